This design comes from an exercise in tuning for small area on the open sky130 flow, not from production work.
At most, simulation tests tie the RTL to the original design; equivalence was not proved.
Runs are listed by start time; runs that overlapped did not see each other's results, and the first one shown may already differ from the original design.
Not every run is shown, and edits may drop behaviour that the tests do not exercise.
For run 1, only the layout was checked, not whether the RTL still works.

$ cat design.v
module mb_crc16_step (
    input  wire [15:0] crc_in,
    input  wire [7:0]  data,
    output reg  [15:0] crc_out
);
    integer i;
    always @(*) begin
        crc_out = crc_in ^ {8'h00, data};
        for (i = 0; i < 8; i = i + 1)
            crc_out = crc_out[0] ? ((crc_out >> 1) ^ 16'hA001) : (crc_out >> 1);
    end
endmodule
module mb_regfile (
    input  wire         clk,
    input  wire         rst,
    input  wire         host_we,
    input  wire [1:0]   host_bank,
    input  wire [15:0]  host_addr,
    input  wire [15:0]  host_wdata,
    output reg  [15:0]  host_rdata,
    input  wire         coil_we,
    input  wire [5:0]   coil_waddr,
    input  wire         coil_wdata,
    input  wire         hr_we,
    input  wire [3:0]   hr_waddr,
    input  wire [15:0]  hr_wdata,
    output reg  [63:0]  di,
    output reg  [63:0]  coil,
    output wire [255:0] ir_flat,
    output wire [255:0] hr_flat
);
    localparam BANK_DI = 2'd0, BANK_COIL = 2'd1, BANK_IR = 2'd2, BANK_HR = 2'd3;
    reg [15:0] ir [0:15];
    reg [15:0] hr [0:15];
    wire bit_in_range  = (host_addr < 16'd64);
    wire word_in_range = (host_addr < 16'd16);
    wire host_bit      = (host_wdata != 16'd0);
    integer k;
    always @(posedge clk) begin
        if (rst) begin
            di   <= 64'd0;
            coil <= 64'd0;
            for (k = 0; k < 16; k = k + 1) begin
                ir[k] <= 16'd0;
                hr[k] <= 16'd0;
            end
        end else begin
            if (host_we) begin
                case (host_bank)
                    BANK_DI:   if (bit_in_range)  di[host_addr[5:0]]   <= host_bit;
                    BANK_COIL: if (bit_in_range)  coil[host_addr[5:0]] <= host_bit;
                    BANK_IR:   if (word_in_range) ir[host_addr[3:0]]   <= host_wdata;
                    BANK_HR:   if (word_in_range) hr[host_addr[3:0]]   <= host_wdata;
                endcase
            end
            if (coil_we)
                coil[coil_waddr] <= coil_wdata;
            if (hr_we)
                hr[hr_waddr] <= hr_wdata;
        end
    end
    always @(*) begin
        host_rdata = 16'd0;
        case (host_bank)
            BANK_DI:   if (bit_in_range)  host_rdata = {15'd0, di[host_addr[5:0]]};
            BANK_COIL: if (bit_in_range)  host_rdata = {15'd0, coil[host_addr[5:0]]};
            BANK_IR:   if (word_in_range) host_rdata = ir[host_addr[3:0]];
            BANK_HR:   if (word_in_range) host_rdata = hr[host_addr[3:0]];
        endcase
    end
    genvar g;
    generate
        for (g = 0; g < 16; g = g + 1) begin : g_flat
            assign ir_flat[16*g +: 16] = ir[g];
            assign hr_flat[16*g +: 16] = hr[g];
        end
    endgenerate
endmodule
module mbslave_rtu (
    input  wire        clk,
    input  wire        rst,
    input  wire [7:0]  slave_id,
    input  wire [7:0]  handler_en,
    input  wire        rx_valid,
    input  wire [7:0]  rx_data,
    input  wire        rx_eof,
    output wire        tx_valid,
    output reg  [7:0]  tx_data,
    output wire        tx_last,
    input  wire        tx_ready,
    output wire        busy,
    output reg  [1:0]  disp_out,
    input  wire        host_we,
    input  wire [1:0]  host_bank,
    input  wire [15:0] host_addr,
    input  wire [15:0] host_wdata,
    output wire [15:0] host_rdata
);
    localparam ACC_DEPTH = 265;
    localparam D_UNADDRESSED = 2'd0, D_PARSE_FAILED = 2'd1,
               D_DISPATCHED  = 2'd2, D_BROADCAST    = 2'd3;
    localparam S_RX       = 4'd0,
               S_DEC      = 4'd1,
               S_CRC      = 4'd2,
               S_CHK_LO   = 4'd3,
               S_CHK_HI   = 4'd4,
               S_EXEC     = 4'd5,
               S_WR_COILS = 4'd6,
               S_WR_REGS0 = 4'd7,
               S_WR_REGS1 = 4'd8,
               S_TX       = 4'd9;
    localparam R_READ = 2'd0, R_WRITE = 2'd1, R_EXC = 2'd2;
    reg [3:0]  state;
    reg [7:0]  acc [0:ACC_DEPTH-1];
    reg [8:0]  len;           
    reg [8:0]  rd_idx;
    reg [8:0]  len_ptr;       
    wire [7:0] rd_byte = acc[rd_idx];
    always @(posedge clk) begin
        if (state == S_RX && rx_valid && len < ACC_DEPTH)
            acc[len] <= rx_data;
    end
    wire [7:0]  f_id   = acc[0];
    wire [7:0]  f_func = acc[1];
    wire [15:0] f_addr = {acc[2], acc[3]};
    wire [15:0] f_qty  = {acc[4], acc[5]};
    wire [7:0]  f_bc   = acc[6];
    wire is_rd   = (f_func >= 8'd1) && (f_func <= 8'd4);
    wire is_ws   = (f_func == 8'd5) || (f_func == 8'd6);
    wire is_wm   = (f_func == 8'd15) || (f_func == 8'd16);
    wire known   = is_rd || is_ws || is_wm;
    wire len_ok  = (is_rd || is_ws) ? (len == 9'd8) :
                   is_wm            ? (len >= 9'd7 && len == 9'd9 + {1'b0, f_bc}) :
                                      1'b0;
    reg en_bit;
    always @(*) begin
        case (f_func)
            8'd1:    en_bit = handler_en[0];
            8'd2:    en_bit = handler_en[1];
            8'd3:    en_bit = handler_en[2];
            8'd4:    en_bit = handler_en[3];
            8'd5:    en_bit = handler_en[4];
            8'd6:    en_bit = handler_en[5];
            8'd15:   en_bit = handler_en[6];
            8'd16:   en_bit = handler_en[7];
            default: en_bit = 1'b0;
        endcase
    end
    wire        is_bcast  = (f_id == 8'd255);
    wire        addressed = (f_id == slave_id) || is_bcast;
    wire [16:0] addr_end  = {1'b0, f_addr} + {1'b0, f_qty};    
    wire        bit_range_ok  = addr_end < 17'd64;
    wire        word_range_ok = addr_end < 17'd16;
    reg  [15:0] crc;
    wire [15:0] crc_rx_next;
    reg         crc_lo_ok;
    reg         crc_ok;
    mb_crc16_step u_crc_rx (.crc_in(crc), .data(rd_byte), .crc_out(crc_rx_next));
    reg         coil_we;
    reg  [5:0]  coil_waddr;
    reg         coil_wdata;
    reg         hr_we;
    reg  [3:0]  hr_waddr;
    reg  [15:0] hr_wdata;
    wire [63:0] di_bits, coil_bits;
    wire [255:0] ir_flat, hr_flat;
    mb_regfile u_regs (
        .clk(clk), .rst(rst),
        .host_we(host_we && !busy), .host_bank(host_bank), .host_addr(host_addr),
        .host_wdata(host_wdata), .host_rdata(host_rdata),
        .coil_we(coil_we), .coil_waddr(coil_waddr), .coil_wdata(coil_wdata),
        .hr_we(hr_we), .hr_waddr(hr_waddr), .hr_wdata(hr_wdata),
        .di(di_bits), .coil(coil_bits), .ir_flat(ir_flat), .hr_flat(hr_flat)
    );
    reg [1:0]  resp_kind;
    reg [7:0]  resp_func;
    reg [1:0]  resp_err;
    reg [5:0]  resp_dlen;      
    reg [5:0]  resp_len;       
    reg        reply;
    reg [5:0]  tx_idx;
    reg [15:0] tx_crc;
    wire [15:0] tx_crc_next;
    reg [6:0]  wj;             
    reg [7:0]  hr_hi;
    mb_crc16_step u_crc_tx (.crc_in(tx_crc), .data(tx_data), .crc_out(tx_crc_next));
    wire [5:0]  dk        = tx_idx - 6'd3;
    wire [63:0] bit_bank  = (f_func == 8'd1) ? coil_bits : di_bits;
    wire [255:0] word_bank = (f_func == 8'd3) ? hr_flat : ir_flat;
    wire [63:0] bit_win   = bit_bank >> (f_addr[5:0] + {dk[2:0], 3'b000});
    reg  [7:0]  bit_byte;
    integer b;
    always @(*) begin
        for (b = 0; b < 8; b = b + 1)
            bit_byte[b] = bit_win[b] && ({4'd0, dk[2:0], 3'd0} + b < f_qty);
    end
    wire [3:0]  wsel      = f_addr[3:0] + dk[4:1];
    wire [15:0] word_val  = word_bank[{wsel, 4'b0000} +: 16];
    wire [7:0]  word_byte = dk[0] ? word_val[7:0] : word_val[15:8];
    wire [7:0]  data_byte = (f_func <= 8'd2) ? bit_byte : word_byte;
    wire [6:0]  bit_qty7  = {1'b0, f_qty[5:0]} + 7'd7;
    wire [5:0]  bit_dlen  = {2'b00, bit_qty7[6:3]};       
    always @(*) begin
        if (tx_idx == resp_len - 6'd2)
            tx_data = tx_crc[7:0];
        else if (tx_idx == resp_len - 6'd1)
            tx_data = tx_crc[15:8];
        else if (tx_idx == 6'd0)
            tx_data = f_id;
        else if (tx_idx == 6'd1)
            tx_data = resp_func;
        else begin
            case (resp_kind)
                R_READ:  tx_data = (tx_idx == 6'd2) ? {2'b00, resp_dlen} : data_byte;
                R_WRITE: tx_data = acc[tx_idx[2:0]];
                default: tx_data = {6'd0, resp_err};
            endcase
        end
    end
    assign tx_valid = (state == S_TX);
    assign tx_last  = (tx_idx == resp_len - 6'd1);
    assign busy     = (state != S_RX);
    always @(*) begin
        case (state)
            S_WR_COILS: rd_idx = 9'd7 + {5'd0, wj[6:3]};
            S_WR_REGS0: rd_idx = 9'd7 + {1'b0, wj, 1'b0};
            S_WR_REGS1: rd_idx = 9'd8 + {1'b0, wj, 1'b0};
            default:    rd_idx = len_ptr;
        endcase
    end
    wire [10:0] wm_bits   = {f_bc, 3'b000};
    wire        coils_more = ({4'd0, wj} < f_qty[10:0]) && (f_qty[15:11] == 5'd0) &&
                             ({4'd0, wj} < wm_bits);
    wire        regs_more  = ({9'd0, wj} < f_qty) && ({1'b0, wj} < f_bc[7:1]);
    always @(*) begin
        coil_we    = 1'b0;
        coil_waddr = f_addr[5:0];
        coil_wdata = (f_qty != 16'd0);       
        hr_we      = 1'b0;
        hr_waddr   = f_addr[3:0];
        hr_wdata   = f_qty;                  
        case (state)
            S_EXEC: begin
                if (addressed && len >= 9'd2 && !(known && !(len_ok && crc_ok)) &&
                    known && en_bit) begin
                    if (f_func == 8'd5 && f_addr < 16'd64) coil_we = 1'b1;
                    if (f_func == 8'd6 && f_addr < 16'd16) hr_we   = 1'b1;
                end
            end
            S_WR_COILS: begin
                coil_we    = coils_more;
                coil_waddr = f_addr[5:0] + wj[5:0];
                coil_wdata = rd_byte[wj[2:0]];
            end
            S_WR_REGS1: begin
                hr_we    = 1'b1;
                hr_waddr = f_addr[3:0] + wj[3:0];
                hr_wdata = {hr_hi, rd_byte};
            end
            default: ;
        endcase
    end
    always @(posedge clk) begin
        if (rst) begin
            state     <= S_RX;
            len       <= 9'd0;
            len_ptr   <= 9'd0;
            crc       <= 16'hFFFF;
            crc_lo_ok <= 1'b0;
            crc_ok    <= 1'b0;
            disp_out  <= D_UNADDRESSED;
            resp_kind <= R_READ;
            resp_func <= 8'd0;
            resp_err  <= 2'd0;
            resp_dlen <= 6'd0;
            resp_len  <= 6'd0;
            reply     <= 1'b0;
            tx_idx    <= 6'd0;
            tx_crc    <= 16'hFFFF;
            wj        <= 7'd0;
            hr_hi     <= 8'd0;
        end else begin
            case (state)
                S_RX: begin
                    if (rx_valid && len != 9'd511)
                        len <= len + 9'd1;
                    if (rx_eof && len != 9'd0)
                        state <= S_DEC;
                end
                S_DEC: begin
                    len_ptr <= 9'd0;
                    crc     <= 16'hFFFF;
                    crc_ok  <= 1'b0;
                    if (known && len_ok)
                        state <= S_CRC;
                    else
                        state <= S_EXEC;
                end
                S_CRC: begin
                    crc     <= crc_rx_next;
                    len_ptr <= len_ptr + 9'd1;
                    if (len_ptr == len - 9'd3)
                        state <= S_CHK_LO;
                end
                S_CHK_LO: begin
                    crc_lo_ok <= (rd_byte == crc[7:0]);
                    len_ptr   <= len_ptr + 9'd1;
                    state     <= S_CHK_HI;
                end
                S_CHK_HI: begin
                    crc_ok <= crc_lo_ok && (rd_byte == crc[15:8]);
                    state  <= S_EXEC;
                end
                S_EXEC: begin
                    tx_idx    <= 6'd0;
                    tx_crc    <= 16'hFFFF;
                    wj        <= 7'd0;
                    resp_func <= f_func;
                    resp_err  <= 2'd0;
                    resp_dlen <= 6'd0;
                    resp_kind <= R_EXC;
                    resp_len  <= 6'd5;
                    reply     <= 1'b0;
                    state     <= S_RX;
                    len       <= 9'd0;       
                    if (!addressed) begin
                        disp_out <= D_UNADDRESSED;
                    end else if (len < 9'd2 || (known && !(len_ok && crc_ok))) begin
                        disp_out <= D_PARSE_FAILED;
                    end else begin
                        disp_out <= is_bcast ? D_BROADCAST : D_DISPATCHED;
                        reply    <= !is_bcast;
                        if (!(known && en_bit)) begin
                            resp_func <= f_func | 8'h80;
                            resp_err  <= 2'd1;
                            if (!is_bcast) state <= S_TX;
                        end else begin
                            case (f_func)
                                8'd1, 8'd2: begin
                                    if (!bit_range_ok) begin
                                        resp_func <= f_func | 8'h80;
                                        resp_err  <= 2'd2;
                                        if (!is_bcast) state <= S_TX;
                                    end else begin
                                        resp_kind <= R_READ;
                                        resp_dlen <= bit_dlen;
                                        resp_len  <= 6'd5 + bit_dlen;
                                        if (!is_bcast && f_qty != 16'd0)
                                            state <= S_TX;
                                    end
                                end
                                8'd3, 8'd4: begin
                                    if (!word_range_ok) begin
                                        resp_func <= f_func | 8'h80;
                                        resp_err  <= 2'd2;
                                        if (!is_bcast) state <= S_TX;
                                    end else begin
                                        resp_kind <= R_READ;
                                        resp_dlen <= {f_qty[4:0], 1'b0};
                                        resp_len  <= 6'd5 + {f_qty[4:0], 1'b0};
                                        if (!is_bcast && f_qty != 16'd0)
                                            state <= S_TX;
                                    end
                                end
                                8'd5, 8'd6: begin
                                    if ((f_func == 8'd5) ? (f_addr >= 16'd64) : (f_addr >= 16'd16)) begin
                                        resp_func <= f_func | 8'h80;
                                        resp_err  <= 2'd2;
                                    end else begin
                                        resp_kind <= R_WRITE;
                                        resp_len  <= 6'd8;
                                    end
                                    if (!is_bcast) state <= S_TX;
                                end
                                8'd15: begin
                                    if (!bit_range_ok) begin
                                        resp_func <= f_func | 8'h80;
                                        resp_err  <= 2'd2;
                                        if (!is_bcast) state <= S_TX;
                                    end else begin
                                        resp_kind <= R_WRITE;
                                        resp_len  <= 6'd8;
                                        state     <= S_WR_COILS;
                                    end
                                end
                                default: begin   
                                    if (!word_range_ok || f_bc[0]) begin
                                        resp_func <= f_func | 8'h80;
                                        resp_err  <= word_range_ok ? 2'd3 : 2'd2;
                                        if (!is_bcast) state <= S_TX;
                                    end else begin
                                        resp_kind <= R_WRITE;
                                        resp_len  <= 6'd8;
                                        state     <= S_WR_REGS0;
                                    end
                                end
                            endcase
                        end
                    end
                end
                S_WR_COILS: begin
                    wj <= wj + 7'd1;
                    if (!coils_more) begin
                        state <= reply ? S_TX : S_RX;
                    end
                end
                S_WR_REGS0: begin
                    if (regs_more) begin
                        hr_hi <= rd_byte;
                        state <= S_WR_REGS1;
                    end else if (reply) begin
                        state <= S_TX;
                    end else begin
                        state <= S_RX;
                    end
                end
                S_WR_REGS1: begin
                    wj    <= wj + 7'd1;
                    state <= S_WR_REGS0;
                end
                S_TX: begin
                    if (tx_ready) begin
                        if (tx_idx < resp_len - 6'd2)
                            tx_crc <= tx_crc_next;
                        tx_idx <= tx_idx + 6'd1;
                        if (tx_idx == resp_len - 6'd1)
                            state <= S_RX;
                    end
                end
                default: state <= S_RX;
            endcase
        end
    end
endmodule
$ cat run.sh
#!/bin/bash
# synth_recipe.tcl (not shown) runs the flow's synth.tcl, then flattens the netlist and writes it again
# the make line also repeats each setting of config.mk as NAME=value (left out here)
make -C /OpenROAD-flow-scripts/flow DESIGN_CONFIG=/design/flow/config.mk WORK_HOME=/design/flow/orfs CLKGATE_MAP_FILE= SYNTH_SCRIPT=/design/flow/synth_recipe.tcl finish
$ cat config.mk
export PLATFORM = sky130hd
export DESIGN_NAME = mbslave_rtu
export DESIGN_NICKNAME = mbslave_rtu
export VERILOG_FILES = /design/flow/design.v
export SDC_FILE = /design/flow/constraint.sdc
export NUM_CORES = 4
export LEC_CHECK = 0
export CAP_MARGIN = 20
export CORE_MARGIN = 2
export CORE_UTILIZATION = 40
export SLEW_MARGIN = 20
$ cat constraint.sdc
create_clock -name core_clock -period 12.0 [get_ports {clk}]
set_input_delay 2.4000 -clock core_clock [delete_from_list [all_inputs] [get_ports {clk}]]
set_output_delay 2.4000 -clock core_clock [all_outputs]
set_load 0.01 [all_outputs]
==> flow_metrics.tcl, run 1 <==
set metrics [dict create \
    status "finished clean" \
    drt-wirelength-per-cell_um 34.16 \
    post_synth_most_frequent_cells "2688 x edfxtp_1, 2122 x nand2_1, 819 x nand3_1" \
    cp-end-kind "output pin" \
    r2r_start "state[3]" \
    cts_hold_buf 0 \
    hold_path_class "reg2reg" \
    drv_slew 0 \
    htree_levels 5 \
    gp_congestion 1.027 \
    fmax_mhz 101.3 \
    synth_edf_count 2688 \
    design.die.area_sq_um 345900 \
    grt_pass1_wl_um 750200 \
    cts-buffers-inserted 321 \
    crit_chain "buf_4, inv_1, ha_1, ha_1, inv_1, fa_1, buf_4, clkinv_1, buf_4, nor2_2, buf_4, a32oi_1, and3_1, a31oi_1, nand3_1, a311oi_1, nor2_1, clkdlybuf4s50_1" \
    synth-xor-area-share_pct 0.8635 \
    ys_seq_area_share_pct 62.58 \
    routed_wl_um 539800 \
    fp.dieW_um 588.2 \
    synthTopCellsByArea "edfxtp_1 59%, mux4_2 7.0%, nand2_1 5.8%, dfxtp_1 3.4%, nand3_1 3.0%" \
    drive_above_1_share_pct 12.51 \
    setup_violations 0 \
    yosysUniqueCellTypes 98 \
    synth.yosys.warnings 3 \
    cp_common_cell "buf_4" \
    cp_top_family "buffers and inverters" \
    synth_comb_area_leader "simple AND/OR/NAND/NOR gates" \
    worst_pin_slew_ns 1.319 \
    max_cap_violations 0 \
    overflow 0 \
    hold_viol 0 \
    synth_top_cell_area_share_pct 59.13 \
    fill_cells 30230 \
    synth-compound-area-share_pct 8.018 \
    min_period_ns 9.869 \
    cts_sinks 2923 \
    dr_total_vias 101700 \
    clk_latency_ns 0.98 \
    track_usage_pct 30.30 \
    cts_tree "built" \
    port_buffers 92 \
    syn_area_sq_um 136500 \
    fin_area_sq_um 153500 \
    postCtsSetupBuffers 0 \
    ys_async_sr_fraction_pct 0 \
    drtIter0Drc 15760 \
    syn_inst 11040 \
    place_hpwl_um 347100 \
    synthAdderAreaFrac_pct 0.8048 \
    slew_headroom_pct 11.13 \
    critPathArrivalTime_ns 7.47 \
    worstPathMaxFanout 16 \
    drc_errors 0 \
    antenna_left 0 \
    cts_buffer_depth 4 \
    yosys.area_share.simple_pct 14.94 \
    yosys.area.top_type "edfxtp_1" \
    dpl_cell_area_sq_um 143000 \
    io_pins 93 \
    design.core.area_sq_um 339800 \
    start_kind "flip-flop" \
    cts_root_buffer "clkbuf_16" \
    tns_ns 0 \
    cp_slowest_stage_delay_ns 0.88 \
    synth_ff_type "edfxtp_1" \
    grt_pass1_vias 94790 \
    synth.area.mux_share_pct 9.872 \
    rsz0062_at_grt "false" \
    critPathBufInv 8 \
    flow.area_growth_from_synthesis_pct 12.44 \
    ys_ff_latch 2923 \
    dr.pass1.iters 9 \
    chipHeight_um 588.2 \
    fin_worst_skew_ns 0.1034 \
    vias_per_cell 6.433 \
    clkTransAtPathRegs_ns 0.06 \
    hp-start "resp_func[0]" \
    nets 11130 \
    cts-resized-gates 0 \
    startpoint "tx_idx[0]" \
    cp.required_ns 9.60 \
    synth.avg_cell_area_sq_um 12.37 \
    antenna_found_initial 36 \
    num_rows 214 \
    grt_max_degree 154 \
    period_share_pct 82.24 \
    initial_utilization_pct 40.17 \
    critical_path_class "reg2out" \
    cp_slowest_cell "a311oi_1" \
    yosys.cell_count.top_type "edfxtp_1" \
]
[sequential cells by signal, indices dropped and copies added (netlist names), 7 cells and up, named ones only]
signal,count
acc,2176
crc,16
hr_hi,8
len,9
len_ptr,9
resp_func,8
tx_crc,16
u_regs.coil,64
u_regs.di,64
u_regs.hr,256
u_regs.ir,256
wj,7
[worst min-delay path: cells and delay by family (launching register included)]
kind | cells | cell delay [ns]
and+or+nand+nor | 1 | 0.05
AOI/OAI and AO/OA | 1 | 0.05
DFF | 1 | 0.31
[layout by cell type, fill, tap and decap left out, drive strengths merged, types with 70 or more instances in the layout]
cell / n
nand2: 2122
clkinv: 143
a311oi: 79
dfxtp: 235
nor2: 785
a32oi: 120
a31oi: 142
and3: 163
clkdlybuf4s50: 78
and2: 277
clkbuf: 392
nor3: 87
nand3: 819
a21oi: 368
mux2i: 366
a211oi: 116
buf: 328
inv: 76
edfxtp: 2688
xnor2: 70
a22oi: 99
o21ai: 302
nand4: 118
mux4: 423
ha: 83
[kinds of logic (layout without fill, tap and decap cells)]
group | after synthesis | after routing
muxes | 814 | 814
adders and majority gates | 86 | 86
and+or+nand+nor | 4577 | 4577
xor gates and xnor gates | 129 | 129
buffers and inverters | 881 | 1052
AOI/OAI and AO/OA | 1627 | 1627
other | 1 | 61
DFF | 2923 | 2923
[cell type report]
class | count | area, sq um | share of cell area, %
Inverter | 63 | 236.5 | 0.1541
Multi-Input combinational cell | 7265 | 48010 | 31.28
Sequential cell | 2923 | 85420 | 55.66
Clock buffer | 392 | 8481 | 5.526
Antenna cell | 29 | 72.57 | 0.04728
Timing Repair Buffer | 406 | 3799 | 2.475
Tap cell | 4536 | 5675 | 3.698
Clock inverter | 191 | 1784 | 1.163
[final timing paths]
check	to	slack, ns	depth (start not counted)
worst max-delay path	tx_data[1]	2.13	18
worst min register to register	resp_func[0]	0.47	2
worst min-delay path	resp_func[0]	0.47	2
worst max register to register	u_regs.coil[19]	2.45	20
[stage by stage]
stage	setup slack (ns)	hold slack, ns	cells	utilization, %
global placement	2.842	0.4479	15180	42.00
floorplan	4.224	0.4260	11070	-
finish	2.131	0.4650	15810	45.17
CTS	2.347	0.4624	15770	45.11
global route	2.172	0.4784	15790	45.15
detailed placement	3.270	0.4544	15190	42.09
[per-layer routing]
layer | up-vias | track usage (%) | part of all wire [%]
met2 | 7483 | 45.40 | 44
met1 | 51200 | 40.17 | 37
met5 | - | 0 | 0.020
li1 | 41510 | - | -
met4 | 16 | 16.37 | 6.4
met3 | 1474 | 8.098 | 12
Power of run 1 is not shown: the default activity estimate is doubtful for this run.
==> inputs of run 2 (changes only) <==
==> design.v (replaced) <==
module mb_crc16_step (
    input  wire [15:0] crc_in,
    input  wire        data,
    output wire [15:0] crc_out
);
    wire c0 = crc_in[0] ^ data;
    assign crc_out = {1'b0, crc_in[15:1]} ^ ({16{c0}} & 16'hA001);
endmodule
module mb_regfile (
    input  wire         clk,
    input  wire         rst,
    input  wire         wen,       
    input  wire [1:0]   bank,      
    input  wire [5:0]   addr,
    input  wire         wbit,      
    input  wire [15:0]  wword,     
    output reg  [15:0]  rdata      
);
    reg [63:0] di;
    reg [63:0] coil;
    reg [255:0] ir;
    reg [255:0] hr;
    wire        bit_d  = wbit & ~rst;
    wire [15:0] word_d = wword & {16{~rst}};
    wire we_di   = wen & (bank == 2'd0);
    wire we_coil = wen & (bank == 2'd1);
    wire we_ir   = wen & (bank == 2'd2);
    wire we_hr   = wen & (bank == 2'd3);
    genvar g;
    generate
        for (g = 0; g < 64; g = g + 1) begin : g_bits
            always @(posedge clk) begin
                if (rst | (we_di & (addr == g)))
                    di[g] <= bit_d;
                if (rst | (we_coil & (addr == g)))
                    coil[g] <= bit_d;
            end
        end
        for (g = 0; g < 16; g = g + 1) begin : g_words
            always @(posedge clk) begin
                if (rst | (we_ir & (addr[3:0] == g)))
                    ir[16*g +: 16] <= word_d;
                if (rst | (we_hr & (addr[3:0] == g)))
                    hr[16*g +: 16] <= word_d;
            end
        end
    endgenerate
    always @(*) begin
        case (bank)
            2'd0:    rdata = {15'd0, di[addr]};
            2'd1:    rdata = {15'd0, coil[addr]};
            2'd2:    rdata = ir[{addr[3:0], 4'd0} +: 16];
            default: rdata = hr[{addr[3:0], 4'd0} +: 16];
        endcase
    end
endmodule
module mbslave_rtu (
    input  wire        clk,
    input  wire        rst,
    input  wire [7:0]  slave_id,
    input  wire [7:0]  handler_en,
    input  wire        rx_valid,
    input  wire [7:0]  rx_data,
    input  wire        rx_eof,
    output wire        tx_valid,
    output wire [7:0]  tx_data,
    output wire        tx_last,
    input  wire        tx_ready,
    output wire        busy,
    output reg  [1:0]  disp_out,
    input  wire        host_we,
    input  wire [1:0]  host_bank,
    input  wire [15:0] host_addr,
    input  wire [15:0] host_wdata,
    output wire [15:0] host_rdata
);
    localparam DEPTH = 30;               
    localparam S_IDLE  = 4'd0,
               S_DEC   = 4'd1,
               S_WS    = 4'd2,           
               S_ALIGN = 4'd3,           
               S_WC    = 4'd4,           
               S_WR    = 4'd5,           
               S_WR2   = 4'd6,
               S_TXLD  = 4'd7,           
               S_TXSND = 4'd8;           
    localparam P_ID = 4'd0, P_FN = 4'd1, P_B2 = 4'd2, P_B3 = 4'd3, P_B4 = 4'd4,
               P_B5 = 4'd5, P_DATA = 4'd6, P_CLO = 4'd7, P_CHI = 4'd8;
    reg [3:0]  state;
    reg [8:0]  count;        
    reg        idm, idb;     
    reg [7:0]  func;
    reg        abig;         
    reg [5:0]  addr;
    reg [7:0]  qhi, qlo;
    reg [7:0]  bc;
    reg [7:0]  dch [0:DEPTH-1];
    reg [15:0] crc;
    reg [7:0]  br;           
    reg        rot;          
    reg [2:0]  bitcnt;
    reg [3:0]  ph;
    reg        lo;
    reg        reply;
    reg        exc;
    reg [1:0]  ecode;
    assign busy     = (state != S_IDLE);
    assign tx_valid = (state == S_TXSND) && !rot;
    assign tx_data  = br;
    assign tx_last  = (ph == P_CHI);
    wire is_rdb = (func == 8'd1) || (func == 8'd2);
    wire is_rdw = (func == 8'd3) || (func == 8'd4);
    wire is_ws  = (func == 8'd5) || (func == 8'd6);
    wire is_wc  = (func == 8'd15);
    wire is_wr  = (func == 8'd16);
    wire known  = is_rdb || is_rdw || is_ws || is_wc || is_wr;
    wire len_ok = (is_rdb || is_rdw || is_ws) ? (count == 9'd8) :
                  (is_wc || is_wr) ? (count >= 9'd7 && count == 9'd9 + {1'b0, bc}) : 1'b0;
    wire crc_ok = (crc == 16'd0);
    reg en_bit;
    always @(*) begin
        case (func)
            8'd1:    en_bit = handler_en[0];
            8'd2:    en_bit = handler_en[1];
            8'd3:    en_bit = handler_en[2];
            8'd4:    en_bit = handler_en[3];
            8'd5:    en_bit = handler_en[4];
            8'd6:    en_bit = handler_en[5];
            8'd15:   en_bit = handler_en[6];
            8'd16:   en_bit = handler_en[7];
            default: en_bit = 1'b0;
        endcase
    end
    wire [5:0] q6    = qlo[5:0];
    wire [6:0] aq    = {1'b0, addr} + {1'b0, q6};
    wire       qsm64 = (qhi == 8'd0) && (qlo[7:6] == 2'd0);
    wire       bits_ok  = !abig && qsm64 && !aq[6];
    wire       words_ok = !abig && (addr[5:4] == 2'd0) && qsm64 && (qlo[5:4] == 2'd0) && !aq[4];
    wire       q_zero   = (qlo == 8'd0) && (qhi == 8'd0);
    wire       addressed = idm || idb;
    wire [5:0]  eaddr = addr + count[5:0];
    reg  [1:0]  ebank;
    always @(*) begin
        case (func[3:0])
            4'd1, 4'd5, 4'd15: ebank = 2'd1;     
            4'd2:              ebank = 2'd0;     
            4'd4:              ebank = 2'd2;     
            default:           ebank = 2'd3;     
        endcase
    end
    reg         ewe;
    reg         ebit;
    reg  [15:0] eword;
    wire [7:0]  hd0 = dch[0];
    wire [7:0]  hd1 = dch[1];
    wire        host_ok = host_bank[1] ? (host_addr[15:4] == 12'd0) : (host_addr[15:6] == 10'd0);
    wire        p_wen   = busy ? ewe   : (host_we && host_ok);
    wire [1:0]  p_bank  = busy ? ebank : host_bank;
    wire [5:0]  p_addr  = busy ? eaddr : host_addr[5:0];
    wire        p_bit   = busy ? ebit  : (host_wdata != 16'd0);
    wire [15:0] p_word  = busy ? eword : host_wdata;
    wire [15:0] rdata;
    mb_regfile u_regs (
        .clk(clk), .rst(rst), .wen(p_wen), .bank(p_bank), .addr(p_addr),
        .wbit(p_bit), .wword(p_word), .rdata(rdata)
    );
    assign host_rdata = host_ok ? rdata : 16'd0;
    wire        bitsmode = (state == S_TXSND) && (ph == P_DATA) && is_rdb;
    wire        rbit     = (count[6:0] < {1'b0, q6}) && rdata[0];
    wire        sbit     = bitsmode ? rbit : br[0];
    wire [15:0] crc_next;
    mb_crc16_step u_crc (.crc_in(crc), .data(sbit), .crc_out(crc_next));
    always @(*) begin
        ewe   = 1'b0;
        ebit  = !q_zero;
        eword = {qhi, qlo};
        case (state)
            S_WS: ewe = 1'b1;
            S_WC: begin
                ewe  = ({3'd0, count[5:0]} < {3'd0, q6}) && ({5'd0, count[5:3]} < bc);
                ebit = hd0[count[2:0]];
            end
            S_WR: begin
                ewe   = ({3'd0, count[5:0]} < {3'd0, q6}) && ({2'd0, count[5:0]} < {1'b0, bc[7:1]});
                eword = {hd0, hd1};
            end
            default: ;
        endcase
    end
    wire rx_take = (state == S_IDLE) && rx_valid;
    reg  dshift;
    always @(*) begin
        case (state)
            S_IDLE:  dshift = rx_valid && (count >= 9'd7) && (count < 9'd37);
            S_ALIGN: dshift = (count < 9'd37);
            S_WC:    dshift = (count[2:0] == 3'd7);
            S_WR:    dshift = 1'b1;
            S_WR2:   dshift = 1'b1;
            default: dshift = 1'b0;
        endcase
    end
    integer k;
    always @(posedge clk) begin
        if (dshift) begin
            for (k = 0; k < DEPTH - 1; k = k + 1)
                dch[k] <= dch[k + 1];
            dch[DEPTH - 1] <= rx_data;
        end
    end
    always @(posedge clk) begin
        if (rx_take) begin
            case (count)
                9'd0: begin
                    idm <= (rx_data == slave_id);
                    idb <= (rx_data == 8'hFF);
                end
                9'd1: func <= rx_data;
                9'd2: abig <= (rx_data != 8'd0);
                9'd3: begin
                    addr <= rx_data[5:0];
                    abig <= abig || (rx_data[7:6] != 2'd0);
                end
                9'd4: qhi <= rx_data;
                9'd5: qlo <= rx_data;
                9'd6: bc  <= rx_data;
                default: ;
            endcase
        end
    end
    wire [6:0] q7p = {1'b0, q6} + 7'd7;
    reg  [7:0] src;
    always @(*) begin
        case (ph)
            P_ID:   src = slave_id;
            P_FN:   src = {func[7] | exc, func[6:0]};
            P_B2:   src = exc ? {6'd0, ecode} : is_rdb ? {4'd0, q7p[6:3]} :
                          is_rdw ? {2'd0, q6[4:0], 1'b0} : 8'd0;
            P_B3:   src = {2'd0, addr};
            P_B4:   src = qhi;
            P_B5:   src = qlo;
            P_DATA: src = lo ? rdata[7:0] : rdata[15:8];
            P_CLO:  src = crc[7:0];
            default: src = crc[15:8];
        endcase
    end
    always @(posedge clk) begin
        if (rst) begin
            state    <= S_IDLE;
            count    <= 9'd0;
            crc      <= 16'hFFFF;
            rot      <= 1'b0;
            bitcnt   <= 3'd0;
            disp_out <= 2'd0;
            ph       <= P_ID;
        end else begin
            if (rot) begin
                crc    <= crc_next;
                br     <= {sbit, br[7:1]};
                bitcnt <= bitcnt + 3'd1;
                if (bitcnt == 3'd7) rot <= 1'b0;
                if (bitsmode) count <= count + 9'd1;
            end
            case (state)
                S_IDLE: begin
                    if (rx_valid) begin
                        br     <= rx_data;
                        rot    <= 1'b1;
                        bitcnt <= 3'd0;
                        if (count != 9'd511) count <= count + 9'd1;
                    end
                    if (rx_eof && count != 9'd0)
                        state <= S_DEC;
                end
                S_DEC: begin
                    crc   <= 16'hFFFF;
                    count <= 9'd0;
                    ph    <= P_ID;
                    lo    <= 1'b0;
                    exc   <= 1'b0;
                    ecode <= 2'd1;
                    reply <= !idb;
                    state <= S_IDLE;
                    if (!addressed) begin
                        disp_out <= 2'd0;
                    end else if (count < 9'd2 || (known && !(len_ok && crc_ok))) begin
                        disp_out <= 2'd1;
                    end else begin
                        disp_out <= idb ? 2'd3 : 2'd2;
                        if (!(known && en_bit)) begin
                            exc <= 1'b1;
                            if (!idb) state <= S_TXLD;
                        end else if (is_rdb || is_rdw) begin
                            if (is_rdb ? !bits_ok : !words_ok) begin
                                exc   <= 1'b1;
                                ecode <= 2'd2;
                                if (!idb) state <= S_TXLD;
                            end else if (!idb && !q_zero) begin
                                state <= S_TXLD;
                            end
                        end else if (is_ws) begin
                            if (abig || (func[1] && addr[5:4] != 2'd0)) begin
                                exc   <= 1'b1;
                                ecode <= 2'd2;
                                if (!idb) state <= S_TXLD;
                            end else begin
                                state <= S_WS;
                            end
                        end else begin
                            if (is_wc ? !bits_ok : !words_ok) begin
                                exc   <= 1'b1;
                                ecode <= 2'd2;
                                if (!idb) state <= S_TXLD;
                            end else if (is_wr && bc[0]) begin
                                exc   <= 1'b1;
                                ecode <= 2'd3;
                                if (!idb) state <= S_TXLD;
                            end else begin
                                count <= count;
                                state <= S_ALIGN;
                            end
                        end
                    end
                end
                S_WS: begin
                    state <= reply ? S_TXLD : S_IDLE;
                end
                S_ALIGN: begin
                    if (count < 9'd37) begin
                        count <= count + 9'd1;
                    end else begin
                        count <= 9'd0;
                        state <= is_wc ? S_WC : S_WR;
                    end
                end
                S_WC: begin
                    if (ewe) begin
                        count <= count + 9'd1;
                    end else begin
                        count <= 9'd0;
                        state <= reply ? S_TXLD : S_IDLE;
                    end
                end
                S_WR: begin
                    if (ewe) begin
                        state <= S_WR2;
                    end else begin
                        count <= 9'd0;
                        state <= reply ? S_TXLD : S_IDLE;
                    end
                end
                S_WR2: begin
                    count <= count + 9'd1;
                    state <= S_WR;
                end
                S_TXLD: begin
                    br     <= src;
                    bitcnt <= 3'd0;
                    rot    <= (ph != P_CLO) && (ph != P_CHI);
                    state  <= S_TXSND;
                end
                S_TXSND: begin
                    if (!rot && tx_ready) begin
                        state <= S_TXLD;
                        case (ph)
                            P_B2:   ph <= exc ? P_CLO : (is_rdb || is_rdw) ? P_DATA : P_B3;
                            P_B5:   ph <= P_CLO;
                            P_DATA: begin
                                if (is_rdb) begin
                                    if (count[6:0] >= {1'b0, q6}) ph <= P_CLO;
                                end else begin
                                    lo <= !lo;
                                    if (lo) begin
                                        count <= count + 9'd1;
                                        if (count[5:0] + 6'd1 == q6) ph <= P_CLO;
                                    end
                                end
                            end
                            P_CHI: begin
                                state <= S_IDLE;
                                count <= 9'd0;
                                crc   <= 16'hFFFF;
                            end
                            default: ph <= ph + 4'd1;
                        endcase
                    end
                end
                default: state <= S_IDLE;
            endcase
        end
    end
endmodule
==> run 2 against run 1 <==
Compared with the run above: still clean on timing, DRC and antenna; critical path depth shrank 7; register-to-register slack gained 3.8 ns; fmax grew 7.6%; global-route usage shrank 8.6 points; routed wire length shrank 79%; die area shrank 70%; largest cell class unchanged.
==> flow_metrics.tcl, run 2 <==
set metrics [dict create \
    layout_common_cells "934 x edfxtp_1, 573 x nand2_1, 199 x nand3_1" \
    initial_utilization_pct 40.41 \
    min_period_ns 9.173 \
    yosys.area.top_type "edfxtp_1" \
    ys_seq_area_share_pct 71.14 \
    ys_ff_latch 973 \
    grt_pass1_vias 24540 \
    design.die.area_sq_um 103900 \
    track_usage_pct 21.71 \
    overflow 0 \
    final_common_cell "edfxtp_1" \
    synth_top_cell_area_share_pct 69.21 \
    rr_worst_depth 13 \
    synth_edf_count 934 \
    setup_violations 0 \
    synth.avg_cell_area_sq_um 13.33 \
    routed_wl_um 114500 \
    worst-r2r-setup-slack_ns 6.26 \
    drv_slew 0 \
    r2r_start "count[0]" \
    syn_inst 3039 \
    synth_ff_type "edfxtp_1" \
    nets 3222 \
    grt_pass1_wl_um 166300 \
    grt_max_degree 212 \
    antenna_left 0 \
    gp_congestion 0.9068 \
    fp.dieW_um 322.3 \
    critPathArrivalTime_ns 6.77 \
    critical_path_class "in2out" \
    chipHeight_um 322.3 \
    dr_total_vias 26280 \
    cts-buffers-inserted 97 \
    hold_viol 0 \
    num_rows 116 \
    tns_ns 0 \
    design.core.area_sq_um 100300 \
    dr.pass1.iters 7 \
    reg_top3 "u_regs.hr: 256 flops, u_regs.ir: 256 flops, dch: 240 flops" \
    cts-resized-gates 0 \
    worstPathMaxFanout 125 \
    fin_worst_skew_ns 0.04618 \
    clkTransAtPathRegs_ns 0.06 \
    htree_levels 3 \
    max_cap_violations 0 \
    place_hpwl_um 68210 \
    slew_headroom_pct 21.40 \
    postCtsSetupBuffers 0 \
    antenna_cells 0 \
    post_synth_most_frequent_cells "934 x edfxtp_1, 573 x nand2_1, 199 x nand3_1" \
    flow.area_growth_from_synthesis_pct 15.11 \
    drc_errors 0 \
    period_share_pct 76.44 \
    antenna_found_initial 3 \
    fmax_mhz 109.0 \
    hold_path_class "reg2reg" \
    clk_latency_ns 0.68 \
    min_delay_worst_endpoint "dch[9][6]" \
    worst_pin_slew_ns 1.179 \
    synthTopCellsByArea "edfxtp_1 69%, nand2_1 5.3%, mux2i_1 2.7%, nand3_1 2.5%, dfxtp_1 1.9%" \
    rsz0062_at_grt "false" \
    drt-wirelength-per-cell_um 25.15 \
    cp-end-kind "output pin" \
    cts_root_buffer "clkbuf_16" \
    hold_depth 0 \
    timing.rr.end "br[2]" \
    synth.yosys.warnings 3 \
    yosys.cell_count.top_type "edfxtp_1" \
    start_kind "primary input" \
    io_pins 93 \
    drtIter0Drc 3590 \
    fill_cells 8873 \
    cts_buffer_depth 3 \
    yosysUniqueCellTypes 86 \
    port_buffers 92 \
    cp.required_ns 9.60 \
    cts_hold_buf 0 \
    ys_async_sr_fraction_pct 0 \
    cts_tree "built" \
    hp-start "dch[10][6]" \
    cts_sinks 973 \
    status "finished clean" \
    drive_above_1_share_pct 9.355 \
    syn_area_sq_um 40520 \
    vias_per_cell 5.772 \
]
## run 2: changes by cell type after synthesis, sizes merged, moves of 168 or more
cell / delta
and2: -257
o21ai: -168
dfxtp: -196
mux2i: -258
nand2: -1549
nand3: -620
buf: -358
edfxtp: -1754
clkbuf: -273
nor2: -669
a21oi: -304
mux4: -418
## run 2: how the worst max path moves through the flow
stage / start / to / slack, ns / depth (start not counted)
after CTS: host_bank[0] / host_rdata[10] / 2.80 / 11
after detailed placement: host_bank[0] / host_rdata[10] / 2.83 / 11
final: host_bank[0] / host_rdata[10] / 2.83 / 11
after global routing: host_bank[0] / host_rdata[10] / 2.59 / 11
after global placement: host_bank[0] / host_rdata[10] / 2.87 / 11
after floorplan: rst / u_regs.coil[0] / 4.59 / 5
## run 2: area by class of cell
cell class	instances	area [sq um]	share of cell area (%)
clock buffers	118	2547	5.461
clock inverters	56	503.0	1.078
inverters	33	125.1	0.2682
multi-input cells	1846	11310	24.24
flip-flops and latches	973	28830	61.80
well taps	1357	1698	3.640
repair buffers	170	1640	3.516
## run 2: worst max-delay path, stage by stage
cell and delay [ns]:
clkdlybuf4s50_1 0.50, nand2b_1 0.31, mux2_8 0.84, buf_12 0.51, nand2_1 0.12, a32oi_1 0.21, a31oi_1 0.13, nor4_1 0.55
nand2_1 0.15, nor2_1 0.35, clkdlybuf4s50_1 0.61
## run 2: kinds of logic after synthesis
group	after synthesis	synth area share [%]
mux	119	3.112
flops	973	71.14
fa+ha+maj	37	1.161
simple gates	1068	11.74
compound gates	578	9.769
xor+xnor	44	0.9510
buf+inv	220	2.134
## run 2: per-layer routing
metal | part of all wire (%) | track usage, %
met1 | 45 | 32.53
met3 | 8.2 | 3.956
met4 | 2.4 | 6.127
met5 | 0.031 | 0
met2 | 44 | 32.30
## run 2: metrics by stage
step	instance area, sq um	utilization [%]	instances	setup slack [ns]	hold slack (ns)
4_1_cts	46520	46.38	4545	2.798	0.4080
5_1_grt	46650	46.51	4553	2.593	0.4192
3_5_place_dp	43470	43.34	4371	2.828	0.4045
2_1_floorplan	40520	-	3039	4.592	0.4003
6_report	46650	46.51	4553	2.827	0.4001
3_3_place_gp	43440	43.32	4369	2.866	0.4007
Power of run 2 is not shown: the default activity estimate is doubtful for this run.
==> inputs of run 3 (changes only) <==
--- a/design.v
+++ b/design.v
@@ -16,41 +16,76 @@
     input  wire [15:0]  wword,     
     output reg  [15:0]  rdata      
 );
-    reg [63:0] di;
-    reg [63:0] coil;
+    reg [63:0]  di;
+    reg [63:0]  coil;
     reg [255:0] ir;
     reg [255:0] hr;
     wire        bit_d  = wbit & ~rst;
     wire [15:0] word_d = wword & {16{~rst}};
-    wire we_di   = wen & (bank == 2'd0);
-    wire we_coil = wen & (bank == 2'd1);
-    wire we_ir   = wen & (bank == 2'd2);
-    wire we_hr   = wen & (bank == 2'd3);
+    wire [3:0] we_b;
+    assign we_b[0] = rst | (wen & (bank == 2'd0));
+    assign we_b[1] = rst | (wen & (bank == 2'd1));
+    assign we_b[2] = rst | (wen & (bank == 2'd2));
+    assign we_b[3] = rst | (wen & (bank == 2'd3));
+    wire [7:0] row_di, row_coil, col;
+    wire [15:0] sel_w;
     genvar g;
     generate
+        for (g = 0; g < 8; g = g + 1) begin : g_dec
+            assign row_di[g]   = we_b[0] & (rst | (addr[5:3] == g));
+            assign row_coil[g] = we_b[1] & (rst | (addr[5:3] == g));
+            assign col[g]      = rst | (addr[2:0] == g);
+        end
+        for (g = 0; g < 16; g = g + 1) begin : g_decw
+            assign sel_w[g] = rst | (addr[3:0] == g);
+        end
         for (g = 0; g < 64; g = g + 1) begin : g_bits
             always @(posedge clk) begin
-                if (rst | (we_di & (addr == g)))
+                if (row_di[g / 8] & col[g % 8])
                     di[g] <= bit_d;
-                if (rst | (we_coil & (addr == g)))
+                if (row_coil[g / 8] & col[g % 8])
                     coil[g] <= bit_d;
             end
         end
         for (g = 0; g < 16; g = g + 1) begin : g_words
             always @(posedge clk) begin
-                if (rst | (we_ir & (addr[3:0] == g)))
+                if (we_b[2] & sel_w[g])
                     ir[16*g +: 16] <= word_d;
-                if (rst | (we_hr & (addr[3:0] == g)))
+                if (we_b[3] & sel_w[g])
                     hr[16*g +: 16] <= word_d;
             end
         end
     endgenerate
+    wire [15:0] rs_w;
+    wire [7:0]  rs_r, rs_c;
+    generate
+        for (g = 0; g < 16; g = g + 1) begin : g_rsw
+            assign rs_w[g] = (addr[3:0] == g);
+        end
+        for (g = 0; g < 8; g = g + 1) begin : g_rsb
+            assign rs_r[g] = (addr[5:3] == g);
+            assign rs_c[g] = (addr[2:0] == g);
+        end
+    endgenerate
+    reg [15:0] rw_ir, rw_hr;
+    reg [7:0]  rb_di, rb_coil;
+    integer i;
     always @(*) begin
+        rw_ir = 16'd0; rw_hr = 16'd0;
+        for (i = 0; i < 16; i = i + 1) begin
+            rw_ir = rw_ir | (ir[16*i +: 16] & {16{rs_w[i]}});
+            rw_hr = rw_hr | (hr[16*i +: 16] & {16{rs_w[i]}});
+        end
+        rb_di = 8'd0; rb_coil = 8'd0;
+        for (i = 0; i < 8; i = i + 1) begin
+            rb_di   = rb_di   | (di[8*i +: 8]   & {8{rs_r[i]}});
+            rb_coil = rb_coil | (coil[8*i +: 8] & {8{rs_r[i]}});
+        end
         case (bank)
-            2'd0:    rdata = {15'd0, di[addr]};
-            2'd1:    rdata = {15'd0, coil[addr]};
-            2'd2:    rdata = ir[{addr[3:0], 4'd0} +: 16];
-            default: rdata = hr[{addr[3:0], 4'd0} +: 16];
+            2'd0:    rdata = {15'd0, |(rb_di & rs_c)};
+            2'd1:    rdata = {15'd0, |(rb_coil & rs_c)};
+            2'd2:    rdata = rw_ir;
+            default: rdata = rw_hr;
         endcase
     end
 endmodule
==> run 3 against run 2 <==
Compared with the run above: cell count decreased by 5.5%; sequential share of layout area up 1.1 points; largest cell class unchanged; still clean; routed wire length rose by 7.2%; clock skew grew 0.0068 ns; critical endpoint is now host_rdata[0]; die area is 2.1% lower; area after synthesis shrank 2.1%; via count grew 0.94%; core utilization up 0.057 points; register-to-register slack got worse by 0.60 ns; fmax shrank 5.5%; worst setup slack worse by 0.53 ns; highest routed layer unchanged.
==> flow_metrics.tcl, run 3 <==
set metrics [dict create \
    htree_levels 3 \
    cts_buffer_depth 3 \
    synth.avg_cell_area_sq_um 14.20 \
    drtIter0Drc 4184 \
    grt_pass1_vias 25540 \
    cts_root_buffer "clkbuf_16" \
    min_period_ns 9.702 \
    grt_max_degree 129 \
    critPathArrivalTime_ns 7.30 \
    cp_common_cell "nor2_1" \
    status "finished clean" \
    cts_sinks 973 \
    holdWs_ns 0.4053 \
    ys_seq_area_share_pct 72.65 \
    io_pins 93 \
    fill_cells 8607 \
    yosys.cell_count.top_type "edfxtp_1" \
    post_synth_most_frequent_cells "934 x edfxtp_1, 314 x nor2_1, 212 x nand2_1" \
    r2r_start "state[3]" \
    dr.pass1.iters 8 \
    flow.area_growth_from_synthesis_pct 15.51 \
    routed_wl_um 122800 \
    cts-resized-gates 0 \
    fp.dieW_um 319.0 \
    vias_per_cell 6.168 \
    period_share_pct 80.85 \
    fin_worst_skew_ns 0.05299 \
    slew_headroom_pct 23.93 \
    nets 3044 \
    crit_chain "clkdlybuf4s50_1, nor2_1, nor2_1, a31oi_1, and2_1, a222oi_1, a21oi_1, a21boi_0, nor4_2, a21oi_1, nor2_1, nor4_1, clkdlybuf4s50_1" \
    initial_utilization_pct 40.32 \
    syn_inst 2794 \
    syn_area_sq_um 39680 \
    synth.yosys.warnings 3 \
    track_usage_pct 23.67 \
    place_hpwl_um 77980 \
    port_buffers 92 \
    critical_path_class "in2out" \
    cts_hold_buf 0 \
    clk_latency_ns 0.69 \
    final_common_cell "edfxtp_1" \
    chipHeight_um 319.0 \
    cp.required_ns 9.60 \
    rsz0062_at_grt "false" \
    drc_errors 0 \
    drive_above_1_share_pct 10.52 \
    reg_top3 "u_regs.hr: 256 flops, u_regs.ir: 256 flops, dch: 240 flops" \
    cts_tree "built" \
    yosys.area.top_type "edfxtp_1" \
    worstPathMaxFanout 25 \
    overflow 0 \
    start_kind "primary input" \
    max_cap_violations 0 \
    synth_top_cell_area_share_pct 70.69 \
    dr_total_vias 26530 \
    setup_violations 0 \
    postCtsSetupBuffers 0 \
    fmax_mhz 103.1 \
    worst_pin_slew_ns 1.137 \
    cp-end-kind "output pin" \
    num_rows 115 \
    ys_ff_latch 973 \
    antenna_found_initial 3 \
    cp_slowest_cell "and2_1" \
    layout_common_cells "934 x edfxtp_1, 304 x nor2_1, 212 x nand2_1" \
    hold_path_class "reg2reg" \
    drt-wirelength-per-cell_um 28.55 \
    critPathBufInv 2 \
    drv_slew 0 \
    grt_pass1_wl_um 177500 \
    antenna_cells 0 \
    clkTransAtPathRegs_ns 0.06 \
    cp_top_family "simple AND/OR/NAND/NOR gates" \
    ys_async_sr_fraction_pct 0 \
    startpoint "host_addr[4]" \
    cts-buffers-inserted 99 \
    antenna_left 0 \
    tns_ns 0 \
    synthTopCellsByArea "edfxtp_1 71%, nor2_1 3.0%, nand2_1 2.0%, dfxtp_1 2.0%, mux2i_1 1.9%" \
    cp_slowest_stage_delay_ns 0.86 \
    design.die.area_sq_um 101700 \
    design.core.area_sq_um 98420 \
    gp_congestion 0.9346 \
    synth_ff_type "edfxtp_1" \
    hp-start "dch[15][7]" \
    synth_edf_count 934 \
    yosysUniqueCellTypes 82 \
    hold_viol 0 \
]
run 3: final cells by class:
class                   count  area (sq um)  share of cell area, %
inverters                  34         127.6                 0.2784
multi-input cells        1635         10410                  22.72
clock buffers             122          2574                  5.615
clock inverters            50         539.3                  1.177
repair buffers            200          1744                  3.805
flip-flops and latches    973         28830                  62.90
well taps                1287          1610                  3.513
run 3: per-layer routing:
layer / vias up / global-route usage (%) / wire (um)
met5: - / 0 / 13
met4: 2 / 6.216 / 3047
met3: 224 / 4.477 / 12610
met2: 1651 / 36.25 / 55020
met1: 13370 / 34.71 / 52120
li1: 11280 / - / -
run 3: logic make-up after synthesis:
logic type | share of synthesized area [%]
multiplexers | 2.368
flip-flops | 72.65
AO/OA/AOI/OAI | 11.89
buffers and inverters | 1.832
adder cells (fa/ha/maj) | 1.186
XOR/XNOR | 0.8830
AND/OR/NAND/NOR | 9.186
run 3: worst register-to-register path, stage by stage (launching register included):
cell	delay, ns
dfxtp_1	0.67
nor4_4	0.11
inv_2	0.45
buf_4	0.61
mux2_2	0.55
o21ai_1	0.23
buf_4	0.29
nor2_1	0.20
buf_4	0.29
a222oi_1	0.40
nand3_1	0.13
a2111oi_0	0.95
nor3_1	0.23
mux2i_1	0.45
o21ai_0	0.19
a221o_1	0.32
run 3: final timing paths:
kind                                 endpoint  slack (ns)  cells past startpoint
worst max-delay path            host_rdata[0]        2.30                     13
worst min-delay path               dch[14][7]        0.41                      0
worst max register to register          br[6]        5.66                     15
worst min register to register     dch[14][7]        0.41                      0
run 3: per-stage QoR:
stage / cell area (sq um) / util (%) / worst slack [ns] / cells
after global routing: 45830 / 46.57 / 2.109 / 4301
after detailed placement: 42700 / 43.38 / 2.464 / 4129
after CTS: 45810 / 46.55 / 2.434 / 4301
after floorplan: 39680 / - / 2.835 / 2794
final: 45830 / 46.57 / 2.298 / 4301
after global placement: 42660 / 43.35 / 2.572 / 4128
Power of run 3 is not shown: the default activity estimate is doubtful for this run.
==> inputs of run 4 (changes only) <==
--- a/config.mk
+++ b/config.mk
@@ -5,7 +5,8 @@
 export SDC_FILE = /design/flow/constraint.sdc
 export NUM_CORES = 4
 export LEC_CHECK = 0
-export CAP_MARGIN = 20
+export CAP_MARGIN = 0
 export CORE_MARGIN = 2
 export CORE_UTILIZATION = 40
-export SLEW_MARGIN = 20
+export CTS_BUF_LIST = sky130_fd_sc_hd__clkbuf_4
+export SLEW_MARGIN = 0
==> run 4 against run 3 <==
Compared with the run above: global-route usage up 0.35 points; cell count up 6.1%; area after synthesis unchanged; sequential share of layout area up 0.064 points; via count up 3.2%; worst setup slack worse by 0.026 ns; worst hold slack worse by 0.054 ns; clock skew up 0.040 ns; final area down 0.10%; critical path type unchanged.
==> flow_metrics.tcl, run 4 <==
set metrics [dict create \
    cts_sinks 973 \
    vias_per_cell 5.996 \
    drv_slew 0 \
    clk_latency_ns 1.18 \
    cts-buffers-inserted 237 \
    fin_cells 4565 \
    dp_cells 4128 \
    fp.dieW_um 319.0 \
    critical_path_class "in2out" \
    cts-resized-gates 0 \
    seqCellArea_sq_um 28830 \
    yosysUniqueCellTypes 82 \
    fin_util_pct 46.52 \
    ys_seq_area_share_pct 72.65 \
    cp.required_ns 9.60 \
    synth_ff_type "edfxtp_1" \
    fin_worst_skew_ns 0.09279 \
    period_share_pct 81.06 \
    num_rows 115 \
    design.die.area_sq_um 101700 \
    cts_tree "built" \
    flow.area_growth_from_synthesis_pct 15.40 \
    drtIter0Drc 4012 \
    gp_congestion 0.9346 \
    fmax_mhz 102.8 \
    syn_area_sq_um 39680 \
    antenna_found_initial 9 \
    status "finished clean" \
    critPathArrivalTime_ns 7.33 \
    worstPathMaxFanout 40 \
    synth_top_cell_area_share_pct 70.69 \
    drc_errors 0 \
    worst_pin_slew_ns 1.362 \
    overflow 0 \
    drive_above_1_share_pct 16.73 \
    max_cap_violations 0 \
    synthTopCellsByArea "edfxtp_1 71%, nor2_1 3.0%, nand2_1 2.0%, dfxtp_1 2.0%, mux2i_1 1.9%" \
    min_period_ns 9.728 \
    slew_headroom_pct 8.834 \
    start_kind "primary input" \
    initial_utilization_pct 40.32 \
    track_usage_pct 24.03 \
    holdWs_ns 0.3515 \
    fill_cells 8815 \
    chipHeight_um 319.0 \
    synth.avg_cell_area_sq_um 14.20 \
    dr_total_vias 27370 \
    cp-end-kind "output pin" \
    layout_common_cells "934 x edfxtp_1, 354 x clkbuf_4, 314 x nor2_1" \
    postCtsSetupBuffers 0 \
    cts_buffer_depth 3 \
    clkTransAtPathRegs_ns 0.07 \
    port_buffers 92 \
    reg_top3 "u_regs.hr: 256 flops, u_regs.ir: 256 flops, dch: 240 flops" \
    syn_inst 2794 \
    grt_pass1_wl_um 179600 \
    htree_levels 4 \
    drt-wirelength-per-cell_um 27.23 \
    synth_edf_count 934 \
    grt_max_degree 129 \
    post_synth_most_frequent_cells "934 x edfxtp_1, 314 x nor2_1, 212 x nand2_1" \
    antenna_left 0 \
    hold_path_class "reg2reg" \
    design.core.area_sq_um 98420 \
    setup_violations 0 \
    routed_wl_um 124300 \
    dr.pass1.iters 6 \
    tns_ns 0 \
    cts_root_buffer "clkbuf_4" \
    place_hpwl_um 78010 \
    cts_hold_buf 0 \
    hold_viol 0 \
    ys_ff_latch 973 \
    grt_pass1_vias 26760 \
    nets 3182 \
    final_common_cell "edfxtp_1" \
    yosys.cell_count.top_type "edfxtp_1" \
    multi_input_area_sq_um 10370 \
    io_pins 93 \
    synth.yosys.warnings 3 \
    rsz0062_at_grt "false" \
    yosys.area.top_type "edfxtp_1" \
    ys_async_sr_fraction_pct 0 \
]
[run 4: cell counts after synthesis]
No cell type changed its count.
[run 4: metrics by stage]
step                      instance area (sq um)  setup WS (ns)
after global placement                    42660          2.572
after floorplan                           39680          2.835
after CTS                                 45750          2.445
after detailed placement                  42660          2.474
after global routing                      45780          2.067
final                                     45790          2.272
[run 4: per-layer routing]
layer	routed length, um	share of wire [%]	GRT usage (%)	up-vias
met3	13860	11	5.925	214
met2	55910	45	36.25	1730
li1	-	-	-	11730
met4	3102	2.5	8.166	2
met1	51390	41	34.01	13700
met5	17	0.014	0	-
[run 4: layout make-up]
cell class / instances / share of cell area, %
Antenna cell: 8 / 0.04372
Clock buffer: 354 / 5.804
Clock inverter: 74 / 0.9482
Inverter: 34 / 0.2787
Multi-Input combinational cell: 1635 / 22.66
Sequential cell: 973 / 62.96
Tap cell: 1287 / 3.517
Timing Repair Buffer: 200 / 3.793
[run 4: cells by family (layout without fill, tap and decap cells)]
kind of cell,after synthesis,count (layout),synth area share [%]
buf+inv,186,662,1.832
simple gates,805,805,9.186
mux,90,90,2.368
flops,973,973,72.65
compound gates,663,663,11.89
xor+xnor,40,40,0.8830
fa+ha+maj,37,37,1.186
other cells,0,8,0
[run 4: critical path, stage by stage]
cell and delay (ns):
clkdlybuf4s50_1 0.58, nand2_1 0.40, a21boi_4 0.23, buf_4 0.53, nor2_1 0.35, buf_4 0.29, a222oi_1 0.38, nand3_1 0.13
a2111oi_0 1.03, nor3_1 0.24, nor2b_1 0.22, clkdlybuf4s50_1 0.49
[run 4: final timing paths]
kind,startpoint,endpoint,slack [ns],cells after the start
hold reg to reg,dch[16][1],dch[15][1],0.35,0
setup reg to reg,state[3],br[6],5.53,15
setup / recovery,host_addr[3],host_rdata[6],2.27,12
hold / removal,dch[16][1],dch[15][1],0.35,0
Power of run 4 is not shown: the default activity estimate is doubtful for this run.
==> inputs of run 5 (changes only) <==
==> flow/run.sh (new file) <==
#!/bin/bash
# The standard layout, with the port buffers made from the smallest buffer
# cell instead of the one buffer_ports picks by itself.
cp standard.sh standard_sh_copy.txt 2>/dev/null
export BUFFER_PORTS_ARGS="-buffer_cell sky130_fd_sc_hd__buf_1"
bash standard.sh > standard_flow.log 2>&1
==> standard.sh (new file) <==
#!/bin/bash
# synth_recipe.tcl (not shown) runs the flow's synth.tcl, then flattens the netlist and writes it again
# the make line also repeats each setting of config.mk as NAME=value (left out here)
make -C /OpenROAD-flow-scripts/flow DESIGN_CONFIG=/design/flow/config.mk WORK_HOME=/design/flow/orfs CLKGATE_MAP_FILE= SYNTH_SCRIPT=/design/flow/synth_recipe.tcl "${@:-finish}"
--- a/config.mk
+++ b/config.mk
@@ -8,5 +8,7 @@
 export CAP_MARGIN = 0
 export CORE_MARGIN = 2
 export CORE_UTILIZATION = 40
-export CTS_BUF_LIST = sky130_fd_sc_hd__clkbuf_4
+export CTS_BUF_LIST = sky130_fd_sc_hd__clkbuf_8
+export CTS_CLUSTER_DIAMETER = 60
+export CTS_CLUSTER_SIZE = 16
 export SLEW_MARGIN = 0
removed: run.sh
==> run 5 against run 4 <==
Compared with the run above: via count down 3.2%; flip-flop and latch count unchanged; register-to-register slack got worse by 0.04 ns; routed wire length is 1.8% lower; critical path type is now reg2out.
==> flow_metrics.tcl, run 5 <==
set metrics [dict create \
    status "finished clean" \
    design.core.area_sq_um 98420 \
    syn_inst 2794 \
    synth_comb_area_leader "compound AO/OA/AOI/OAI gates" \
    dr_total_vias 26510 \
    io_pins 93 \
    clkTransAtPathRegs_ns 0.10 \
    rsz0062_at_grt "false" \
    clk_latency_ns 0.76 \
    fin_worst_skew_ns 0.05754 \
    cp_slowest_stage_delay_ns 0.93 \
    yosysUniqueCellTypes 82 \
    track_usage_pct 23.42 \
    fmax_mhz 109.7 \
    startpoint "state[2]" \
    synth.yosys.warnings 3 \
    rr_worst_depth 15 \
    hold_path_class "reg2reg" \
    cts-resized-gates 0 \
    postCtsSetupBuffers 0 \
    cp_top_family "simple AND/OR/NAND/NOR gates" \
    layout_common_cells "934 x edfxtp_1, 313 x nor2_1, 212 x nand2_1" \
    synth-xor-area-share_pct 0.8829 \
    drt-wirelength-per-cell_um 28.67 \
    dr.pass1.iters 8 \
    design.die.area_sq_um 101700 \
    max_cap_violations 0 \
    critical_path_class "reg2out" \
    synth-compound-area-share_pct 11.89 \
    synthTopCellsByArea "edfxtp_1 71%, nor2_1 3.0%, nand2_1 2.0%, dfxtp_1 2.0%, mux2i_1 1.9%" \
    antenna_found_initial 6 \
    cts-buffers-inserted 81 \
    grt_pass1_vias 25170 \
    synth_edf_count 934 \
    chipHeight_um 319.0 \
    hold_viol 0 \
    grt_max_degree 129 \
    gp_congestion 0.9125 \
    cp_common_cell "nor4_1" \
    tns_ns 0 \
    syn_area_sq_um 39680 \
    initial_utilization_pct 40.32 \
    synth_top_cell_area_share_pct 70.69 \
    cp-end-kind "output pin" \
    flow.area_growth_from_synthesis_pct 10.15 \
    setup_violations 0 \
    num_rows 115 \
    drive_above_1_share_pct 9.468 \
    min_period_ns 9.113 \
    ys_seq_area_share_pct 72.65 \
    synthAdderAreaFrac_pct 1.186 \
    ys_ff_latch 973 \
    crit_chain "nor4_4, inv_2, buf_4, o21ai_2, nor4_1, or2_1, a222oi_1, and3_1, a211oi_1, a2111oi_2, a21oi_1, nor2_1, nor4_1, buf_1" \
    timing.rr.end "br[7]" \
    cts_root_buffer "clkbuf_8" \
    fin_util_pct 44.41 \
    final_common_cell "edfxtp_1" \
    htree_levels 3 \
    nets 3022 \
    hold_depth 0 \
    yosys.area_share.simple_pct 9.186 \
    drv_slew 0 \
    yosys.cell_count.top_type "edfxtp_1" \
    yosys.area.top_type "edfxtp_1" \
    vias_per_cell 6.227 \
    drc_errors 0 \
    cts_tree "built" \
    routed_wl_um 122000 \
    fp.dieW_um 319.0 \
    period_share_pct 75.94 \
    critPathArrivalTime_ns 6.71 \
    r2r_start "state[2]" \
    overflow 0 \
    worstPathMaxFanout 40 \
    critPathBufInv 3 \
    grt_pass1_wl_um 175200 \
    slew_headroom_pct 6.028 \
    start_kind "flip-flop" \
    hp-start "dch[14][5]" \
    cts_buffer_depth 3 \
    cts_sinks 973 \
    synth.avg_cell_area_sq_um 14.20 \
    cp.required_ns 9.60 \
    drtIter0Drc 4188 \
    cts_hold_buf 0 \
    worst-r2r-setup-slack_ns 5.49 \
    cp_slowest_cell "nor4_1" \
    reg_top3 "u_regs.hr: 256 flops, u_regs.ir: 256 flops, dch: 240 flops" \
    synth_ff_type "edfxtp_1" \
    antenna_left 0 \
    min_delay_worst_endpoint "dch[13][5]" \
    worst_pin_slew_ns 1.405 \
    place_hpwl_um 76930 \
    post_synth_most_frequent_cells "934 x edfxtp_1, 314 x nor2_1, 212 x nand2_1" \
    ys_async_sr_fraction_pct 0 \
    port_buffers 92 \
    synth.area.mux_share_pct 2.368 \
]
run 5: area by class of cell:
cell class | count | area (sq um)
diodes | 2 | 5.005
clock buffers | 85 | 1170
flip-flops and latches | 973 | 28830
well taps | 1287 | 1610
fillers | 8832 | 54710
clock inverters | 45 | 446.7
repair buffers | 196 | 1130
multi-input cells | 1635 | 10390
inverters | 34 | 127.6
run 5: cells by family after synthesis:
| group | after synthesis |
|---|---|
| buffers and inverters | 186 |
| flip-flops | 973 |
| AND/OR/NAND/NOR | 805 |
| multiplexers | 90 |
| XOR/XNOR | 40 |
| adder cells (fa/ha/maj) | 37 |
| AO/OA/AOI/OAI | 663 |
run 5: worst max-delay path by stage:
stage / slack [ns] / cells past startpoint / endpoint
CTS: 2.98 / 14 / host_rdata[0]
floorplan: 2.84 / 3 / dch[0][0]
detailed placement: 3.05 / 13 / host_rdata[0]
global placement: 3.18 / 13 / host_rdata[0]
global route: 2.56 / 13 / host_rdata[0]
finish: 2.89 / 14 / host_rdata[0]
run 5: layer usage:
layer | GRT usage (%) | routed length, um
met5 | 0 | 25
met4 | 7.348 | 4064
met3 | 4.521 | 12790
met2 | 35.80 | 54420
met1 | 33.83 | 50740
run 5: metrics by stage:
step                hold slack [ns]  instance area [sq um]  instances  worst slack, ns
floorplan                    0.4003                  39680       2794            2.835
global placement             0.4007                  42080       4125            3.175
detailed placement           0.4045                  42080       4125            3.048
CTS                          0.3699                  43700       4255            2.981
global route                 0.3634                  43700       4256            2.561
finish                       0.3684                  43710       4257            2.887
Power of run 5 is not shown: the default activity estimate is doubtful for this run.
==> inputs of run 6 (changes only) <==
--- a/design.v
+++ b/design.v
@@ -109,14 +109,13 @@
     input  wire [15:0] host_wdata,
     output wire [15:0] host_rdata
 );
-    localparam DEPTH = 30;               
     localparam S_IDLE  = 4'd0,
                S_DEC   = 4'd1,
                S_WS    = 4'd2,           
-               S_ALIGN = 4'd3,           
+               S_WCW   = 4'd3,           
+               S_WRW   = 4'd9,
                S_WC    = 4'd4,           
                S_WR    = 4'd5,           
-               S_WR2   = 4'd6,
                S_TXLD  = 4'd7,           
                S_TXSND = 4'd8;           
     localparam P_ID = 4'd0, P_FN = 4'd1, P_B2 = 4'd2, P_B3 = 4'd3, P_B4 = 4'd4,
@@ -129,7 +128,8 @@
     reg [5:0]  addr;
     reg [7:0]  qhi, qlo;
     reg [7:0]  bc;
-    reg [7:0]  dch [0:DEPTH-1];
+    reg [239:0] ring;
+    reg [7:0]  rph;          
     reg [15:0] crc;
     reg [7:0]  br;           
     reg        rot;          
@@ -186,8 +186,6 @@
     reg         ewe;
     reg         ebit;
     reg  [15:0] eword;
-    wire [7:0]  hd0 = dch[0];
-    wire [7:0]  hd1 = dch[1];
     wire        host_ok = host_bank[1] ? (host_addr[15:4] == 12'd0) : (host_addr[15:6] == 10'd0);
     wire        p_wen   = busy ? ewe   : (host_we && host_ok);
     wire [1:0]  p_bank  = busy ? ebank : host_bank;
@@ -213,35 +211,36 @@
             S_WS: ewe = 1'b1;
             S_WC: begin
                 ewe  = ({3'd0, count[5:0]} < {3'd0, q6}) && ({5'd0, count[5:3]} < bc);
-                ebit = hd0[count[2:0]];
+                ebit = ring[0];
             end
             S_WR: begin
-                ewe   = ({3'd0, count[5:0]} < {3'd0, q6}) && ({2'd0, count[5:0]} < {1'b0, bc[7:1]});
-                eword = {hd0, hd1};
+                ewe   = (rph[3:0] == 4'd0) && ({3'd0, count[5:0]} < {3'd0, q6}) &&
+                        ({2'd0, count[5:0]} < {1'b0, bc[7:1]});
+                eword = {ring[7:0], ring[15:8]};
             end
             default: ;
         endcase
     end
-    wire rx_take = (state == S_IDLE) && rx_valid;
-    reg  dshift;
-    always @(*) begin
-        case (state)
-            S_IDLE:  dshift = rx_valid && (count >= 9'd7) && (count < 9'd37);
-            S_ALIGN: dshift = (count < 9'd37);
-            S_WC:    dshift = (count[2:0] == 3'd7);
-            S_WR:    dshift = 1'b1;
-            S_WR2:   dshift = 1'b1;
-            default: dshift = 1'b0;
-        endcase
-    end
-    integer k;
-    always @(posedge clk) begin
-        if (dshift) begin
-            for (k = 0; k < DEPTH - 1; k = k + 1)
-                dch[k] <= dch[k + 1];
-            dch[DEPTH - 1] <= rx_data;
+    wire       rx_take = (state == S_IDLE) && rx_valid;
+    wire       ins     = rot && (state == S_IDLE) && (count >= 9'd8) && (count <= 9'd37);
+    wire [4:0] dbyte   = count[4:0] - 5'd8;                
+    wire [4:0] rt      = rph[7:3];                         
+    wire [5:0] mraw    = {1'b0, dbyte} - {1'b0, rt} - 6'd1;
+    wire [4:0] mpt     = mraw[5] ? mraw[4:0] + 5'd30 : mraw[4:0];    
+    wire [2:0] bsel    = rph[2:0] - bitcnt;                 
+    wire       nbit    = br[bsel];
+    wire [239:0] imask;
+    genvar gm, gb;
+    generate
+        for (gm = 0; gm < 30; gm = gm + 1) begin : g_ins
+            assign imask[8*gm+7] = ins && (mpt == gm);
+            for (gb = 0; gb < 7; gb = gb + 1) begin : g_zero
+                assign imask[8*gm+gb] = 1'b0;
+            end
         end
-    end
+    endgenerate
+    always @(posedge clk)
+        ring <= ({ring[0], ring[239:1]} & ~imask) | ({240{nbit}} & imask);
     always @(posedge clk) begin
         if (rx_take) begin
             case (count)
@@ -287,7 +286,9 @@
             bitcnt   <= 3'd0;
             disp_out <= 2'd0;
             ph       <= P_ID;
+            rph      <= 8'd0;
         end else begin
+            rph <= (rph == 8'd239) ? 8'd0 : rph + 8'd1;
             if (rot) begin
                 crc    <= crc_next;
                 br     <= {sbit, br[7:1]};
@@ -350,8 +351,7 @@
                                 ecode <= 2'd3;
                                 if (!idb) state <= S_TXLD;
                             end else begin
-                                count <= count;
-                                state <= S_ALIGN;
+                                state <= is_wc ? S_WCW : S_WRW;
                             end
                         end
                     end
@@ -359,13 +359,13 @@
                 S_WS: begin
                     state <= reply ? S_TXLD : S_IDLE;
                 end
-                S_ALIGN: begin
-                    if (count < 9'd37) begin
-                        count <= count + 9'd1;
-                    end else begin
-                        count <= 9'd0;
-                        state <= is_wc ? S_WC : S_WR;
-                    end
+                S_WCW: begin
+                    count <= 9'd0;
+                    if (rph == 8'd239) state <= S_WC;
+                end
+                S_WRW: begin
+                    count <= 9'd0;
+                    if (rph == 8'd239) state <= S_WR;
                 end
                 S_WC: begin
                     if (ewe) begin
@@ -376,17 +376,13 @@
                     end
                 end
                 S_WR: begin
-                    if (ewe) begin
-                        state <= S_WR2;
-                    end else begin
+                    if (rph[3:0] == 4'd15)
+                        count <= count + 9'd1;
+                    if (rph[3:0] == 4'd0 && !ewe) begin
                         count <= 9'd0;
                         state <= reply ? S_TXLD : S_IDLE;
                     end
                 end
-                S_WR2: begin
-                    count <= count + 9'd1;
-                    state <= S_WR;
-                end
                 S_TXLD: begin
                     br     <= src;
                     bitcnt <= 3'd0;
==> run.sh (new file) <==
#!/bin/bash
# synth_recipe.tcl (not shown) runs the flow's synth.tcl, then flattens the netlist and writes it again
# the make line also repeats each setting of config.mk as NAME=value (left out here)
make -C /OpenROAD-flow-scripts/flow DESIGN_CONFIG=/design/flow/config.mk WORK_HOME=/design/flow/orfs CLKGATE_MAP_FILE= SYNTH_SCRIPT=/design/flow/synth_recipe.tcl finish
--- a/config.mk
+++ b/config.mk
@@ -9,6 +9,6 @@
 export CORE_MARGIN = 2
 export CORE_UTILIZATION = 40
 export CTS_BUF_LIST = sky130_fd_sc_hd__clkbuf_8
-export CTS_CLUSTER_DIAMETER = 60
-export CTS_CLUSTER_SIZE = 16
+export CTS_CLUSTER_DIAMETER = 50
+export CTS_CLUSTER_SIZE = 12
 export SLEW_MARGIN = 0
removed: flow/run.sh
removed: standard.sh
==> run 6 against run 5 <==
Compared with the run above: clock-buffer cell count grew 18; largest cell class unchanged; area after synthesis decreased by 2.2%; flip-flop and latch count grew 8; critical path type is now in2out; still clean; final area grew 0.29%; die area shrank 2.1%; critical path depth shrank 2.
==> flow_metrics.tcl, run 6 <==
set metrics [dict create \
    status "finished clean" \
    clk_latency_ns 0.79 \
    ys_ff_latch 981 \
    post_synth_most_frequent_cells "694 x edfxtp_1, 287 x dfxtp_1, 218 x nor2_1" \
    antenna_left 0 \
    initial_utilization_pct 40.26 \
    final_common_cell "edfxtp_1" \
    cts_sinks 981 \
    max_cap_violations 0 \
    design.die.area_sq_um 99550 \
    vias_per_cell 6.109 \
    overflow 0 \
    track_usage_pct 23.97 \
    postCtsSetupBuffers 0 \
    drc_errors 0 \
    layout_common_cells "694 x edfxtp_1, 287 x dfxtp_1, 215 x nand2_1" \
    crit_chain "clkdlybuf4s50_1, nor2_1, a21oi_4, buf_4, and2_1, mux2i_1, o2111ai_1, a21oi_1, nand4b_1, a21oi_1, nor3b_1, clkdlybuf4s50_1" \
    fp.dieW_um 315.5 \
    drt-wirelength-per-cell_um 27.32 \
    syn_inst 2981 \
    critPathBufInv 3 \
    cts_buffer_depth 3 \
    synth-xor-area-share_pct 1.557 \
    design.core.area_sq_um 96420 \
    synth_ff_type "edfxtp_1" \
    synth.avg_cell_area_sq_um 13.02 \
    cts_hold_buf 0 \
    reg_top3 "u_regs.hr: 256 flops, u_regs.ir: 256 flops, ring: 240 flops" \
    cts-buffers-inserted 103 \
    clkTransAtPathRegs_ns 0.08 \
    num_rows 114 \
    ys_async_sr_fraction_pct 0 \
    hold_path_class "reg2reg" \
    fmax_mhz 109.0 \
    cts_root_buffer "clkbuf_8" \
    worst_pin_slew_ns 1.334 \
    cp_slowest_cell "clkdlybuf4s50_1" \
    antenna_found_initial 6 \
    tns_ns 0 \
    setup_violations 0 \
    worstPathMaxFanout 44 \
    rsz0062_at_grt "false" \
    dr_total_vias 27120 \
    hold_viol 0 \
    routed_wl_um 121300 \
    yosys.cell_count.top_type "edfxtp_1" \
    grt_pass1_vias 25390 \
    synth_top_cell_area_share_pct 53.69 \
    slew_headroom_pct 8.773 \
    syn_area_sq_um 38820 \
    chipHeight_um 315.5 \
    flow.area_growth_from_synthesis_pct 12.91 \
    critical_path_class "in2out" \
    drive_above_1_share_pct 11.73 \
    dr.pass1.iters 6 \
    start_kind "primary input" \
    rr_worst_depth 16 \
    fin_worst_skew_ns 0.07587 \
    yosysUniqueCellTypes 81 \
    synth_comb_area_leader "compound AO/OA/AOI/OAI gates" \
    yosys.area.top_type "edfxtp_1" \
    cts-resized-gates 0 \
    r2r_start "count[0]" \
    nets 3220 \
    yosys.area_share.simple_pct 8.667 \
    cp_top_family "buffers and inverters" \
    min_delay_worst_endpoint "ring[18]" \
    synth.area.mux_share_pct 2.492 \
    synth.yosys.warnings 2 \
    gp_congestion 0.9100 \
    critPathArrivalTime_ns 6.78 \
    synth-compound-area-share_pct 14.80 \
    cp.required_ns 9.60 \
    drv_slew 0 \
    drtIter0Drc 3950 \
    grt_max_degree 129 \
    ys_seq_area_share_pct 68.49 \
    io_pins 93 \
    cts_tree "built" \
    cp-end-kind "output pin" \
    cp_slowest_stage_delay_ns 0.67 \
    synthAdderAreaFrac_pct 1.637 \
    timing.rr.end "br[5]" \
    worst-r2r-setup-slack_ns 6.07 \
    period_share_pct 76.49 \
    hp-start "ring[19]" \
    htree_levels 3 \
    port_buffers 92 \
    synthTopCellsByArea "edfxtp_1 54%, dfxtp_1 15%, a22oi_1 2.7%, o21ai_0 2.7%, nor2_1 2.1%" \
    grt_pass1_wl_um 175700 \
    hold_depth 0 \
    min_period_ns 9.178 \
    synth_edf_count 694 \
    place_hpwl_um 75860 \
]
run 6: cell count changes after synthesis, sizes merged, moves of 25 or more:
cell and delta:
mux2i -25, edfxtp -240, a22oi +41, inv +29, nor2 -96, dfxtp +248, o21ai +139
run 6: per-layer routing:
layer / wire, um / GRT usage [%] / vias to the layer above
met5: 52 / 0 / -
met4: 4157 / 8.132 / 8
met3: 13110 / 5.267 / 253
met2: 52210 / 35.21 / 1598
met1: 51750 / 35.10 / 13570
li1: - / - / 11700
run 6: cells by family after synthesis:
logic type	count (synthesis)
simple gates	719
xor+xnor	69
flops	981
mux	89
buf+inv	237
fa+ha+maj	49
compound gates	837
run 6: cell type report:
class                   instances  area (sq um)
multi-input cells            1763         11800
well taps                    1276          1597
inverters                      65         245.2
fillers                      8809         52590
clock buffers                 103          1418
flip-flops and latches        981         26590
clock inverters                58         511.7
diodes                          1         2.502
repair buffers                193          1677
run 6: worst max-delay path by stage:
stage / end / slack [ns] / from / depth (start not counted)
3_5_place_dp: host_rdata[0] / 2.96 / host_addr[5] / 12
4_1_cts: host_rdata[0] / 2.95 / host_addr[5] / 12
6_report: host_rdata[0] / 2.82 / host_addr[5] / 12
3_3_place_gp: host_rdata[0] / 3.03 / host_addr[5] / 12
5_1_grt: host_rdata[0] / 2.68 / host_addr[5] / 12
2_1_floorplan: u_regs.coil[0] / 2.24 / rst / 5
run 6: through the flow:
| step | cell area (sq um) | setup WS [ns] | utilization [%] | instances | hold slack [ns] |
|---|---|---|---|---|---|
| after floorplan | 38820 | 2.244 | - | 2981 | 0.3096 |
| after global placement | 41900 | 3.030 | 43.45 | 4278 | 0.3095 |
| after detailed placement | 41900 | 2.958 | 43.45 | 4278 | 0.3121 |
| final | 43830 | 2.822 | 45.46 | 4440 | 0.3080 |
| after global routing | 43830 | 2.677 | 45.46 | 4440 | 0.2983 |
| after CTS | 43830 | 2.953 | 45.45 | 4439 | 0.2926 |
Power of run 6 is not shown: the default activity estimate is doubtful for this run.
==> inputs of run 7 (changes only) <==
==> flow/run.sh (new file) <==
#!/bin/bash
# The standard layout, with the port buffers made from the smallest buffer
# cell instead of the one buffer_ports picks by itself.
cp standard.sh standard_sh_copy.txt 2>/dev/null
export BUFFER_PORTS_ARGS="-buffer_cell sky130_fd_sc_hd__buf_1"
bash standard.sh > standard_flow.log 2>&1
==> standard.sh (new file) <==
#!/bin/bash
# synth_recipe.tcl (not shown) runs the flow's synth.tcl, then flattens the netlist and writes it again
# the make line also repeats each setting of config.mk as NAME=value (left out here)
make -C /OpenROAD-flow-scripts/flow DESIGN_CONFIG=/design/flow/config.mk WORK_HOME=/design/flow/orfs CLKGATE_MAP_FILE= SYNTH_SCRIPT=/design/flow/synth_recipe.tcl "${@:-finish}"
--- a/config.mk
+++ b/config.mk
@@ -7,8 +7,8 @@
 export LEC_CHECK = 0
 export CAP_MARGIN = 0
 export CORE_MARGIN = 2
-export CORE_UTILIZATION = 40
+export CORE_UTILIZATION = 50
 export CTS_BUF_LIST = sky130_fd_sc_hd__clkbuf_8
-export CTS_CLUSTER_DIAMETER = 50
-export CTS_CLUSTER_SIZE = 12
+export CTS_CLUSTER_DIAMETER = 60
+export CTS_CLUSTER_SIZE = 16
 export SLEW_MARGIN = 0
removed: run.sh
==> run 7 against run 6 <==
Compared with the run above: clock-buffer cell count decreased by 23; non-clock buffer count unchanged; cell count down 6.1%; clock skew is 0.028 ns lower; die area fell by 20%; global-route usage up 5.5 points; critical path depth decreased by 1; flip-flop and latch count unchanged; highest routed layer unchanged.
==> flow_metrics.tcl, run 7 <==
set metrics [dict create \
    status "finished clean" \
    seqCellArea_sq_um 26590 \
    ys_ff_latch 981 \
    rsz0062_at_grt "false" \
    layout_common_cells "694 x edfxtp_1, 287 x dfxtp_1, 215 x nand2_1" \
    chipHeight_um 282.6 \
    overflow 0 \
    yosysUniqueCellTypes 81 \
    max_cap_violations 0 \
    critical_path_class "in2out" \
    flow.area_growth_from_synthesis_pct 9.328 \
    clk_latency_ns 0.76 \
    slew_headroom_pct 9.414 \
    cts_tree "built" \
    worst_pin_slew_ns 1.355 \
    synthTopCellsByArea "edfxtp_1 54%, dfxtp_1 15%, a22oi_1 2.7%, o21ai_0 2.7%, nor2_1 2.1%" \
    initial_utilization_pct 50.28 \
    syn_area_sq_um 38820 \
    cp.required_ns 9.60 \
    worstPathMaxFanout 15 \
    hold_viol 0 \
    dp_cells 4042 \
    drv_slew 0 \
    hold_path_class "reg2reg" \
    cp_slowest_cell "a21oi_2" \
    critPathBufInv 3 \
    cp_slowest_stage_delay_ns 0.72 \
    cp-end-kind "output pin" \
    antenna_left 0 \
    routed_wl_um 118600 \
    fin_cells 4168 \
    dr_total_vias 26600 \
    synth_ff_type "edfxtp_1" \
    grt_pass1_wl_um 170900 \
    drt-wirelength-per-cell_um 28.45 \
    design.core.area_sq_um 77210 \
    drtIter0Drc 3899 \
    synth.yosys.warnings 2 \
    final_common_cell "edfxtp_1" \
    cts_buffer_depth 3 \
    yosys.area.top_type "edfxtp_1" \
    dr.pass1.iters 9 \
    multi_input_area_sq_um 11700 \
    gp_congestion 0.9247 \
    port_buffers 92 \
    drive_above_1_share_pct 10.65 \
    tns_ns 0 \
    fill_cells 6432 \
    r2r_start "state[3]" \
    ys_seq_area_share_pct 68.49 \
    place_hpwl_um 73350 \
    cts-resized-gates 0 \
    period_share_pct 68.38 \
    track_usage_pct 29.47 \
    io_pins 93 \
    cts_hold_buf 0 \
    hp-start "ring[177]" \
    critPathArrivalTime_ns 5.81 \
    startpoint "host_addr[3]" \
    postCtsSetupBuffers 0 \
    ys_async_sr_fraction_pct 0 \
    synth_edf_count 694 \
    htree_levels 3 \
    cts_sinks 981 \
    yosys.cell_count.top_type "edfxtp_1" \
    syn_inst 2981 \
    antenna_found_initial 6 \
    fin_worst_skew_ns 0.04781 \
    setup_violations 0 \
    fp.dieW_um 282.6 \
    vias_per_cell 6.381 \
    cp_common_cell "buf_1" \
    num_rows 102 \
    synth_top_cell_area_share_pct 53.69 \
    nets 3197 \
    start_kind "primary input" \
    reg_top3 "u_regs.hr: 256 flops, u_regs.ir: 256 flops, ring: 240 flops" \
    grt_pass1_vias 25300 \
    synth.avg_cell_area_sq_um 13.02 \
    cp_top_family "compound AO/OA/AOI/OAI gates" \
    design.die.area_sq_um 79880 \
    cts-buffers-inserted 80 \
    grt_max_degree 129 \
    post_synth_most_frequent_cells "694 x edfxtp_1, 287 x dfxtp_1, 218 x nor2_1" \
    fmax_mhz 121.9 \
    drc_errors 0 \
    clkTransAtPathRegs_ns 0.09 \
    cts_root_buffer "clkbuf_8" \
    crit_chain "buf_1, nor2_1, nand2_1, a21oi_2, buf_4, a222oi_1, nand3_1, a211oi_1, a21oi_1, nor3b_1, buf_1" \
    min_period_ns 8.205 \
]
-- run 7: layout make-up --
| type | instances | area share [%] |
|---|---|---|
| inverters | 65 | 0.5749 |
| diodes | 2 | 0.01179 |
| well taps | 1040 | 3.066 |
| flip-flops and latches | 981 | 62.64 |
| clock buffers | 80 | 2.594 |
| clock inverters | 44 | 0.9257 |
| multi-input cells | 1763 | 27.57 |
| repair buffers | 193 | 2.609 |
-- run 7: stage by stage --
stage                     hold slack [ns]  utilization (%)  area [sq um]  worst slack [ns]
after detailed placement           0.3121            53.02         40940             3.871
after global placement             0.3097            53.02         40940             3.889
after global routing               0.3306            54.97         42440             3.695
final                              0.3273            54.97         42440             3.795
after CTS                          0.3214            54.96         42430             3.853
after floorplan                    0.3096                -         38820             2.244
-- run 7: final timing paths --
kind                         to  slack, ns  cells after the start
setup reg to reg          br[3]       6.35                     13
hold reg to reg       ring[176]       0.33                      0
setup / recovery  host_rdata[0]       3.79                     11
hold / removal        ring[176]       0.33                      0
-- run 7: logic make-up (layout without fill, tap and decap cells) --
logic type / count (synthesis) / in the layout / share of synthesized area [%]
AOI/OAI and AO/OA: 837 / 837 / 14.80
xor gates and xnor gates: 69 / 69 / 1.557
adders and majority gates: 49 / 49 / 1.637
buffers and inverters: 237 / 382 / 2.359
DFF: 981 / 981 / 68.49
muxes: 89 / 89 / 2.492
other: 0 / 2 / 0
and+or+nand+nor: 719 / 719 / 8.667
-- run 7: per-layer routing --
layer  routed length [um]  vias up  track usage, %
met2                53380     1481           45.24
met1                49570    13250           42.64
met5                   27        -               0
li1                     -    11620               -
met4                 3961        4           9.687
met3                11640      243           5.195
-- run 7: worst reg2reg max path, delay by kind of cell (launching register included) --
family / cells / cell delay (ns)
AND/OR/NAND/NOR: 6 / 1.64
flip-flops: 1 / 0.48
AO/OA/AOI/OAI: 4 / 2.00
multiplexers: 1 / 0.27
buffers and inverters: 2 / 0.98
Power of run 7 is not shown: the default activity estimate is doubtful for this run.
==> inputs of run 8 (changes only) <==
--- a/config.mk
+++ b/config.mk
@@ -7,7 +7,7 @@
 export LEC_CHECK = 0
 export CAP_MARGIN = 0
 export CORE_MARGIN = 2
-export CORE_UTILIZATION = 50
+export CORE_UTILIZATION = 65
 export CTS_BUF_LIST = sky130_fd_sc_hd__clkbuf_8
 export CTS_CLUSTER_DIAMETER = 60
 export CTS_CLUSTER_SIZE = 16
==> run 8 against run 7 <==
Compared with the run above: sequential share of layout area up 0.85 points; still clean; critical endpoint is now host_rdata[13]; non-clock buffer count fell by 1; global-route usage increased by 6.7 points; core utilization rose by 16 points; largest cell class unchanged; register-to-register slack worse by 0.48 ns; worst setup slack worse by 0.23 ns.
==> flow_metrics.tcl, run 8 <==
set metrics [dict create \
    synth_top_cell_area_share_pct 53.69 \
    place_hpwl_um 69790 \
    slew_headroom_pct 17.93 \
    cts_sinks 981 \
    grt_pass1_vias 25680 \
    cp_slowest_stage_delay_ns 0.90 \
    drt-wirelength-per-cell_um 28.77 \
    synthTopCellsByArea "edfxtp_1 54%, dfxtp_1 15%, a22oi_1 2.7%, o21ai_0 2.7%, nor2_1 2.1%" \
    antenna_found_initial 3 \
    max_cap_violations 0 \
    multi_input_area_sq_um 11650 \
    grt_pass1_wl_um 162300 \
    startpoint "host_addr[3]" \
    synth_edf_count 694 \
    cts-buffers-inserted 76 \
    ys_async_sr_fraction_pct 0 \
    clk_latency_ns 0.75 \
    ys_seq_area_share_pct 68.49 \
    htree_levels 3 \
    synth.yosys.warnings 2 \
    syn_area_sq_um 38820 \
    final_common_cell "edfxtp_1" \
    status "finished clean" \
    min_period_ns 8.435 \
    synth_ff_type "edfxtp_1" \
    synth-compound-area-share_pct 14.80 \
    track_usage_pct 36.20 \
    seqCellArea_sq_um 26590 \
    grt_max_degree 130 \
    period_share_pct 70.29 \
    dr.pass1.iters 6 \
    dr_wl_met3_um 13630 \
    synth-xor-area-share_pct 1.557 \
    yosys.area_share.simple_pct 8.667 \
    yosys.cell_count.top_type "edfxtp_1" \
    synth.area.mux_share_pct 2.492 \
    post-route-worst-setup-slack_ns 3.565 \
    drtIter0Drc 3336 \
    critPathBufInv 4 \
    initial_utilization_pct 65.77 \
    flow.area_growth_from_synthesis_pct 7.862 \
    syn_inst 2981 \
    fill_cells 4059 \
    yosysUniqueCellTypes 81 \
    rr_worst_depth 16 \
    cts_root_buffer "clkbuf_8" \
    synth_comb_area_leader "compound AO/OA/AOI/OAI gates" \
    drv_slew 0 \
    critPathArrivalTime_ns 6.03 \
    hold_path_class "reg2reg" \
    cp_top_family "compound AO/OA/AOI/OAI gates" \
    cts_tree "built" \
    holdWs_ns 0.3202 \
    worstPathMaxFanout 31 \
    post_synth_most_frequent_cells "694 x edfxtp_1, 287 x dfxtp_1, 218 x nor2_1" \
    critical_path_class "in2out" \
    nets 3192 \
    reg_top3 "u_regs.hr: 256 flops, u_regs.ir: 256 flops, ring: 240 flops" \
    synth.avg_cell_area_sq_um 13.02 \
    chipHeight_um 248.4 \
    cp.required_ns 9.60 \
    hp-start "ring[47]" \
    synthAdderAreaFrac_pct 1.637 \
    r2r_start "state[1]" \
    fin_util_pct 70.94 \
    dr_total_vias 26880 \
    overflow 0 \
    dp_slack_ns 3.770 \
    design.core.area_sq_um 59020 \
    start_kind "primary input" \
    clkTransAtPathRegs_ns 0.10 \
    fmax_mhz 118.6 \
    cts_buffer_depth 3 \
    rsz0062_at_grt "false" \
    crit_end "host_rdata[13]" \
    tns_ns 0 \
    layout_common_cells "694 x edfxtp_1, 287 x dfxtp_1, 215 x nand2_1" \
    routed-wl-met2_um 50780 \
    cts_hold_buf 0 \
    ys_ff_latch 981 \
    drc_errors 0 \
    wl_met1_um 42010 \
    yosys.area.top_type "edfxtp_1" \
    hold_viol 0 \
    port_buffers 92 \
    worst-r2r-setup-slack_ns 5.87 \
    cts-resized-gates 0 \
    gp_congestion 0.9560 \
    cp_slowest_cell "a2111oi_0" \
    cp.depth 13 \
    cp-end-kind "output pin" \
    worst_pin_slew_ns 1.230 \
    crit_chain "buf_1, nand2_1, o31a_1, buf_4, and2_1, buf_4, a22oi_1, nand3_1, a2111oi_0, a31oi_1, nand2_1, nor2_1, buf_1" \
    antenna_left 0 \
    routed_wl_um 111800 \
    timing.rr.end "br[5]" \
    setup_violations 0 \
    fp.dieW_um 248.4 \
    fin_worst_skew_ns 0.04093 \
    vias_per_cell 6.920 \
    design.die.area_sq_um 61690 \
    io_pins 93 \
    num_rows 89 \
    highest_layer "met5" \
    drive_above_1_share_pct 9.707 \
    postCtsSetupBuffers 0 \
]
==> run 8: cell types whose count changed in the layout (fill, tap and decap cells not counted), moves of 2 or more <==
| cell | change |
|---|---|
| clkinvlp_4 | -4 |
| nor2_2 | -13 |
| clkinv_8 | -2 |
| bufinv_16 | -2 |
| nor2_1 | +13 |
| clkinv_2 | -5 |
| clkbuf_8 | -4 |
| inv_8 | +4 |
==> run 8: worst min-delay path by stage <==
stage	cells after the start	slack [ns]	to
global route	0	0.33	ring[134]
detailed placement	0	0.31	ring[234]
global placement	0	0.31	ring[96]
floorplan	0	0.31	ring[100]
CTS	0	0.32	ring[46]
finish	0	0.32	ring[46]
==> run 8: layout make-up <==
cell class	count	area share, %
Multi-Input combinational cell	1763	27.84
Clock inverter	34	0.6455
Clock buffer	76	2.498
Timing Repair Buffer	192	2.627
Sequential cell	981	63.50
Inverter	65	0.5827
Tap cell	773	2.310
Antenna cell	1	0.005977
==> run 8: metrics by stage <==
stage          instance area [sq um]  std cells
2_1_floorplan                  38820       2981
6_report                       41870       3885
4_1_cts                        41870       3884
5_1_grt                        41870       3885
3_3_place_gp                   40550       3774
3_5_place_dp                   40550       3774
==> run 8: worst reg2reg max path: cells and delay by family (launching register included) <==
family	cells	cell delay (ns)
and+or+nand+nor	4	0.70
muxes	2	1.13
buffers and inverters	4	1.23
AOI/OAI and AO/OA	6	2.09
DFF	1	0.69
==> run 8: routing by layer <==
| metal | track usage, % | vias to the layer above |
|---|---|---|
| li1 | - | 11610 |
| met1 | 49.30 | 13130 |
| met2 | 55.60 | 1818 |
| met3 | 8.910 | 328 |
| met4 | 16.40 | 2 |
| met5 | 0 | - |
==> run 8: logic make-up after synthesis <==
kind of cell / count (synthesis)
AOI/OAI and AO/OA: 837
xor gates and xnor gates: 69
adders and majority gates: 49
buffers and inverters: 237
DFF: 981
muxes: 89
and+or+nand+nor: 719
Power of run 8 is not shown: the default activity estimate is doubtful for this run.
==> inputs of run 9 (changes only) <==
==> config.mk (replaced) <==
export PLATFORM = sky130hd
export DESIGN_NAME = mbslave_rtu
export DESIGN_NICKNAME = mbslave_rtu
export VERILOG_FILES = /design/flow/design.v
export SDC_FILE = /design/flow/constraint.sdc
export NUM_CORES = 4
export LEC_CHECK = 0
export CAP_MARGIN = 10
export CORE_MARGIN = 2
export CORE_UTILIZATION = 58
export CTS_BUF_LIST = sky130_fd_sc_hd__clkbuf_8
export CTS_CLUSTER_DIAMETER = 60
export CTS_CLUSTER_SIZE = 18
export SLEW_MARGIN = 10
==> run 9 against run 8 <==
Compared with the run above: via count down 0.49%; core utilization decreased by 7.2 points; still clean; highest routed layer unchanged; sequential share of layout area shrank 0.27 points; critical endpoint is now host_rdata[7]; critical path type unchanged; fmax rose by 1.2%; area after synthesis stayed put; worst hold slack better by 0.0058 ns; clock skew grew 0.0084 ns; cell count is 2.3% higher; final area up 0.42%; first-iteration DRC count grew 20%.
==> flow_metrics.tcl, run 9 <==
set metrics [dict create \
    status "finished clean" \
    yosys.cell_count.top_type "edfxtp_1" \
    place_hpwl_um 70270 \
    seqCellArea_sq_um 26590 \
    dr.pass1.iters 7 \
    cts_tree "built" \
    hold_path_class "reg2reg" \
    critPathBufInv 3 \
    clk_latency_ns 0.73 \
    cts_hold_buf 0 \
    gp_congestion 0.9732 \
    yosys.area.top_type "edfxtp_1" \
    antenna_found_initial 2 \
    htree_levels 3 \
    cp_slowest_cell "mux2i_2" \
    synth_top_cell_area_share_pct 53.69 \
    num_rows 94 \
    nets 3188 \
    port_buffers 92 \
    tns_ns 0 \
    cp.required_ns 9.60 \
    cts-buffers-inserted 70 \
    syn_area_sq_um 38820 \
    fill_cells 5011 \
    period_share_pct 69.44 \
    min_period_ns 8.332 \
    syn_inst 2981 \
    drv_slew 0 \
    synth_edf_count 694 \
    critPathArrivalTime_ns 5.93 \
    cts_root_buffer "clkbuf_8" \
    initial_utilization_pct 58.83 \
    post_synth_most_frequent_cells "694 x edfxtp_1, 287 x dfxtp_1, 218 x nor2_1" \
    synthTopCellsByArea "edfxtp_1 54%, dfxtp_1 15%, a22oi_1 2.7%, o21ai_0 2.7%, nor2_1 2.1%" \
    synth_ff_type "edfxtp_1" \
    crit_chain "buf_1, mux2i_2, nand2_1, nor2_2, buf_4, a22oi_1, and3_1, nand4_1, o211ai_1, nor2_1, buf_1" \
    track_usage_pct 32.65 \
    drive_above_1_share_pct 9.904 \
    setup_violations 0 \
    chipHeight_um 262.7 \
    design.core.area_sq_um 65980 \
    worst_pin_slew_ns 1.234 \
    flow.area_growth_from_synthesis_pct 8.319 \
    grt_pass1_wl_um 167500 \
    critical_path_class "in2out" \
    ys_async_sr_fraction_pct 0 \
    fmax_mhz 120.0 \
    slew_headroom_pct 17.75 \
    final_common_cell "edfxtp_1" \
    cts_sinks 981 \
    overflow 0 \
    clkTransAtPathRegs_ns 0.11 \
    reg_top3 "u_regs.hr: 256 flops, u_regs.ir: 256 flops, ring: 240 flops" \
    io_pins 93 \
    dr_total_vias 26750 \
    grt_pass1_vias 25660 \
    cp_slowest_stage_delay_ns 0.82 \
    postCtsSetupBuffers 0 \
    hold_viol 0 \
    synth.avg_cell_area_sq_um 13.02 \
    fp.dieW_um 262.7 \
    synth.yosys.warnings 2 \
    vias_per_cell 6.730 \
    design.die.area_sq_um 69010 \
    cts_buffer_depth 3 \
    layout_common_cells "694 x edfxtp_1, 287 x dfxtp_1, 215 x nand2_1" \
    worstPathMaxFanout 19 \
    cts-resized-gates 0 \
    ys_ff_latch 981 \
    max_cap_violations 0 \
    yosysUniqueCellTypes 81 \
    grt_max_degree 129 \
    ys_seq_area_share_pct 68.49 \
    fin_worst_skew_ns 0.04932 \
    drc_errors 0 \
    cp_top_family "simple AND/OR/NAND/NOR gates" \
    start_kind "primary input" \
    rsz0062_at_grt "false" \
    cp-end-kind "output pin" \
    routed_wl_um 113900 \
    cp_common_cell "buf_1" \
    drtIter0Drc 4015 \
    drt-wirelength-per-cell_um 28.66 \
    antenna_left 0 \
    multi_input_area_sq_um 11700 \
]
## run 9: cell types whose count changed in the layout (fill, tap and decap cells not counted), sizes merged
cell and change:
inv -9, clkinvlp +1, clkinv +6, bufinv +4, clkbuf -5, buf +2
## run 9: kinds of logic after synthesis
group | after synthesis | synth area share, %
buf+inv | 237 | 2.359
compound gates | 837 | 14.80
xor+xnor | 69 | 1.557
mux | 89 | 2.492
fa+ha+maj | 49 | 1.637
flops | 981 | 68.49
simple gates | 719 | 8.667
## run 9: routing by layer
metal / part of all wire, % / wire length (um) / GRT usage, % / vias to the layer above
met5: 0.011 / 13 / 0 / -
met4: 3.9 / 4486 / 12.58 / 2
met3: 11 / 12430 / 5.275 / 269
met2: 45 / 51380 / 50.45 / 1708
met1: 40 / 45610 / 46.86 / 13170
li1: - / - / - / 11600
## run 9: cell type report
type                    instances  area share [%]
clock buffers                  71           2.324
repair buffers                194           2.642
multi-input cells            1763           27.82
flip-flops and latches        981           63.23
diodes                          1        0.005951
inverters                      65          0.5803
clock inverters                36          0.8332
well taps                     864           2.571
## run 9: final timing paths
check | from | to | slack (ns) | cells past startpoint
worst max-delay path | host_addr[0] | host_rdata[7] | 3.67 | 11
worst min-delay path | ring[26] | ring[25] | 0.33 | 0
worst max register to register | state[1] | br[5] | 5.97 | 16
worst min register to register | ring[26] | ring[25] | 0.33 | 0
## run 9: worst reg2reg max path: stages (launching register included)
cell,delay [ns]
dfxtp_1,0.70
nor4_4,0.09
inv_2,0.06
buf_4,0.58
mux2i_2,0.96
a21oi_2,0.02
buf_4,0.27
and2_1,0.27
buf_4,0.27
a22oi_1,0.23
nand3_1,0.08
a2111oi_0,0.78
a31oi_1,0.13
nand2_1,0.20
mux2i_1,0.24
a221oi_1,0.63
o221ai_1,0.25
## run 9: through the flow
stage	worst slack, ns	util, %	cell area (sq um)	std cells	hold WS (ns)
after floorplan	2.244	-	38820	2981	0.3096
after global placement	3.822	61.71	40710	3866	0.3097
after detailed placement	3.770	61.71	40720	3867	0.3121
after CTS	3.775	63.72	42050	3974	0.3269
after global routing	3.564	63.73	42050	3975	0.3295
final	3.668	63.73	42050	3975	0.3260
Power of run 9 is not shown: the default activity estimate is doubtful for this run.
==> inputs of run 10 (changes only) <==
==> config.mk (replaced) <==
export PLATFORM = sky130hd
export DESIGN_NAME = mbslave_rtu
export DESIGN_NICKNAME = mbslave_rtu
export VERILOG_FILES = /design/flow/design.v
export SDC_FILE = /design/flow/constraint.sdc
export NUM_CORES = 4
export LEC_CHECK = 0
export CAP_MARGIN = 5
export CORE_MARGIN = 2
export CORE_UTILIZATION = 75
export CTS_BUF_LIST = sky130_fd_sc_hd__clkbuf_8
export CTS_CLUSTER_DIAMETER = 60
export CTS_CLUSTER_SIZE = 16
export SLEW_MARGIN = 5
==> run 10 against run 9 <==
Compared with the run above: the layout now fails its checks (capacitance limit, slew limit); via count increased by 8.2%; global-route usage increased by 13 points; flip-flop and latch count unchanged; register-to-register slack got worse by 0.34 ns; area after synthesis unchanged; clock skew decreased by 0.014 ns; non-clock buffer count decreased by 5; clock-buffer cell count increased by 5; die area decreased by 22%; cell count decreased by 4.6%; worst hold slack got worse by 0.0026 ns.
==> flow_metrics.tcl, run 10 <==
set metrics [dict create \
    status "failed layout checks" \
    so_faults "capacitance limit, slew limit" \
    gp_congestion 0.9702 \
    clk_latency_ns 0.75 \
    synth.avg_cell_area_sq_um 13.02 \
    antenna_found_initial 3 \
    min_period_ns 8.680 \
    grt_pass1_wl_um 178500 \
    setup_violations 0 \
    flow.area_growth_from_synthesis_pct 7.549 \
    antenna_left 0 \
    synth_edf_count 694 \
    fp.dieW_um 231.5 \
    layout_common_cells "694 x edfxtp_1, 287 x dfxtp_1, 215 x nand2_1" \
    hold_path_class "reg2reg" \
    place_hpwl_um 73230 \
    postCtsSetupBuffers 0 \
    cp.required_ns 9.60 \
    synth.yosys.warnings 2 \
    drive_above_1_share_pct 9.424 \
    grt_pass1_vias 27590 \
    worstPathMaxFanout 31 \
    synthTopCellsByArea "edfxtp_1 54%, dfxtp_1 15%, a22oi_1 2.7%, o21ai_0 2.7%, nor2_1 2.1%" \
    ys_ff_latch 981 \
    rsz0062_at_grt "false" \
    chipHeight_um 231.5 \
    cts_hold_buf 0 \
    worst_pin_slew_ns 1.587 \
    start_kind "primary input" \
    htree_levels 3 \
    port_buffers 92 \
    ys_async_sr_fraction_pct 0 \
    post_synth_most_frequent_cells "694 x edfxtp_1, 287 x dfxtp_1, 218 x nor2_1" \
    yosysUniqueCellTypes 81 \
    drt-wirelength-per-cell_um 32.42 \
    tns_ns 0 \
    nets 3188 \
    track_usage_pct 45.90 \
    syn_area_sq_um 38820 \
    cts_sinks 981 \
    slew_headroom_pct -5.803 \
    period_share_pct 72.33 \
    synth_ff_type "edfxtp_1" \
    cts-resized-gates 0 \
    cts_buffer_depth 3 \
    design.die.area_sq_um 53590 \
    drc_errors 0 \
    routed_wl_um 123000 \
    fin_worst_skew_ns 0.03534 \
    num_rows 83 \
    clkTransAtPathRegs_ns 0.10 \
    reg_top3 "u_regs.hr: 256 flops, u_regs.ir: 256 flops, ring: 240 flops" \
    cts-buffers-inserted 75 \
    yosys.area.top_type "edfxtp_1" \
    critical_path_class "in2out" \
    hold_viol 0 \
    design.core.area_sq_um 51200 \
    io_pins 93 \
    cts_root_buffer "clkbuf_8" \
    cp-end-kind "output pin" \
    overflow 0 \
    drv_slew 33 \
    initial_utilization_pct 75.82 \
    dr.pass1.iters 12 \
    synth_top_cell_area_share_pct 53.69 \
    grt_max_degree 140 \
    yosys.cell_count.top_type "edfxtp_1" \
    vias_per_cell 7.629 \
    ys_seq_area_share_pct 68.49 \
    cts_tree "built" \
    critPathArrivalTime_ns 6.28 \
    max_cap_violations 1 \
    drtIter0Drc 5827 \
    dr_total_vias 28940 \
    syn_inst 2981 \
    final_common_cell "edfxtp_1" \
    fmax_mhz 115.2 \
]
==> run 10: cell counts after synthesis <==
No cell type changed its count.
==> run 10: path summary, 6_finish.rpt <==
check / start / to / slack [ns] / depth (start not counted)
hold reg to reg: ring[219] / ring[218] / 0.32 / 0
setup reg to reg: state[3] / br[5] / 5.63 / 15
hold / removal: ring[219] / ring[218] / 0.32 / 0
setup / recovery: host_addr[3] / host_rdata[13] / 3.32 / 12
==> run 10: worst max-delay path: stages <==
cell and delay (ns):
buf_1 0.51, nand2_1 0.28, o31a_1 0.18, buf_4 0.28, and2_1 0.39, a22oi_1 0.30, nand3_1 0.14, a2111oi_0 0.83
a31oi_1 0.35, nand2_1 0.27, nor2_1 0.12, buf_1 0.21
==> run 10: metrics by stage <==
stage,std cells,util (%),cell area [sq um],hold WS (ns),setup WS [ns]
5_1_grt,3789,81.52,41740,0.3325,3.270
6_report,3793,81.54,41750,0.3233,3.320
3_5_place_dp,3677,78.89,40390,0.3121,3.764
4_1_cts,3788,81.50,41720,0.3268,3.710
3_3_place_gp,3677,78.89,40390,0.3108,4.109
2_1_floorplan,2981,-,38820,0.3096,2.244
==> run 10: area by class of cell <==
type | count | area [sq um]
Multi-Input combinational cell | 1763 | 11640
Antenna cell | 4 | 10.01
Clock buffer | 76 | 1046
Fill cell | 2495 | 9449
Clock inverter | 35 | 285.3
Timing Repair Buffer | 189 | 1085
Inverter | 65 | 244.0
Tap cell | 680 | 850.8
Sequential cell | 981 | 26590
==> run 10: layer usage <==
| metal | track usage [%] | vias up | routed length, um |
|---|---|---|---|
| met5 | 0 | - | 8 |
| met4 | 27.36 | 2 | 9206 |
| met3 | 13.84 | 741 | 19570 |
| met2 | 69.65 | 3152 | 54590 |
| met1 | 58.97 | 13450 | 39580 |
| li1 | - | 11590 | - |
==> run 10: cell families after synthesis <==
family / count (synthesis) / synth area share, %
buffers and inverters: 237 / 2.359
DFF: 981 / 68.49
AOI/OAI and AO/OA: 837 / 14.80
muxes: 89 / 2.492
xor gates and xnor gates: 69 / 1.557
and+or+nand+nor: 719 / 8.667
adders and majority gates: 49 / 1.637
Power of run 10 is not shown: the default activity estimate is doubtful for this run.

[re-timing with driven ports]
No port has a modelled driver above. Below, the same layouts with a new extraction and two added sets of constraints.
Step 1: set_driving_cell puts a clkbuf_16 on clk and a buf_2 on each other input, an assumption about the parent block.
Step 2 adds t to the input delays and takes it off the output delays; t is the mean of the earliest and latest rising clock arrival at the registers after step 1. Input paths then give back, and output paths get back, about the clock's delay inside the block.
Three values: no drivers, after step 1, after step 2; two values: the first two.
run	shift t [ns]	setup slack, ns	worst setup path at the end	clock arrival spread, ns
run 1	1.048	2.131 / 2.015 / 2.445	register to register	0.105 / 0.105
run 2	0.736	2.827 / 2.797 / 2.797	input to output	0.055 / 0.055
run 3	0.732	2.298 / 2.273 / 2.273	input to output	0.054 / 0.055
run 4	1.191	2.272 / 2.213 / 2.213	input to output	0.105 / 0.105
run 5	0.791	2.887 / 2.827 / 2.943	input to output	0.057 / 0.058
run 6	0.815	2.822 / 2.788 / 2.788	input to output	0.075 / 0.076
run 7	0.801	3.795 / 3.761 / 3.761	input to output	0.050 / 0.050
run 8	0.786	3.565 / 3.538 / 3.538	input to output	0.055 / 0.055
run 9	0.768	3.668 / 3.642 / 3.642	input to output	0.049 / 0.049
run 10	0.795	3.320 / 3.284 / 3.284	input to output	0.036 / 0.036
The setup slack of run 4, which loses most, moves by -0.059 ns with the drivers and by -0.059 ns with both steps.
